Background: an optimization exercise with open tools, aiming at a short achievable clock period and few clock cycles. Do not read the settings as production practice.
The RTL was checked by simulation tests, not by an equivalence proof against the original design.
Order is by start time. A run may have started before the one above it ended, and the first run may already hold edits.
Not every run is shown, and edits may drop behaviour that the tests do not exercise.
Power is estimated from default activity; no workload was simulated.

`flow/design.v`:
```
module lce #(
    parameter MAX_LEN = 64,
    parameter IDXW    = 8             
) (
    input  wire                    clk,
    input  wire                    rst,         
    input  wire                    in_valid,
    input  wire                    in_kind,     
    input  wire [15:0]             in_data,     
    output wire                    in_ready,
    output wire [7:0]              status,
    output wire [15:0]             flags,
    output wire [IDXW-1:0]         nbits,
    output wire [IDXW-1:0]         nsig,
    output wire [IDXW-1:0]         pal_start,
    output wire [IDXW-1:0]         pal_len,
    output wire [IDXW-1:0]         zr_start,
    output wire [IDXW-1:0]         zr_count,
    output wire [MAX_LEN-1:0]      bits_buf,
    output wire [4*MAX_LEN-1:0]    sig_buf
);
    localparam N  = MAX_LEN;
    localparam NS = 2*MAX_LEN;        
    localparam [1:0] LV_ZERO = 2'b00, LV_POS = 2'b01, LV_NEG = 2'b11;
    localparam [1:0] ERR_INVSEL = 2'd1, ERR_CAP = 2'd2, ERR_PRECOND = 2'd3;
    localparam [1:0] M_B8ZS = 2'd1, M_HDB3 = 2'd2, M_ZRUN = 2'd3;
    reg [N-1:0]         bits_q;
    reg [2*NS-1:0]      sig_q;
    reg [IDXW-1:0]      nbits_q, nsig_q;
    reg                 fault_q;
    reg [1:0]           errcode_q;
    reg [2:0]           sig_scheme_q;
    reg [1:0]           sig_scr_q;
    reg                 double_q, pal_valid_q, zr_valid_q;
    reg [IDXW-1:0]      pal_start_q, pal_len_q, zr_start_q, zr_count_q;
    reg                 ready_q, busy_q;
    reg [N:0]           oh_q;          
    reg                 par_q;         
    reg [N-1:0]         pb_q;          
    reg [N:1]           s_q;
    reg [N-1:0]         r_q, rv_q;
    reg [N:0]           bloh_q;        
    reg [IDXW-1:0]      bl_q, pst_q;   
    reg [IDXW-1:0]      d_q;           
    reg [IDXW-1:0]      zas_q, zal_q, zbs_q, zbl_q;
    reg [2*N-1:0]       b8_q;
    reg [2:0]           zc8_q;
    reg                 s8_q;
    reg [IDXW-1:0]      cs8_q, b8s_q, b8l_q;
    reg [2*N-1:0]       hd_q;
    reg [1:0]           zch_q;
    reg                 och_q, sh_q;
    reg [IDXW-1:0]      csh_q, hds_q, hdl_q;
    reg                 fv_q;
    reg                 szk_q;
    reg [IDXW-1:0]      szs_q, szl_q;
    reg [1:0]           mode_q;
    reg [IDXW-1:0]      k_q;
    reg [3:0]           zc_q;
    reg                 oc_q, sp_q;
    reg [IDXW-1:0]      cur_start_q, cur_len_q;
    assign in_ready  = ready_q;
    assign status    = {4'b0, errcode_q, fault_q, busy_q};
    assign flags     = {8'b0, zr_valid_q, pal_valid_q, double_q, sig_scr_q, sig_scheme_q};
    assign nbits     = nbits_q;
    assign nsig      = nsig_q;
    assign pal_start = pal_start_q;
    assign pal_len   = pal_len_q;
    assign zr_start  = zr_start_q;
    assign zr_count  = zr_count_q;
    assign bits_buf  = bits_q;
    assign sig_buf   = sig_q;
    function [1:0] lv;                
        input pos;
        lv = pos ? LV_POS : LV_NEG;
    endfunction
    wire [3:0] grp = in_data[15:12];
    wire [3:0] sel = in_data[11:8];
    wire       imm_zero = (in_data[7:0] == 8'd0);
    wire is_nop   = imm_zero && grp == 4'd0 && sel == 4'd0;
    wire is_clrb  = imm_zero && grp == 4'd0 && sel == 4'd1;
    wire is_enc   = imm_zero && grp == 4'd2 && sel <= 4'd4;
    wire is_snone = imm_zero && grp == 4'd3 && sel == 4'd0;
    wire is_scr   = imm_zero && grp == 4'd3 && (sel == 4'd1 || sel == 4'd2);
    wire is_apal  = imm_zero && grp == 4'd4 && sel == 4'd0;
    wire is_azrun = imm_zero && grp == 4'd4 && sel == 4'd1;
    wire cmd_valid = is_nop | is_clrb | is_enc | is_snone | is_scr | is_apal | is_azrun;
    wire scr_ok    = (sig_scheme_q == 3'd4) && (sig_scr_q == 2'd0);
    wire acc      = in_valid & ready_q & ~fault_q;
    wire acc_cmd  = acc & ~in_kind;
    wire do_push  = acc & in_kind & ~oh_q[N];
    wire do_clrb  = acc_cmd & is_clrb;
    wire do_enc   = acc_cmd & is_enc;
    wire do_scr   = acc_cmd & is_scr & scr_ok;
    wire do_scrf  = do_scr & fv_q;           
    wire do_scrs  = do_scr & ~fv_q;          
    wire do_apal  = acc_cmd & is_apal;
    wire do_azrun = acc_cmd & is_azrun;
    wire do_azf   = do_azrun & szk_q;
    wire do_azs   = do_azrun & ~szk_q;
    wire b        = in_data[0];
    wire [N-1:0] sx   = {s_q[N-1:1], 1'b1};           
    wire [N-1:0] pm   = sx & rv_q;                    
    wire [N-1:0] a2   = bloh_q[N-1:0] & pm;           
    wire [N-1:0] a1   = bloh_q[N:1]   & pm;           
    wire hit2_1 = |(a2 & r_q),  hit2_0 = |(a2 & ~r_q);
    wire hit1_1 = bloh_q[0] | (|(a1 & r_q));
    wire hit1_0 = bloh_q[0] | (|(a1 & ~r_q));
    wire hit2   = b ? hit2_1 : hit2_0;
    wire hit1   = b ? hit1_1 : hit1_0;
    wire [N:1] s_new1 = {pm & r_q,  1'b1};
    wire [N:1] s_new0 = {pm & ~r_q, 1'b1};
    wire [IDXW-1:0] b8_fs = (zc8_q > b8l_q) ? cs8_q : b8s_q;
    wire [IDXW-1:0] b8_fl = (zc8_q > b8l_q) ? {5'd0, zc8_q} : b8l_q;
    wire [IDXW-1:0] hd_fs = ({6'd0, zch_q} > hdl_q) ? csh_q : hds_q;
    wire [IDXW-1:0] hd_fl = ({6'd0, zch_q} > hdl_q) ? {6'd0, zch_q} : hdl_q;
    wire [IDXW-1:0] hd_ss = och_q ? csh_q : csh_q + 1'b1;    
    wire [IDXW-1:0] hd_sl = och_q ? 8'd3 : 8'd2;
    reg [2*NS-1:0] enc_v;
    integer j;
    always @(*) begin
        for (j = 0; j < NS; j = j + 1) begin
            if (sel[2]) begin                        
                enc_v[2*j +: 2] = (j < N) ? {bits_q[j % N] & pb_q[j % N], bits_q[j % N]}
                                          : {~bits_q[j/2] ^ j[0], 1'b1};
            end else if (sel[1]) begin               
                enc_v[2*j +: 2] = {(bits_q[j/2] ^ (sel[0] & pb_q[j/2])) ^ j[0], 1'b1};
            end else begin                           
                enc_v[2*j +: 2] = (j < N) ? {~(bits_q[j % N] ^ (sel[0] & pb_q[j % N])), 1'b1}
                                          : {~bits_q[j/2] ^ j[0], 1'b1};
            end
        end
    end
    wire [1:0]  e0     = sig_q[1:0];
    wire        act    = (k_q < nsig_q);
    wire [3:0]  zc_inc = (e0 == LV_ZERO) ? zc_q + 4'd1 : 4'd0;
    reg [2*NS-1:0] rot_t;
    reg         sub8, subh, subhb;
    always @(*) begin
        sub8  = act && (mode_q == M_B8ZS) && (zc_inc == 4'd8);
        subh  = act && (mode_q == M_HDB3) && (e0 == LV_ZERO) && (zc_inc == 4'd4);
        subhb = subh && !oc_q;
        rot_t = sig_q;
        if (sub8) begin
            rot_t[1:0]     = lv(~sp_q);
            rot_t[253:252] = lv(sp_q);
        end
        if (subh) rot_t[1:0] = lv(sp_q);
        if (subhb) rot_t[251:250] = lv(sp_q);
    end
    wire slow_run = (mode_q != 2'd0);
    wire slow_end = slow_run && (k_q == NS - 1);
    integer i;
    always @(posedge clk) begin
        if (do_push) begin
            r_q <= {r_q[N-2:0], b};
            s_q <= b ? s_new1 : s_new0;
        end
        for (i = 0; i < N; i = i + 1) begin
            if (do_push && oh_q[i]) begin
                bits_q[i] <= b;
                pb_q[i]   <= par_q;
                b8_q[2*i +: 2] <= b ? {par_q, 1'b1} : (zc8_q == 3'd7) ? {s8_q, 1'b1} : LV_ZERO;
                hd_q[2*i +: 2] <= b ? {par_q, 1'b1} : (zch_q == 2'd3) ? {~sh_q, 1'b1} : LV_ZERO;
            end
            if (i + 2 <= N)
                if (do_push && oh_q[i+2] && !b && zc8_q == 3'd7)
                    b8_q[2*i +: 2] <= {~s8_q, 1'b1};
            if (i + 3 <= N)
                if (do_push && oh_q[i+3] && !b && zch_q == 2'd3 && !och_q)
                    hd_q[2*i +: 2] <= {~sh_q, 1'b1};
        end
        if (do_enc)
            sig_q <= enc_v;
        else if (do_scrf)
            sig_q[2*N-1:0] <= sel[1] ? hd_q : b8_q;
        else if (slow_run)
            sig_q <= {rot_t[1:0], rot_t[2*NS-1:2]};
    end
    always @(posedge clk) begin
        if (rst) begin
            ready_q      <= 1'b1;
            busy_q       <= 1'b0;
            nbits_q      <= 0;
            nsig_q       <= 0;
            fault_q      <= 1'b0;
            errcode_q    <= 2'd0;
            sig_scheme_q <= 3'd7;
            sig_scr_q    <= 2'd0;
            double_q     <= 1'b0;
            pal_valid_q  <= 1'b0;
            zr_valid_q   <= 1'b0;
            pal_start_q  <= 0;
            pal_len_q    <= 0;
            zr_start_q   <= 0;
            zr_count_q   <= 0;
            oh_q         <= 1;
            par_q        <= 1'b0;
            rv_q         <= 0;
            bloh_q       <= 1;
            bl_q         <= 0;
            pst_q        <= 0;
            d_q          <= 0;
            zas_q        <= 0;
            zal_q        <= 0;
            zbs_q        <= 0;
            zbl_q        <= 0;
            zc8_q        <= 3'd0;
            s8_q         <= 1'b1;
            cs8_q        <= 0;
            b8s_q        <= 0;
            b8l_q        <= 0;
            zch_q        <= 2'd0;
            och_q        <= 1'b0;
            sh_q         <= 1'b1;
            csh_q        <= 0;
            hds_q        <= 0;
            hdl_q        <= 0;
            fv_q         <= 1'b0;
            szk_q        <= 1'b1;
            szs_q        <= 0;
            szl_q        <= 0;
            mode_q       <= 2'd0;
            k_q          <= 0;
            zc_q         <= 4'd0;
            oc_q         <= 1'b0;
            sp_q         <= 1'b1;
            cur_start_q  <= 0;
            cur_len_q    <= 0;
        end else begin
            if (acc & in_kind & oh_q[N]) begin
                fault_q   <= 1'b1;
                errcode_q <= ERR_CAP;
            end
            if (do_push) begin
                nbits_q     <= nbits_q + 1'b1;
                oh_q        <= {oh_q[N-1:0], 1'b0};
                par_q       <= par_q ^ b;
                rv_q        <= {rv_q[N-2:0], 1'b1};
                pal_valid_q <= 1'b0;
                fv_q        <= 1'b0;
                if (hit2) begin
                    bl_q   <= bl_q + 2'd2;
                    bloh_q <= {bloh_q[N-2:0], 2'b0};
                    pst_q  <= d_q - 1'b1;
                    d_q    <= d_q - 1'b1;
                end else if (hit1) begin
                    bl_q   <= bl_q + 1'b1;
                    bloh_q <= {bloh_q[N-1:0], 1'b0};
                    pst_q  <= d_q;
                end else begin
                    d_q    <= d_q + 1'b1;
                end
                if (b) begin
                    zal_q <= 0;
                end else begin
                    if (zal_q == 0) zas_q <= nbits_q;
                    zal_q <= zal_q + 1'b1;
                    if (zal_q + 1'b1 > zbl_q) begin
                        zbl_q <= zal_q + 1'b1;
                        zbs_q <= (zal_q == 0) ? nbits_q : zas_q;
                    end
                end
                if (b) begin
                    if ({5'd0, zc8_q} > b8l_q) begin
                        b8s_q <= cs8_q;
                        b8l_q <= {5'd0, zc8_q};
                    end
                    zc8_q <= 3'd0;
                end else if (zc8_q == 3'd7) begin
                    if (b8l_q < 8'd5) begin
                        b8s_q <= cs8_q;
                        b8l_q <= 8'd5;
                    end
                    s8_q  <= ~s8_q;
                    zc8_q <= 3'd0;
                end else begin
                    if (zc8_q == 3'd0) cs8_q <= nbits_q;
                    zc8_q <= zc8_q + 1'b1;
                end
                if (b) begin
                    if ({6'd0, zch_q} > hdl_q) begin
                        hds_q <= csh_q;
                        hdl_q <= {6'd0, zch_q};
                    end
                    och_q <= ~och_q;
                    zch_q <= 2'd0;
                end else if (zch_q == 2'd3) begin
                    if (hd_sl > hdl_q) begin
                        hds_q <= hd_ss;
                        hdl_q <= hd_sl;
                    end
                    sh_q  <= ~sh_q;
                    och_q <= 1'b0;
                    zch_q <= 2'd0;
                end else begin
                    if (zch_q == 2'd0) csh_q <= nbits_q;
                    zch_q <= zch_q + 1'b1;
                end
            end
            if (acc_cmd) begin
                if (!cmd_valid) begin
                    fault_q   <= 1'b1;
                    errcode_q <= ERR_INVSEL;
                end else if (is_scr && !scr_ok) begin
                    fault_q   <= 1'b1;
                    errcode_q <= ERR_PRECOND;
                end
            end
            if (do_clrb) begin
                nbits_q     <= 0;
                pal_valid_q <= 1'b0;
                fv_q        <= 1'b0;
                oh_q        <= 1;
                par_q       <= 1'b0;
                rv_q        <= 0;
                bloh_q      <= 1;
                bl_q        <= 0;
                pst_q       <= 0;
                d_q         <= 0;
                zas_q       <= 0;
                zal_q       <= 0;
                zbs_q       <= 0;
                zbl_q       <= 0;
                zc8_q       <= 3'd0;
                s8_q        <= 1'b1;
                cs8_q       <= 0;
                b8s_q       <= 0;
                b8l_q       <= 0;
                zch_q       <= 2'd0;
                och_q       <= 1'b0;
                sh_q        <= 1'b1;
                csh_q       <= 0;
                hds_q       <= 0;
                hdl_q       <= 0;
            end
            if (do_enc) begin
                nsig_q       <= sel[1] && !sel[2] ? {nbits_q[IDXW-2:0], 1'b0} : nbits_q;
                sig_scheme_q <= sel[2:0];
                sig_scr_q    <= 2'd0;
                double_q     <= sel[1] && !sel[2];
                zr_valid_q   <= 1'b0;
                fv_q         <= sel[2];
                szk_q        <= 1'b1;
                szs_q        <= sel[2] ? zbs_q : 8'd0;
                szl_q        <= sel[2] ? zbl_q : 8'd0;
            end
            if (do_scrf) begin
                sig_scr_q  <= sel[1] ? 2'd2 : 2'd1;
                zr_valid_q <= 1'b0;
                fv_q       <= 1'b0;
                szk_q      <= 1'b1;
                szs_q      <= sel[1] ? hd_fs : b8_fs;
                szl_q      <= sel[1] ? hd_fl : b8_fl;
            end
            if (do_scrs) begin
                mode_q  <= sel[1] ? M_HDB3 : M_B8ZS;
                ready_q <= 1'b0;
                busy_q  <= 1'b1;
                k_q     <= 0;
                zc_q    <= 4'd0;
                oc_q    <= 1'b0;
                sp_q    <= 1'b1;
            end
            if (do_apal) begin
                pal_len_q   <= bl_q;
                pal_start_q <= pst_q;
                pal_valid_q <= 1'b1;
            end
            if (do_azf) begin
                zr_start_q <= szs_q;
                zr_count_q <= szl_q;
                zr_valid_q <= 1'b1;
            end
            if (do_azs) begin
                mode_q      <= M_ZRUN;
                ready_q     <= 1'b0;
                busy_q      <= 1'b1;
                k_q         <= 0;
                zr_start_q  <= 0;
                zr_count_q  <= 0;
                cur_start_q <= 0;
                cur_len_q   <= 0;
            end
            if (slow_run) begin
                k_q <= k_q + 1'b1;
                case (mode_q)
                M_B8ZS: if (act) zc_q <= sub8 ? 4'd0 : zc_inc;
                M_HDB3: if (act) begin
                    if (e0 != LV_ZERO) begin
                        oc_q <= ~oc_q;
                        zc_q <= 4'd0;
                    end else if (subh) begin
                        oc_q <= 1'b0;
                        zc_q <= 4'd0;
                    end else begin
                        zc_q <= zc_inc;
                    end
                end
                default: if (act) begin
                    if (e0 == LV_ZERO) begin
                        if (cur_len_q == 0)
                            cur_start_q <= k_q;
                        cur_len_q <= cur_len_q + 1'b1;
                        if (cur_len_q + 1'b1 > zr_count_q) begin
                            zr_count_q <= cur_len_q + 1'b1;
                            zr_start_q <= (cur_len_q == 0) ? k_q : cur_start_q;
                        end
                    end else begin
                        cur_len_q <= 0;
                    end
                end
                endcase
                if (sub8 || subh) sp_q <= ~sp_q;
                if (slow_end) begin
                    mode_q  <= 2'd0;
                    ready_q <= 1'b1;
                    busy_q  <= 1'b0;
                    if (mode_q == M_ZRUN) begin
                        zr_valid_q <= 1'b1;
                    end else begin
                        sig_scr_q  <= (mode_q == M_HDB3) ? 2'd2 : 2'd1;
                        zr_valid_q <= 1'b0;
                        szk_q      <= 1'b0;
                    end
                end
            end
        end
    end
endmodule
```
`flow/run.sh`:
```
#!/bin/bash
# synth_recipe.tcl (not shown) runs the flow's synth.tcl, then flattens the netlist and writes it again
# the make line also repeats each setting of config.mk as NAME=value (left out here)
make -C /OpenROAD-flow-scripts/flow DESIGN_CONFIG=/design/flow/config.mk WORK_HOME=/design/flow/orfs CLKGATE_MAP_FILE= SYNTH_SCRIPT=/design/flow/synth_recipe.tcl finish
```
`flow/config.mk`:
```
export PLATFORM = sky130hd
export DESIGN_NAME = lce
export DESIGN_NICKNAME = lce
export VERILOG_FILES = /design/flow/design.v
export SDC_FILE = /design/flow/constraint.sdc
export NUM_CORES = 4
export LEC_CHECK = 0
export CAP_MARGIN = 20
export CORE_MARGIN = 2
export CORE_UTILIZATION = 40
export SLEW_MARGIN = 20
```
`flow/constraint.sdc`:
```
create_clock -name core_clock -period 10.0 [get_ports {clk}]
set_input_delay 2.0000 -clock core_clock [delete_from_list [all_inputs] [get_ports {clk}]]
set_output_delay 2.0000 -clock core_clock [all_outputs]
set_load 0.01 [all_outputs]
```
==> results of run 1 <==
-- cell type report --
class,count,area (µm²)
Fill cell,12800,72000
Sequential cell,1179,30000
Multi-Input combinational cell,3930,23200
Timing Repair Buffer,462,4490
Clock buffer,193,3950
Tap cell,1794,2240
Clock inverter,55,597
Inverter,155,592
Antenna cell,2,5.00
-- synthesized netlist by cell type (24+ instances only) --
cell type / instances / share of area [%]
dfxtp_1: 538 / 20
buf_2: 68 / 0.62
a21o_1: 24 / 0.33
nor3b_1: 61 / 0.83
and3_1: 78 / 0.88
o22ai_1: 63 / 0.71
nand4_1: 99 / 1.1
a21oi_1: 477 / 4.3
o2111ai_1: 26 / 0.41
o21ai_0: 231 / 2.1
ha_1: 53 / 1.2
a22oi_1: 30 / 0.41
clkbuf_1: 240 / 1.6
nor2_1: 391 / 2.7
nand2_1: 915 / 6.2
o211ai_1: 117 / 1.6
mux2_2: 73 / 1.5
edfxtp_1: 641 / 35
nand2b_1: 73 / 0.83
nor4_1: 25 / 0.28
o21a_1: 40 / 0.54
a211oi_1: 38 / 0.52
a22o_1: 41 / 0.65
a31oi_1: 41 / 0.46
nand3_1: 305 / 2.8
buf_1: 38 / 0.26
a221oi_1: 32 / 0.51
xnor2_1: 131 / 2.1
inv_1: 153 / 1.0
nor3_1: 48 / 0.44
mux2i_1: 292 / 5.3
-- worst max-delay path by stage --
stage                     from    endpoint  cells after the start
floorplan           in_data[8]  sig_q[128]                      9
global placement    in_data[1]   sig_q[79]                      9
detailed placement  in_data[1]   sig_q[81]                      9
CTS                 in_data[1]   sig_q[77]                      9
global route        in_data[1]   sig_q[24]                      9
finish              in_data[1]   sig_q[26]                      9
-- worst max-delay path, stage by stage --
cell             delay [ns]
clkdlybuf4s50_1        0.42
nor4_2                 1.02
nand4_1                0.42
nor4_2                 0.60
and2_4                 0.61
nor2_4                 0.06
buf_4                  0.31
nand2_4                0.67
buf_4                  0.58
-- report_power, final --
group	internal, µW	leakage [µW]	switching, µW
logic	112	0.0116	266
registers	5110	0.00993	50.2
clock network	3020	0.00223	2080
-- registers in the layout, indices dropped and copies added, names as in the netlist, 62 cells and up --
signal  count
s_q        62
bits_q     64
pb_q       64
oh_q       65
rv_q       64
bloh_q     65
b8_q      128
hd_q      128
sig_q     256
r_q        64
-- layer usage --
| layer | GRT usage (%) | vias to the layer above | part of all wire [%] |
|---|---|---|---|
| met5 | 0 | - | 0.015 |
| met3 | 4.85 | 327 | 8.3 |
| met1 | 34.9 | 21800 | 43 |
| met4 | 9.49 | 4 | 3.6 |
| li1 | - | 20900 | - |
| met2 | 40.0 | 1809 | 45 |
-- through the flow --
step	hold slack, ns	cell area, µm²	utilization [%]	std cells	total power (µW)
after detailed placement	0.434	60600	44.2	7520	5640
after global placement	0.431	60600	44.2	7519	5640
after global routing	0.460	65100	47.5	7768	10900
after CTS	0.443	65100	47.5	7768	10700
after floorplan	0.423	55200	-	5628	5510
final	0.443	65100	47.5	7770	10600
-- cells by family (layout without fill, tap and decap cells) --
family | count (synthesis) | count (layout) | share of synthesized area (%)
AO/OA/AOI/OAI | 1256 | 1256 | 14.1
XOR/XNOR | 153 | 153 | 2.43
adder cells (fa/ha/maj) | 53 | 53 | 1.20
buffers and inverters | 519 | 865 | 3.82
flip-flops | 1179 | 1179 | 54.4
multiplexers | 365 | 365 | 6.78
other | 1 | 14 | 0.00679
AND/OR/NAND/NOR | 2091 | 2091 | 17.3
==> flow_summary_export.csv, run 1 <==
group,metric,value,unit
timing,grt_setup_unrepaired,"no",
clock_tree,clk_latency,0.77,ns
die,coreArea,137000,µm²
synth,synth-warning-count,1,
timing,worst_clock_skew,0.0307,ns
timing,slew_viol_final,0,
synth,seq_area_frac_synth,54.4,%
setup_path,cp-end-kind,"flip-flop",
drt,drt-initial-drc-count,4883,
global_routing,grt_start_max_net_pins,175,
clock_tree,tritoncts.num_buffers,134,
placed_design,place_hpwl,125000,µm
die,boundaryPins,413,
placed_design,gpl.final_weighted_congestion,0.997,
drt,wirelength,185000,µm
min_path,worstHoldPathType,"reg2reg",
drt,post_route_antenna_net_violation_count,0,
global_routing,globalRouteTotalUtil,25.5,%
die,chipWidth,375,µm
drt,drc,0,
clock_tree,maximum_level_of_the_cts_h_tree,4,
clock_tree,tritoncts,"done",
power_and_ir_drop,vdd_ir_drop_max,160,µV
timing,fmaxAchievable,155,MHz
timing,min_period,6.43,ns
setup_path,r2r_start,"ready_q",
timing,finalCritPeriodShare,64.3,%
cells_and_area,layout-drive-gt1-share,6.61,%
timing,slew_headroom,19.5,%
die,floorplan.die.height,375,µm
global_routing,first_global_vias,42000,
setup_path,r2r_cells,8,
placed_design,worst_slack_placed,2.78,ns
clock_tree,cts.root.buffer_cell,"clkbuf_16",
drt,routedWlPerCell,23.8,µm
setup_path,timing.reg2reg.setup_slack,5.30,ns
setup_path,required,10.39,ns
placed_design,buffer_ports.inserted,400,
min_path,hold_start,"oh_q[0]",
synth,synth.lib_cells_used.distinct,74,
clock_tree,clkSinkCount,1179,
status,run_status,"timing/DRC/antenna clean",
timing,layout_setup_ws,3.57,ns
die,die_area,141000,µm²
clock_tree,ctsLongestPathBuffers,3,
cells_and_area,mostFrequentLayoutCell,"nand2_1",
cells_and_area,finish.net_count,5935,
timing,setup_viol_count_final,0,
drt,vias,44800,
min_path,whs_endpoint,"oh_q[0]",
synth,synthesis.instances,5617,
drt,drt_first_pass_iters,6,
timing,final.setup.tns,0,ns
global_routing,grt_overflow_total,0,
drt,drt-vias-per-instance,5.77,
setup_path,critPathArrivalTime,6.83,ns
synth,synth_async_sr_flop_share,0,%
synth,synth.avg_cell_area,9.83,µm²
global_routing,grt_first_pass_wirelength,275000,µm
min_path,min_path_cells,2,
synth,syn-cell-area,55200,µm²
clock_tree,post-cts-setup-buffer-count,0,
cells_and_area,most-common-layout-cells,"912 x nand2_1, 641 x edfxtp_1, 535 x dfxtp_1",
die,initial_utilization,40.2,%
setup_path,worst-setup-path-type,"in2reg",
timing,worstMarginPinSlew,1.20,ns
clock_tree,post_cts_resized,0,
run,max_cap_violations,0,
clock_tree,hold_buffers,0,
synth,synth_enable_flop_cells,641,
setup_path,r2r-end,"sig_q[26]",
power_and_ir_drop,p_leak,0.0238,µW
synth,postSynth.topFlopCell,"edfxtp_1",
global_routing,number_of_antenna_violations_at_the_first_check_in_global_routing,5,
power_and_ir_drop,power_per_cell_area,163,nW/µm²
setup_path,critPathLaunchType,"input port",
setup_path,worstPathMaxFanout,53,
timing,timing.final.hold_violations,0,
cells_and_area,area.growth.synth_to_final,18.0,%
clock_tree,path_clk_slew,0.06,ns
synth,ys_ff_latch,1179,
die,floorplan.rows,136,
Testbench counts, summed over its fixed seeds: cycles 16,628.
==> inputs of run 2 (changes only) <==
--- a/flow/design.v
+++ b/flow/design.v
@@ -40,6 +40,7 @@
     reg [N:1]           s_q;
     reg [N-1:0]         r_q, rv_q;
     reg [N:0]           bloh_q;        
+    reg                 p2_q, x2_q, p1_q, x1_q;
     reg [IDXW-1:0]      bl_q, pst_q;   
     reg [IDXW-1:0]      d_q;           
     reg [IDXW-1:0]      zas_q, zal_q, zbs_q, zbl_q;
@@ -99,15 +100,31 @@
     wire do_azf   = do_azrun & szk_q;
     wire do_azs   = do_azrun & ~szk_q;
     wire b        = in_data[0];
-    wire [N-1:0] sx   = {s_q[N-1:1], 1'b1};           
-    wire [N-1:0] pm   = sx & rv_q;                    
-    wire [N-1:0] a2   = bloh_q[N-1:0] & pm;           
-    wire [N-1:0] a1   = bloh_q[N:1]   & pm;           
-    wire hit2_1 = |(a2 & r_q),  hit2_0 = |(a2 & ~r_q);
-    wire hit1_1 = bloh_q[0] | (|(a1 & r_q));
-    wire hit1_0 = bloh_q[0] | (|(a1 & ~r_q));
-    wire hit2   = b ? hit2_1 : hit2_0;
-    wire hit1   = b ? hit1_1 : hit1_0;
+    wire [N-1:0] sx  = {s_q[N-1:1], 1'b1};           
+    wire [N-1:0] pm  = sx & rv_q;
+    wire [N+5:0] t1x = {2'b0, pm & r_q,  3'b111};
+    wire [N+5:0] t0x = {2'b0, pm & ~r_q, 3'b111};
+    wire [N+5:0] rvx = {2'b0, rv_q, 3'b100};
+    wire [N+5:0] rx  = {2'b0, r_q, 3'b000};
+    reg [4:0] t1l, t0l, rvl, rl;
+    integer k, jj;
+    always @(*) begin
+        for (jj = 0; jj < 5; jj = jj + 1) begin
+            t1l[jj] = 1'b0; t0l[jj] = 1'b0; rvl[jj] = 1'b0; rl[jj] = 1'b0;
+            for (k = 0; k <= N; k = k + 1) begin
+                t1l[jj] = t1l[jj] | (bloh_q[k] & t1x[k + jj]);
+                t0l[jj] = t0l[jj] | (bloh_q[k] & t0x[k + jj]);
+                rvl[jj] = rvl[jj] | (bloh_q[k] & rvx[k + jj]);
+                rl[jj]  = rl[jj]  | (bloh_q[k] & rx[k + jj]);
+            end
+        end
+    end
+    wire [4:0] tl   = b ? t1l : t0l;
+    wire hit2 = p2_q & (x2_q == b);
+    wire hit1 = bloh_q[0] | (p1_q & (x1_q == b));
+    wire p2n0 = tl[1] & rvl[2], x2n0 = rl[2], p1n0 = tl[0] & rvl[1], x1n0 = bloh_q[1] ? b : rl[1];
+    wire p2n1 = tl[2] & rvl[3], x2n1 = rl[3], p1n1 = tl[1] & rvl[2], x1n1 = bloh_q[0] ? b : rl[2];
+    wire p2n2 = tl[3] & rvl[4], x2n2 = rl[4], p1n2 = tl[2] & rvl[3], x1n2 = rl[3];
     wire [N:1] s_new1 = {pm & r_q,  1'b1};
     wire [N:1] s_new0 = {pm & ~r_q, 1'b1};
     wire [IDXW-1:0] b8_fs = (zc8_q > b8l_q) ? cs8_q : b8s_q;
@@ -198,6 +215,10 @@
             par_q        <= 1'b0;
             rv_q         <= 0;
             bloh_q       <= 1;
+            p2_q         <= 1'b0;
+            x2_q         <= 1'b0;
+            p1_q         <= 1'b0;
+            x1_q         <= 1'b0;
             bl_q         <= 0;
             pst_q        <= 0;
             d_q          <= 0;
@@ -240,6 +261,13 @@
                 pal_valid_q <= 1'b0;
                 fv_q        <= 1'b0;
                 if (hit2) begin
+                    p2_q <= p2n2; x2_q <= x2n2; p1_q <= p1n2; x1_q <= x1n2;
+                end else if (hit1) begin
+                    p2_q <= p2n1; x2_q <= x2n1; p1_q <= p1n1; x1_q <= x1n1;
+                end else begin
+                    p2_q <= p2n0; x2_q <= x2n0; p1_q <= p1n0; x1_q <= x1n0;
+                end
+                if (hit2) begin
                     bl_q   <= bl_q + 2'd2;
                     bloh_q <= {bloh_q[N-2:0], 2'b0};
                     pst_q  <= d_q - 1'b1;
@@ -315,6 +343,10 @@
                 par_q       <= 1'b0;
                 rv_q        <= 0;
                 bloh_q      <= 1;
+                p2_q        <= 1'b0;
+                x2_q        <= 1'b0;
+                p1_q        <= 1'b0;
+                x1_q        <= 1'b0;
                 bl_q        <= 0;
                 pst_q       <= 0;
                 d_q         <= 0;
==> flow/flow/run.sh (new file) <==
#!/bin/bash
# Standard layout, with timing repair aimed well below the clock period.
set -o pipefail
bash standard.sh SETUP_SLACK_MARGIN=6.8 TNS_END_PERCENT=10 ABC_CLOCK_PERIOD_IN_PS=2000 finish > standard_flow.log 2>&1
==> flow/standard.sh (new file) <==
#!/bin/bash
# synth_recipe.tcl (not shown) runs the flow's synth.tcl, then flattens the netlist and writes it again
# the make line also repeats each setting of config.mk as NAME=value (left out here)
make -C /OpenROAD-flow-scripts/flow DESIGN_CONFIG=/design/flow/config.mk WORK_HOME=/design/flow/orfs CLKGATE_MAP_FILE= SYNTH_SCRIPT=/design/flow/synth_recipe.tcl "${@:-finish}"
removed: flow/run.sh
==> flow_summary_export.csv, run 2 <==
group,metric,value,unit
status,run_status,"timing/DRC/antenna clean",
timing,worst_clock_skew,0.0304,ns
clock_tree,clkSinkCount,1183,
placed_design,buffer_ports.inserted,400,
setup_path,r2r_cells,8,
setup_path,worstPathMaxFanout,8,
setup_path,critical_path_source,"in_data[6]",
synth,synth.lib_cells_used.distinct,76,
synth,yosysTopAreaCellShare,31.5,%
clock_tree,tritoncts.num_buffers,137,
global_routing,grt_overflow_total,0,
global_routing,grt_start_max_net_pins,100,
power_and_ir_drop,vdd_ir_drop_max,123,µV
timing,slew_viol_final,0,
synth,synth_async_sr_flop_share,0,%
setup_path,crit_path_cell_trace,"buf_6 -> nor4_4 -> nand3_4 -> nor4_4 -> buf_4 -> buf_6 -> nand2_8 -> buf_16 -> buf_16 -> a211oi_4 -> a31oi_1",
drt,post_route_antenna_net_violation_count,0,
synth,postSynth.topFlopCell,"edfxtp_1",
clock_tree,maximum_level_of_the_cts_h_tree,4,
clock_tree,clk_latency,0.82,ns
synth,seq_area_frac_synth,49.2,%
cells_and_area,mostFrequentLayoutCell,"nand2_1",
min_path,worstHoldPathType,"reg2reg",
cells_and_area,post_layout_nonfiller_instances,9183,
timing,grt_setup_unrepaired,"yes",
cells_and_area,finish.net_count,7103,
clock_tree,tritoncts,"done",
global_routing,globalRouteTotalUtil,37.9,%
setup_path,cp_slowest_cell,"nor4_4",
run,max_cap_violations,0,
placed_design,placedCellCount,8521,
die,die_area,156000,µm²
die,boundaryPins,413,
global_routing,first_global_vias,55200,
timing,worstMarginPinSlew,1.21,ns
die,floorplan.die.height,395,µm
die,floorplan.rows,143,
setup_path,timing.critical_path.to,"sig_q[92]",
timing,setup_viol_count_final,0,
timing,min_period,3.71,ns
cells_and_area,fill_cell_count,13800,
synth,syn-cell-area,61100,µm²
cells_and_area,most-common-layout-cells,"866 x nand2_1, 641 x edfxtp_1, 509 x dfxtp_1",
setup_path,r2r_start,"r_q[8]",
cells_and_area,area.growth.synth_to_final,26.7,%
cells_and_area,postLayoutCoreUtil,51.0,%
die,initial_utilization,40.2,%
timing,timing.final.hold_violations,0,
drt,drt-initial-drc-count,10100,
placed_design,gpl.final_weighted_congestion,1.07,
cells_and_area,registers_with_the_most_flip_flops,"sig_q x256, b8_q x128, hd_q x128",
setup_path,critPathLaunchType,"input port",
timing,finalCritPeriodShare,37.1,%
synth,synth.avg_cell_area,9.31,µm²
global_routing,grt_first_pass_wirelength,427000,µm
cells_and_area,layout-drive-gt1-share,17.2,%
timing,final.setup.tns,0,ns
die,coreArea,152000,µm²
timing,fmaxAchievable,270,MHz
cells_and_area,max_reg_flops,256,
setup_path,cp-end-kind,"flip-flop",
setup_path,timing.reg2reg.setup_slack,6.52,ns
setup_path,critPathArrivalTime,4.24,ns
setup_path,worst-setup-path-type,"in2reg",
drt,routedWlPerCell,35.1,µm
drt,wirelength,322000,µm
synth,synthesis.instances,6566,
placed_design,place_hpwl,183000,µm
setup_path,critical_path.max_stage_delay,0.41,ns
timing,layout_setup_ws,6.29,ns
clock_tree,ctsLongestPathBuffers,3,
setup_path,r2r-end,"x1_q",
timing,slew_headroom,18.8,%
setup_path,required,10.53,ns
power_and_ir_drop,p_leak,0.0291,µW
clock_tree,cts.root.buffer_cell,"clkbuf_16",
synth,most_common_cell_in_the_synthesized_netlist,"nand2_1",
clock_tree,path_clk_slew,0.06,ns
synth,post_synth_main_area_contributors,"edfxtp_1 31%, dfxtp_1 18%, nand2_1 5.5%",
drt,vias,61600,
drt,drc,0,
drt,drt-vias-per-instance,6.71,
drt,drt_first_pass_iters,9,
synth,synth-warning-count,1,
die,chipWidth,395,µm
synth,synth_enable_flop_cells,641,
power_and_ir_drop,overall_power,11300,µW
synth,ys_ff_latch,1183,
global_routing,number_of_antenna_violations_at_the_first_check_in_global_routing,21,
synth,netlist.top_cell.by_area,"edfxtp_1",
power_and_ir_drop,power_per_cell_area,146,nW/µm²
cells_and_area,largest-register,"sig_q",
placed_design,worst_slack_placed,3.60,ns
synth,synthTopCellsByCount,"902 x nand2_1, 641 x edfxtp_1, 542 x dfxtp_1",
run 2: changes by cell type in the layout (fill, tap and decap cells not counted), moves of 57 or more:
cell             before  now
clkdlybuf4s50_1     395    0
buf_4                63  365
dlygate4sd2_1         0  265
a22oi_1              30  252
a211oi_1             38  154
nand3_1             305  192
a221oi_1             32  144
a22o_1               41  126
o21ai_0             230  307
nand2b_1             71    7
mux2_2               73   11
buf_16                0   57
or2_2                 8   65
run 2: layer usage:
layer,track usage [%],vias to the layer above,share of wire (%),wire [µm]
li1,-,25300,-,-
met1,48.9,30000,37,120000
met2,55.5,4988,42,135000
met3,11.7,1352,13,42500
met4,23.1,16,7.7,24700
met5,0,-,0.036,117
run 2: metrics by stage:
step | hold slack (ns) | area (µm²)
6_report | 0.448 | 77500
5_1_grt | 0.460 | 77400
4_1_cts | 0.449 | 74700
3_5_place_dp | 0.441 | 66600
3_3_place_gp | 0.433 | 66600
2_1_floorplan | 0.421 | 61300
run 2: worst min path at each step:
stage	start	cells after the start	endpoint	slack [ns]
floorplan	r_q[9]	0	r_q[10]	0.42
global placement	hd_q[54]	2	hd_q[54]	0.43
detailed placement	oh_q[0]	2	oh_q[0]	0.44
CTS	oh_q[0]	2	oh_q[0]	0.45
global route	pal_len_q[7]	2	pal_len_q[7]	0.46
finish	pal_start_q[2]	2	pal_start_q[2]	0.45
run 2: critical path, delay by kind of cell:
kind,cells,cell delay (ns)
AOI/OAI and AO/OA,2,0.30
and+or+nand+nor,4,1.06
buffers and inverters,5,0.85
run 2: final cells by class:
| type | instances | area, µm² | area share, % |
|---|---|---|---|
| antenna | 9 | 22.5 | 0.0291 |
| multi-input combinational | 4635 | 29600 | 38.2 |
| clock inverter | 64 | 726 | 0.937 |
| sequential | 1183 | 30200 | 38.9 |
| tap | 2030 | 2540 | 3.28 |
| timing repair buffer | 932 | 10000 | 12.9 |
| timing repair inverter | 2 | 32.5 | 0.0420 |
| clock buffer | 189 | 3800 | 4.90 |
| inverter | 139 | 564 | 0.729 |
run 2: what timing repair did:
item / CTS / global route
setup endpoints to repair: 1961 / 1769
hold buffers: 0 / 0
setup buffers: 194 / 105
gates cloned: 65 / 35
pin swaps: 27 / 75
resized for setup: 883 / 362
run 2: logic make-up (layout without fill, tap and decap cells):
logic type | after synthesis | count (layout) | share of synthesized area (%)
other cells | 1 | 21 | 0.00613
mux | 296 | 296 | 4.87
flops | 1183 | 1183 | 49.2
simple gates | 2241 | 2253 | 17.5
buf+inv | 777 | 1326 | 4.96
compound gates | 1871 | 1877 | 20.3
xor+xnor | 144 | 144 | 2.06
fa+ha+maj | 53 | 53 | 1.08
run 2: report_power, final:
part	internal [µW]	switching [µW]	leakage [µW]
Combinational	279	675	0.0172
Clock	2880	2240	0.00220
Sequential	5140	82.7	0.00970
Total	8300	2990	0.0291
Testbench counts for the RTL of run 2, summed over its fixed seeds: cycles 16,628.
==> inputs of run 3 (changes only) <==
==> flow/design.v (replaced) <==
module lce #(
    parameter MAX_LEN = 64,
    parameter IDXW    = 8             
) (
    input  wire                    clk,
    input  wire                    rst,         
    input  wire                    in_valid,
    input  wire                    in_kind,     
    input  wire [15:0]             in_data,     
    output wire                    in_ready,
    output wire [7:0]              status,
    output wire [15:0]             flags,
    output wire [IDXW-1:0]         nbits,
    output wire [IDXW-1:0]         nsig,
    output wire [IDXW-1:0]         pal_start,
    output wire [IDXW-1:0]         pal_len,
    output wire [IDXW-1:0]         zr_start,
    output wire [IDXW-1:0]         zr_count,
    output wire [MAX_LEN-1:0]      bits_buf,
    output wire [4*MAX_LEN-1:0]    sig_buf
);
    localparam N  = MAX_LEN;
    localparam NS = 2*MAX_LEN;        
    localparam [1:0] LV_ZERO = 2'b00, LV_POS = 2'b01, LV_NEG = 2'b11;
    localparam [1:0] ERR_INVSEL = 2'd1, ERR_CAP = 2'd2, ERR_PRECOND = 2'd3;
    localparam [1:0] M_B8ZS = 2'd1, M_HDB3 = 2'd2, M_ZRUN = 2'd3;
    reg [N-1:0]         bits_o_q;      
    reg [2*NS-1:0]      sig_o_q;       
    reg [2*NS-1:0]      sig_c_q;       
    reg [IDXW-1:0]      nbits_q, nsig_q;
    reg [N:0]           oh_q;          
    reg                 fault_q;
    reg [1:0]           errcode_q;
    reg [2:0]           sig_scheme_q;
    reg [1:0]           sig_scr_q;
    reg                 double_q, pal_valid_q, zr_valid_q;
    reg [IDXW-1:0]      pal_start_q, pal_len_q, zr_start_q, zr_count_q;
    reg                 ready_q, busy_q;
    reg                 idle_q;        
    reg                 restore_q;     
    reg                 pend_q;        
    reg                 pendb_q;       
    reg                 pclr_q;        
    reg [N:0]           loh_q;         
    reg [IDXW-1:0]      lnb_q;         
    reg                 par_q;         
    reg [N-1:0]         bits_q;        
    reg [N-1:0]         pb_q;          
    reg [N:1]           s_q;
    reg [N-1:0]         r_q, rv_q;
    reg [N:0]           bloh_q;        
    reg                 p2_q, x2_q, p1_q, x1_q;
    reg [IDXW-1:0]      bl_q, pst_q;   
    reg [IDXW-1:0]      d_q;           
    reg [IDXW-1:0]      zas_q, zal_q, zbs_q, zbl_q;
    reg [2*N-1:0]       b8_q;
    reg [2:0]           zc8_q;
    reg                 s8_q;
    reg [IDXW-1:0]      cs8_q, b8s_q, b8l_q;
    reg [2*N-1:0]       hd_q;
    reg [1:0]           zch_q;
    reg                 och_q, sh_q;
    reg [IDXW-1:0]      csh_q, hds_q, hdl_q;
    reg                 fv_q;
    reg                 szk_q;
    reg [IDXW-1:0]      szs_q, szl_q;
    reg                 cmdc_q;        
    reg [4:0]           cmdsel_q;      
    reg                 scrf_q;        
    reg [1:0]           szcmd_q;       
    reg [1:0]           mode_q;
    reg [IDXW-1:0]      k_q;
    reg [3:0]           zc_q;
    reg                 oc_q, sp_q;
    reg [IDXW-1:0]      cur_start_q, cur_len_q;
    assign in_ready  = ready_q;
    assign status    = {4'b0, errcode_q, fault_q, busy_q};
    assign flags     = {8'b0, zr_valid_q, pal_valid_q, double_q, sig_scr_q, sig_scheme_q};
    assign nbits     = nbits_q;
    assign nsig      = nsig_q;
    assign pal_start = pal_start_q;
    assign pal_len   = pal_len_q;
    assign zr_start  = zr_start_q;
    assign zr_count  = zr_count_q;
    assign bits_buf  = bits_o_q;
    assign sig_buf   = sig_o_q;
    function [1:0] lv;                
        input pos;
        lv = pos ? LV_POS : LV_NEG;
    endfunction
    wire [3:0] grp = in_data[15:12];
    wire [3:0] sel = in_data[11:8];
    wire       imm_zero = (in_data[7:0] == 8'd0);
    wire is_nop   = imm_zero && grp == 4'd0 && sel == 4'd0;
    wire is_clrb  = imm_zero && grp == 4'd0 && sel == 4'd1;
    wire is_enc   = imm_zero && grp == 4'd2 && sel <= 4'd4;
    wire is_snone = imm_zero && grp == 4'd3 && sel == 4'd0;
    wire is_scr   = imm_zero && grp == 4'd3 && (sel == 4'd1 || sel == 4'd2);
    wire is_apal  = imm_zero && grp == 4'd4 && sel == 4'd0;
    wire is_azrun = imm_zero && grp == 4'd4 && sel == 4'd1;
    wire cmd_valid = is_nop | is_clrb | is_enc | is_snone | is_scr | is_apal | is_azrun;
    wire scr_ok    = (sig_scheme_q == 3'd4) && (sig_scr_q == 2'd0);
    wire [N:0] oh_e = pclr_q ? {{N{1'b0}}, 1'b1} : oh_q;
    wire acc      = in_valid & idle_q;
    wire acc_cmd  = acc & ~in_kind;
    wire do_push  = acc & in_kind & ~oh_e[N];
    wire do_clrb  = acc_cmd & is_clrb;
    wire do_enc   = acc_cmd & is_enc;
    wire do_scr   = acc_cmd & is_scr & scr_ok;
    wire do_scrf  = do_scr & fv_q;           
    wire do_scrs  = do_scr & ~fv_q;          
    wire do_apal  = acc_cmd & is_apal;
    wire do_azrun = acc_cmd & is_azrun;
    wire szk_now;
    wire do_azf   = do_azrun & szk_now;
    wire do_azs   = do_azrun & ~szk_now;
    wire sig_ld   = acc_cmd & (in_data[15:13] == 3'b001);
    wire sig_bad  = sig_ld & ~cmd_valid;
    wire b        = pendb_q;                 
    wire tk       = pend_q & ~pclr_q;        
    wire [N-1:0] sx  = {s_q[N-1:1], 1'b1};           
    wire [N-1:0] pm  = sx & rv_q;
    wire [N+5:0] t1x = {2'b0, pm & r_q,  3'b111};
    wire [N+5:0] t0x = {2'b0, pm & ~r_q, 3'b111};
    wire [N+5:0] rvx = {2'b0, rv_q, 3'b100};
    wire [N+5:0] rx  = {2'b0, r_q, 3'b000};
    reg [4:0] t1l, t0l, rvl, rl;
    integer k, jj;
    always @(*) begin
        for (jj = 0; jj < 5; jj = jj + 1) begin
            t1l[jj] = 1'b0; t0l[jj] = 1'b0; rvl[jj] = 1'b0; rl[jj] = 1'b0;
            for (k = 0; k <= N; k = k + 1) begin
                t1l[jj] = t1l[jj] | (bloh_q[k] & t1x[k + jj]);
                t0l[jj] = t0l[jj] | (bloh_q[k] & t0x[k + jj]);
                rvl[jj] = rvl[jj] | (bloh_q[k] & rvx[k + jj]);
                rl[jj]  = rl[jj]  | (bloh_q[k] & rx[k + jj]);
            end
        end
    end
    wire [4:0] tl   = b ? t1l : t0l;
    wire hit2 = p2_q & (x2_q == b);
    wire hit1 = bloh_q[0] | (p1_q & (x1_q == b));
    wire p2n0 = tl[1] & rvl[2], x2n0 = rl[2], p1n0 = tl[0] & rvl[1], x1n0 = bloh_q[1] ? b : rl[1];
    wire p2n1 = tl[2] & rvl[3], x2n1 = rl[3], p1n1 = tl[1] & rvl[2], x1n1 = bloh_q[0] ? b : rl[2];
    wire p2n2 = tl[3] & rvl[4], x2n2 = rl[4], p1n2 = tl[2] & rvl[3], x1n2 = rl[3];
    wire [N:1] s_new1 = {pm & r_q,  1'b1};
    wire [N:1] s_new0 = {pm & ~r_q, 1'b1};
    wire [IDXW-1:0] d_m1 = d_q - 1'b1;
    wire [IDXW-1:0] pal_len_now   = pclr_q ? 8'd0 : !pend_q ? bl_q :
                                    hit2 ? bl_q + 2'd2 : hit1 ? bl_q + 1'b1 : bl_q;
    wire [IDXW-1:0] pal_start_now = pclr_q ? 8'd0 : !pend_q ? pst_q :
                                    hit2 ? d_m1 : hit1 ? d_q : pst_q;
    wire [IDXW-1:0] zal_p1 = zal_q + 1'b1;
    wire            za_up  = tk & ~b & (zal_p1 > zbl_q);
    wire [IDXW-1:0] ami_zs_now = pclr_q ? 8'd0 : za_up ? ((zal_q == 0) ? lnb_q : zas_q) : zbs_q;
    wire [IDXW-1:0] ami_zl_now = pclr_q ? 8'd0 : za_up ? zal_p1 : zbl_q;
    wire [IDXW-1:0] b8_fs = (zc8_q > b8l_q) ? cs8_q : b8s_q;
    wire [IDXW-1:0] b8_fl = (zc8_q > b8l_q) ? {5'd0, zc8_q} : b8l_q;
    wire [IDXW-1:0] hd_fs = ({6'd0, zch_q} > hdl_q) ? csh_q : hds_q;
    wire [IDXW-1:0] hd_fl = ({6'd0, zch_q} > hdl_q) ? {6'd0, zch_q} : hdl_q;
    wire [IDXW-1:0] hd_ss = och_q ? csh_q : csh_q + 1'b1;    
    wire [IDXW-1:0] hd_sl = och_q ? 8'd3 : 8'd2;
    wire [N-1:0] pbe = tk ? ((pb_q & ~loh_q[N-1:0]) | ({N{par_q}} & loh_q[N-1:0])) : pb_q;
    wire [N-1:0] bte = tk ? ((bits_q & ~loh_q[N-1:0]) | ({N{b}} & loh_q[N-1:0])) : bits_q;
    function [2*NS-1:0] encv;        
        input [2:0]   es;
        input [N-1:0] bt, pe;
        integer j;
        begin
            for (j = 0; j < NS; j = j + 1) begin
                if (es[2]) begin                     
                    encv[2*j +: 2] = (j < N) ? {bt[j % N] & pe[j % N], bt[j % N]}
                                             : {~bt[j/2] ^ j[0], 1'b1};
                end else if (es[1]) begin            
                    encv[2*j +: 2] = {(bt[j/2] ^ (es[0] & pe[j/2])) ^ j[0], 1'b1};
                end else begin                       
                    encv[2*j +: 2] = (j < N) ? {~(bt[j % N] ^ (es[0] & pe[j % N])), 1'b1}
                                             : {~bt[j/2] ^ j[0], 1'b1};
                end
            end
        end
    endfunction
    wire [2*NS-1:0] enc_v  = encv(sel[2:0], bte, pbe);
    wire [2*NS-1:0] enc_vc = encv(cmdsel_q[2:0], bte, pbe);
    wire [2*NS-1:0] scr_vc = (scrf_q && (cmdsel_q[1] ^ cmdsel_q[0])) ?
                             {sig_c_q[2*NS-1:2*N], cmdsel_q[1] ? hd_q : b8_q} : sig_c_q;
    wire [2*NS-1:0] sig_c_next;       
    wire [2*NS-1:0] scr_v = (scr_ok && fv_q && (sel[1] ^ sel[0])) ?
                            {sig_c_next[2*NS-1:2*N], sel[1] ? hd_q : b8_q} : sig_c_next;
    wire [IDXW-1:0] sz_cs = (szcmd_q == 2'd1) ? (cmdsel_q[2] ? ami_zs_now : 8'd0) :
                            (cmdsel_q[1] ? hd_fs : b8_fs);
    wire [IDXW-1:0] sz_cl = (szcmd_q == 2'd1) ? (cmdsel_q[2] ? ami_zl_now : 8'd0) :
                            (cmdsel_q[1] ? hd_fl : b8_fl);
    assign szk_now = (szcmd_q != 2'd0) | szk_q;
    wire [IDXW-1:0] szs_now = (szcmd_q != 2'd0) ? sz_cs : szs_q;
    wire [IDXW-1:0] szl_now = (szcmd_q != 2'd0) ? sz_cl : szl_q;
    wire [1:0]  e0     = sig_c_q[1:0];
    wire        act    = (k_q < nsig_q);
    wire [3:0]  zc_inc = (e0 == LV_ZERO) ? zc_q + 4'd1 : 4'd0;
    reg [2*NS-1:0] rot_t;
    reg         sub8, subh, subhb;
    always @(*) begin
        sub8  = act && (mode_q == M_B8ZS) && (zc_inc == 4'd8);
        subh  = act && (mode_q == M_HDB3) && (e0 == LV_ZERO) && (zc_inc == 4'd4);
        subhb = subh && !oc_q;
        rot_t = sig_c_q;
        if (sub8) begin
            rot_t[1:0]     = lv(~sp_q);
            rot_t[253:252] = lv(sp_q);
        end
        if (subh) rot_t[1:0] = lv(sp_q);
        if (subhb) rot_t[251:250] = lv(sp_q);
    end
    wire slow_run = (mode_q != 2'd0);
    assign sig_c_next = slow_run ? {rot_t[1:0], rot_t[2*NS-1:2]} :
                        cmdc_q ? (cmdsel_q[4] ? scr_vc : enc_vc) : sig_c_q;
    wire            zs_up   = act && (e0 == LV_ZERO) && (cur_len_q + 1'b1 > szl_q);
    wire [IDXW-1:0] zscan_s = zs_up ? ((cur_len_q == 0) ? k_q : cur_start_q) : szs_q;
    wire [IDXW-1:0] zscan_l = zs_up ? cur_len_q + 1'b1 : szl_q;
    wire slow_end = slow_run && (k_q == NS - 1);
    integer i;
    always @(posedge clk) begin
        sig_o_q <= sig_ld ? (in_data[12] ? scr_v : enc_v) : sig_c_next;
        sig_c_q <= sig_c_next;
        for (i = 0; i < N; i = i + 1)
            bits_o_q[i] <= (do_push && oh_e[i]) ? in_data[0] : bte[i];
        if (tk) begin
            r_q <= {r_q[N-2:0], b};
            s_q <= b ? s_new1 : s_new0;
        end
        for (i = 0; i < N; i = i + 1) begin
            if (tk && loh_q[i]) begin
                bits_q[i] <= b;
                pb_q[i]   <= par_q;
                b8_q[2*i +: 2] <= b ? {par_q, 1'b1} : (zc8_q == 3'd7) ? {s8_q, 1'b1} : LV_ZERO;
                hd_q[2*i +: 2] <= b ? {par_q, 1'b1} : (zch_q == 2'd3) ? {~sh_q, 1'b1} : LV_ZERO;
            end
            if (i + 2 <= N)
                if (tk && loh_q[i+2] && !b && zc8_q == 3'd7)
                    b8_q[2*i +: 2] <= {~s8_q, 1'b1};
            if (i + 3 <= N)
                if (tk && loh_q[i+3] && !b && zch_q == 2'd3 && !och_q)
                    hd_q[2*i +: 2] <= {~sh_q, 1'b1};
        end
    end
    always @(posedge clk) begin
        if (rst || pclr_q) begin
            loh_q        <= 1;
            lnb_q        <= 0;
            par_q        <= 1'b0;
            rv_q         <= 0;
            bloh_q       <= 1;
            p2_q         <= 1'b0;
            x2_q         <= 1'b0;
            p1_q         <= 1'b0;
            x1_q         <= 1'b0;
            bl_q         <= 0;
            pst_q        <= 0;
            d_q          <= 0;
            zas_q        <= 0;
            zal_q        <= 0;
            zbs_q        <= 0;
            zbl_q        <= 0;
            zc8_q        <= 3'd0;
            s8_q         <= 1'b1;
            cs8_q        <= 0;
            b8s_q        <= 0;
            b8l_q        <= 0;
            zch_q        <= 2'd0;
            och_q        <= 1'b0;
            sh_q         <= 1'b1;
            csh_q        <= 0;
            hds_q        <= 0;
            hdl_q        <= 0;
        end else if (pend_q) begin
            lnb_q <= lnb_q + 1'b1;
            loh_q <= {loh_q[N-1:0], 1'b0};
            par_q <= par_q ^ b;
            rv_q  <= {rv_q[N-2:0], 1'b1};
            if (hit2) begin
                p2_q <= p2n2; x2_q <= x2n2; p1_q <= p1n2; x1_q <= x1n2;
            end else if (hit1) begin
                p2_q <= p2n1; x2_q <= x2n1; p1_q <= p1n1; x1_q <= x1n1;
            end else begin
                p2_q <= p2n0; x2_q <= x2n0; p1_q <= p1n0; x1_q <= x1n0;
            end
            if (hit2) begin
                bl_q   <= bl_q + 2'd2;
                bloh_q <= {bloh_q[N-2:0], 2'b0};
                pst_q  <= d_m1;
                d_q    <= d_m1;
            end else if (hit1) begin
                bl_q   <= bl_q + 1'b1;
                bloh_q <= {bloh_q[N-1:0], 1'b0};
                pst_q  <= d_q;
            end else begin
                d_q    <= d_q + 1'b1;
            end
            if (b) begin
                zal_q <= 0;
            end else begin
                if (zal_q == 0) zas_q <= lnb_q;
                zal_q <= zal_p1;
                if (za_up) begin
                    zbl_q <= zal_p1;
                    zbs_q <= (zal_q == 0) ? lnb_q : zas_q;
                end
            end
            if (b) begin
                if ({5'd0, zc8_q} > b8l_q) begin
                    b8s_q <= cs8_q;
                    b8l_q <= {5'd0, zc8_q};
                end
                zc8_q <= 3'd0;
            end else if (zc8_q == 3'd7) begin
                if (b8l_q < 8'd5) begin
                    b8s_q <= cs8_q;
                    b8l_q <= 8'd5;
                end
                s8_q  <= ~s8_q;
                zc8_q <= 3'd0;
            end else begin
                if (zc8_q == 3'd0) cs8_q <= lnb_q;
                zc8_q <= zc8_q + 1'b1;
            end
            if (b) begin
                if ({6'd0, zch_q} > hdl_q) begin
                    hds_q <= csh_q;
                    hdl_q <= {6'd0, zch_q};
                end
                och_q <= ~och_q;
                zch_q <= 2'd0;
            end else if (zch_q == 2'd3) begin
                if (hd_sl > hdl_q) begin
                    hds_q <= hd_ss;
                    hdl_q <= hd_sl;
                end
                sh_q  <= ~sh_q;
                och_q <= 1'b0;
                zch_q <= 2'd0;
            end else begin
                if (zch_q == 2'd0) csh_q <= lnb_q;
                zch_q <= zch_q + 1'b1;
            end
        end
    end
    reg ready_d, fault_d;
    always @(*) begin
        ready_d = ready_q;
        if (restore_q) ready_d = 1'b1;
        if (sig_bad | do_scrs | do_azs) ready_d = 1'b0;
        if (slow_end) ready_d = 1'b1;
        fault_d = fault_q | (acc & in_kind & oh_e[N]) |
                  (acc_cmd & (!cmd_valid | (is_scr & !scr_ok)));
    end
    always @(posedge clk) begin
        if (rst) begin
            ready_q      <= 1'b1;
            idle_q       <= 1'b1;
            busy_q       <= 1'b0;
            restore_q    <= 1'b0;
            pend_q       <= 1'b0;
            pendb_q      <= 1'b0;
            pclr_q       <= 1'b0;
            nbits_q      <= 0;
            oh_q         <= 1;
            nsig_q       <= 0;
            fault_q      <= 1'b0;
            errcode_q    <= 2'd0;
            sig_scheme_q <= 3'd7;
            sig_scr_q    <= 2'd0;
            double_q     <= 1'b0;
            pal_valid_q  <= 1'b0;
            zr_valid_q   <= 1'b0;
            pal_start_q  <= 0;
            pal_len_q    <= 0;
            zr_start_q   <= 0;
            zr_count_q   <= 0;
            fv_q         <= 1'b0;
            szk_q        <= 1'b1;
            szs_q        <= 0;
            szl_q        <= 0;
            cmdc_q       <= 1'b0;
            cmdsel_q     <= 5'd0;
            scrf_q       <= 1'b0;
            szcmd_q      <= 2'd0;
            mode_q       <= 2'd0;
            k_q          <= 0;
            zc_q         <= 4'd0;
            oc_q         <= 1'b0;
            sp_q         <= 1'b1;
            cur_start_q  <= 0;
            cur_len_q    <= 0;
        end else begin
            idle_q  <= ready_d & ~fault_d;
            cmdc_q   <= sig_ld & cmd_valid;
            cmdsel_q <= in_data[12:8];
            scrf_q   <= scr_ok & fv_q;
            szcmd_q  <= do_enc ? 2'd1 : do_scrf ? 2'd2 : 2'd0;
            pal_len_q   <= pal_len_now;
            pal_start_q <= pal_start_now;
            if (szcmd_q != 2'd0) begin
                szk_q <= 1'b1;
                szs_q <= sz_cs;
                szl_q <= sz_cl;
            end
            zr_start_q <= (mode_q == M_ZRUN) ? zscan_s : szs_now;
            zr_count_q <= (mode_q == M_ZRUN) ? zscan_l : szl_now;
            pend_q  <= do_push;
            pendb_q <= in_data[0];
            pclr_q  <= do_clrb;
            if (restore_q) begin
                restore_q <= 1'b0;
                ready_q   <= 1'b1;
                busy_q    <= 1'b0;
            end
            if (sig_bad) begin
                restore_q <= 1'b1;
                ready_q   <= 1'b0;
                busy_q    <= 1'b1;
            end
            if (acc & in_kind & oh_e[N]) begin
                fault_q   <= 1'b1;
                errcode_q <= ERR_CAP;
            end
            oh_q <= do_push ? {oh_e[N-1:0], 1'b0} : oh_e;
            if (do_push) begin
                nbits_q     <= nbits_q + 1'b1;
                pal_valid_q <= 1'b0;
                fv_q        <= 1'b0;
            end
            if (acc_cmd) begin
                if (!cmd_valid) begin
                    fault_q   <= 1'b1;
                    errcode_q <= ERR_INVSEL;
                end else if (is_scr && !scr_ok) begin
                    fault_q   <= 1'b1;
                    errcode_q <= ERR_PRECOND;
                end
            end
            if (do_clrb) begin
                nbits_q     <= 0;
                pal_valid_q <= 1'b0;
                fv_q        <= 1'b0;
            end
            if (do_enc) begin
                nsig_q       <= sel[1] && !sel[2] ? {nbits_q[IDXW-2:0], 1'b0} : nbits_q;
                sig_scheme_q <= sel[2:0];
                sig_scr_q    <= 2'd0;
                double_q     <= sel[1] && !sel[2];
                zr_valid_q   <= 1'b0;
                fv_q         <= sel[2];
            end
            if (do_scrf) begin
                sig_scr_q  <= sel[1] ? 2'd2 : 2'd1;
                zr_valid_q <= 1'b0;
                fv_q       <= 1'b0;
            end
            if (do_scrs) begin
                mode_q  <= sel[1] ? M_HDB3 : M_B8ZS;
                ready_q <= 1'b0;
                busy_q  <= 1'b1;
                k_q     <= 0;
                zc_q    <= 4'd0;
                oc_q    <= 1'b0;
                sp_q    <= 1'b1;
            end
            if (do_apal)
                pal_valid_q <= 1'b1;
            if (do_azf)
                zr_valid_q <= 1'b1;
            if (do_azs) begin
                mode_q      <= M_ZRUN;
                ready_q     <= 1'b0;
                busy_q      <= 1'b1;
                k_q         <= 0;
                szk_q       <= 1'b0;
                szs_q       <= 0;
                szl_q       <= 0;
                cur_start_q <= 0;
                cur_len_q   <= 0;
            end
            if (slow_run) begin
                k_q <= k_q + 1'b1;
                case (mode_q)
                M_B8ZS: if (act) zc_q <= sub8 ? 4'd0 : zc_inc;
                M_HDB3: if (act) begin
                    if (e0 != LV_ZERO) begin
                        oc_q <= ~oc_q;
                        zc_q <= 4'd0;
                    end else if (subh) begin
                        oc_q <= 1'b0;
                        zc_q <= 4'd0;
                    end else begin
                        zc_q <= zc_inc;
                    end
                end
                default: if (act) begin
                    if (e0 == LV_ZERO) begin
                        if (cur_len_q == 0)
                            cur_start_q <= k_q;
                        cur_len_q <= cur_len_q + 1'b1;
                        szs_q <= zscan_s;
                        szl_q <= zscan_l;
                    end else begin
                        cur_len_q <= 0;
                    end
                end
                endcase
                if (sub8 || subh) sp_q <= ~sp_q;
                if (slow_end) begin
                    mode_q  <= 2'd0;
                    ready_q <= 1'b1;
                    busy_q  <= 1'b0;
                    if (mode_q == M_ZRUN) begin
                        zr_valid_q <= 1'b1;
                        szk_q      <= 1'b1;
                    end else begin
                        sig_scr_q  <= (mode_q == M_HDB3) ? 2'd2 : 2'd1;
                        zr_valid_q <= 1'b0;
                        szk_q      <= 1'b0;
                    end
                end
            end
        end
    end
endmodule
==> flow/flow/run.sh (replaced) <==
#!/bin/bash
# Standard layout, with timing repair aimed well below the clock period.
set -o pipefail
bash standard.sh SETUP_SLACK_MARGIN=7.0 TNS_END_PERCENT=100 finish > standard_flow.log 2>&1
--- a/flow/config.mk
+++ b/flow/config.mk
@@ -5,7 +5,10 @@
 export SDC_FILE = /design/flow/constraint.sdc
 export NUM_CORES = 4
 export LEC_CHECK = 0
+export ABC_CLOCK_PERIOD_IN_PS = 2000
 export CAP_MARGIN = 20
 export CORE_MARGIN = 2
-export CORE_UTILIZATION = 40
+export CORE_UTILIZATION = 65
+export CTS_CLUSTER_DIAMETER = 200
+export CTS_CLUSTER_SIZE = 40
 export SLEW_MARGIN = 20
==> flow_summary_export.csv, run 3 <==
group,metric,value,unit
placed_design,gpl.final_weighted_congestion,1.11,
synth,post_synth_main_area_contributors,"dfxtp_1 29%, edfxtp_1 14%, nand2_1 6.0%",
synth,synthesis.instances,9241,
clock_tree,cts.root.buffer_cell,"clkbuf_16",
placed_design,dpl_cell_area,86100,µm²
synth,synth.lib_cells_used.distinct,113,
global_routing,grt_overflow_total,12,
synth,yosysTopAreaCellShare,29.4,%
clock_tree,hold_buffers,0,
global_routing,globalRouteTotalUtil,78.0,%
placed_design,buffer_ports.inserted,400,
clock_tree,clkSinkCount,1573,
synth,synth.avg_cell_area,8.74,µm²
synth,synth_async_sr_flop_share,0,%
die,chipWidth,357,µm
synth,postSynth.topFlopCell,"dfxtp_1",
status,error_message,"[ERROR GRT-0116] Global routing finished with congestion. Check the congestion regions in the DRC Viewer.",
synth,synth-warning-count,1,
die,boundaryPins,413,
clock_tree,maximum_level_of_the_cts_h_tree,2,
global_routing,first_global_vias,96700,
placed_design,place_hpwl,251000,µm
synth,syn-cell-area,80800,µm²
status,run_status,"aborted with a tool error",
placed_design,placedCellCount,10600,
synth,seq_area_frac_synth,43.7,%
die,floorplan.die.height,357,µm
die,initial_utilization,65.4,%
synth,ys_ff_latch,1573,
synth,netlist.top_cell.by_area,"dfxtp_1",
clock_tree,ctsLongestPathBuffers,3,
global_routing,grt_first_pass_wirelength,721000,µm
die,floorplan.rows,129,
synth,synth_enable_flop_cells,385,
global_routing,grt_start_max_net_pins,135,
synth,most_common_cell_in_the_synthesized_netlist,"nand2_1",
synth,synthTopCellsByCount,"1,283 x nand2_1, 1,188 x dfxtp_1, 825 x nor2_1",
clock_tree,tritoncts.num_buffers,45,
status,lastStage,"5_1_grt",
[run 3: changes by cell type after synthesis, moves of 77 or more]
cell / delta
a311oi_1: +77
a21oi_1: +148
mux2_2: +166
mux2i_1: +131
nor2_1: +345
o211ai_1: +89
a211oi_1: -93
clkbuf_1: +135
dfxtp_1: +646
nand2_1: +381
edfxtp_1: -256
o21ai_0: +162
[run 3: logic make-up after synthesis]
family	Yosys count	synth area share [%]
simple gates	3100	17.6
compound gates	2707	23.0
flops	1573	43.7
buf+inv	1016	5.11
mux	595	7.67
xor+xnor	194	2.10
fa+ha+maj	55	0.852
other cells	1	0.00464
[run 3: timing repair]
item / 4_1_cts
setup buffers: 208
pin swaps: 120
gates resized for setup: 2788
endpoints found under the hold margin: 0
cloned: 83
endpoints found under the setup margin: 1639
[run 3: worst max-delay path by stage]
stage                       startpoint      endpoint  slack (ns)  cells after the start
after CTS                 sig_o_q[109]  sig_buf[109]        6.68                      1
after detailed placement      in_valid    sig_o_q[9]        4.16                      7
after floorplan             in_data[9]   sig_o_q[26]        6.12                     14
after global placement        in_valid   sig_o_q[23]        4.27                      7
[run 3: per-stage QoR]
stage               util [%]  power (µW)  hold slack (ns)  setup slack, ns
detailed placement      69.7        8290            0.449             4.16
global placement        69.7        8250            0.442             4.27
floorplan                  -        7690            0.421             6.12
CTS                     76.1       11100            0.470             6.68
[run 3: routing by layer]
metal | GRT overflow | global-route usage, %
met1 | 0 | 79.1
met2 | 1 | 92.0
met3 | 3 | 65.6
met4 | 8 | 73.2
met5 | 0 | 43.0
[run 3: power groups by stage]
stage               logic, µW  registers, µW  clock network, µW
CTS                      1360           6900               2860
detailed placement       1240           7050                  0
global placement         1210           7040                  0
floorplan                 702           6990                  0
Testbench counts for the RTL of run 3, summed over its fixed seeds: cycles 16,628.
==> inputs of run 4 (changes only) <==
--- a/flow/config.mk
+++ b/flow/config.mk
@@ -8,7 +8,5 @@
 export ABC_CLOCK_PERIOD_IN_PS = 2000
 export CAP_MARGIN = 20
 export CORE_MARGIN = 2
-export CORE_UTILIZATION = 65
-export CTS_CLUSTER_DIAMETER = 200
-export CTS_CLUSTER_SIZE = 40
+export CORE_UTILIZATION = 40
 export SLEW_MARGIN = 20
==> flow_summary_export.csv, run 4 <==
group,metric,value,unit
setup_path,worst-setup-path-type,"reg2out",
die,die_area,206000,µm²
synth,synth-warning-count,1,
placed_design,buffer_ports.inserted,400,
synth,post_synth_main_area_contributors,"dfxtp_1 29%, edfxtp_1 14%, nand2_1 6.0%",
global_routing,grt_first_pass_wirelength,602000,µm
setup_path,cell_type_group_with_the_largest_total_delay_on_the_critical_path,"flip-flops",
cells_and_area,multiInputGateArea,44800,µm²
cells_and_area,finish.net_count,9692,
setup_path,critPathLaunchType,"flip-flop",
power_and_ir_drop,p_leak,0.0395,µW
clock_tree,hold_buffers,0,
synth,synth_async_sr_flop_share,0,%
cells_and_area,post_layout_nonfiller_instances,12500,
synth,most_common_cell_in_the_synthesized_netlist,"nand2_1",
cells_and_area,postLayoutCoreUtil,51.5,%
placed_design,worst_slack_placed,4.47,ns
timing,grt_setup_unrepaired,"yes",
timing,timing.final.hold_violations,0,
clock_tree,clkSinkCount,1573,
power_and_ir_drop,swShare,26.8,%
global_routing,number_of_antenna_violations_at_the_first_check_in_global_routing,44,
clock_tree,cts.root.buffer_cell,"clkbuf_16",
clock_tree,maximum_level_of_the_cts_h_tree,4,
setup_path,number_of_buffers_and_inverters_on_the_critical_path,1,
drt,routedWlPerCell,36.5,µm
synth,synthTopCellsByCount,"1,283 x nand2_1, 1,188 x dfxtp_1, 825 x nor2_1",
placed_design,place_hpwl,270000,µm
cells_and_area,layout-drive-gt1-share,26.2,%
setup_path,required,8.00,ns
timing,layout_setup_ws,6.49,ns
power_and_ir_drop,net-switching-power,4150,µW
die,initial_utilization,40.3,%
drt,drc,0,
power_and_ir_drop,vdd_ir_drop_max,191,µV
drt,drt-initial-drc-count,16200,
timing,setup_viol_count_final,0,
timing,finalCritPeriodShare,35.1,%
synth,seq_area_frac_synth,43.7,%
power_and_ir_drop,clkPwrFrac,45.2,%
power_and_ir_drop,power_per_cell_area,150,nW/µm²
cells_and_area,fill_cell_count,18200,
synth,netlist.top_cell.by_area,"dfxtp_1",
synth,ys_ff_latch,1573,
clock_tree,tritoncts.num_buffers,178,
global_routing,grt_overflow_total,0,
timing,min_period,3.51,ns
placed_design,placedCellCount,11700,
power_and_ir_drop,sequentialPowerShare,44.9,%
timing,worstMarginPinSlew,1.25,ns
setup_path,crit_path_cell_trace,"buf_6",
cells_and_area,registers_with_the_most_flip_flops,"sig_c_q x256, sig_o_q x256",
synth,postSynth.topFlopCell,"dfxtp_1",
drt,drt-vias-per-instance,6.93,
clock_tree,tritoncts,"done",
timing,fmaxAchievable,285,MHz
power_and_ir_drop,comb_power_share,9.8,%
timing,worst_clock_skew,0.0738,ns
synth,syn-cell-area,80800,µm²
synth,synth_enable_flop_cells,385,
cells_and_area,mostFrequentLayoutCell,"nand2_1",
cells_and_area,sequential_cell_area,36100,µm²
drt,vias,86200,
synth,synth.lib_cells_used.distinct,113,
placed_design,gpl.final_weighted_congestion,1.07,
cells_and_area,most-common-layout-cells,"1,190 x nand2_1, 834 x dfxtp_1, 794 x nor2_1",
timing,slew_viol_final,0,
drt,drt_first_pass_iters,15,
die,coreArea,200000,µm²
power_and_ir_drop,internal_power,11400,µW
drt,wirelength,454000,µm
global_routing,grt_start_max_net_pins,162,
synth,yosysTopAreaCellShare,29.4,%
setup_path,cp_slowest_cell,"dfxtp_4",
status,run_status,"timing/DRC/antenna clean",
clock_tree,path_clk_slew,0.06,ns
global_routing,first_global_vias,77800,
die,floorplan.rows,164,
timing,slew_headroom,16.4,%
power_and_ir_drop,overall_power,15500,µW
setup_path,critPathArrivalTime,1.51,ns
die,boundaryPins,413,
min_path,worstHoldPathType,"reg2reg",
setup_path,critical_path.max_stage_delay,0.49,ns
global_routing,globalRouteTotalUtil,40.6,%
clock_tree,ctsLongestPathBuffers,3,
synth,synth.avg_cell_area,8.74,µm²
drt,post_route_antenna_net_violation_count,0,
die,chipWidth,453,µm
timing,final.setup.tns,0,ns
run,max_cap_violations,0,
cells_and_area,area.growth.synth_to_final,27.6,%
synth,synthesis.instances,9241,
die,floorplan.die.height,453,µm
clock_tree,clk_latency,0.88,ns
setup_path,cp-end-kind,"primary output",
setup_path,worstPathMaxFanout,1,
run 4: path summary, 6_finish.rpt:
| check | start | end | slack (ns) | cells past startpoint |
|---|---|---|---|---|
| setup / recovery | sig_o_q[249] | sig_buf[249] | 6.49 | 1 |
| hold / removal | sig_c_q[132] | sig_c_q[130] | 0.47 | 2 |
| setup reg to reg | r_q[14] | p2_q | 6.82 | 8 |
| hold reg to reg | sig_c_q[132] | sig_c_q[130] | 0.47 | 2 |
run 4: power groups by stage:
stage	Clock, µW	Sequential, µW	Combinational (µW)
final	7020	6970	1530
after global routing	7290	6970	1550
after CTS	7020	6940	1370
after detailed placement	0	7080	1250
after global placement	0	7080	1240
after floorplan	0	6990	702
run 4: cell type report:
class,count,area share [%]
Clock inverter,76,0.920
Clock buffer,253,5.10
Timing Repair inverter,2,0.0194
Multi-Input combinational cell,6682,43.4
Sequential cell,1573,35.0
Timing Repair Buffer,1039,11.7
Inverter,141,0.581
Antenna cell,29,0.0704
Tap cell,2656,3.22
run 4: cells by family (layout without fill, tap and decap cells):
family / Yosys count / in the layout / synth area share (%)
other cells: 1 / 41 / 0.00464
compound gates: 2707 / 2708 / 23.0
simple gates: 3100 / 3118 / 17.6
buf+inv: 1016 / 1511 / 5.11
xor+xnor: 194 / 194 / 2.10
flops: 1573 / 1573 / 43.7
fa+ha+maj: 55 / 55 / 0.852
mux: 595 / 595 / 7.67
run 4: what timing repair did:
| item | CTS | global route |
|---|---|---|
| pin swaps | 50 | 130 |
| resized for setup | 2638 | 529 |
| setup buffers | 203 | 131 |
| setup endpoints to repair | 1788 | 845 |
| cloned | 51 | 50 |
run 4: layer usage:
metal  vias to the layer above  global-route usage (%)  share of wire, %
met2                      7729                    54.0                38
met3                      2020                    18.3                17
met4                        38                    24.0               7.7
li1                      34600                       -                 -
met5                         -                   0.326              0.22
met1                     41900                    53.3                37
run 4: per-stage QoR:
stage / hold WS [ns] / cell area, µm²
after floorplan: 0.421 / 82400
after global routing: 0.494 / 103000
after global placement: 0.443 / 87400
after CTS: 0.461 / 98800
final: 0.468 / 103000
after detailed placement: 0.460 / 87400
==> inputs of run 5 (changes only) <==
==> flow/flow/run.sh (replaced) <==
#!/bin/bash
# Standard layout, with timing repair aimed well below the clock period; after
# placement each output port buffer is moved beside the register driving it.
set -eo pipefail
ARGS=(SETUP_SLACK_MARGIN=7.0 TNS_END_PERCENT=100)
bash standard.sh "${ARGS[@]}" place > standard_flow_place.log 2>&1
RESULTS=$PWD/orfs/results/sky130hd/lce/base openroad -no_init -exit flow/place_obuf.tcl > place_obuf.log 2>&1
bash standard.sh "${ARGS[@]}" finish > standard_flow.log 2>&1
==> flow/flow/move_obuf.tcl (new file) <==
# Move each output port's buffer next to the cell that drives it, so the
# strong port buffer (not the register) drives the long wire to the pin.
set block [ord::get_db_block]
set moved 0
foreach bterm [$block getBTerms] {
  if { [$bterm getIoType] != "OUTPUT" } { continue }
  set net [$bterm getNet]
  if { $net == "NULL" } { continue }
  set drv ""
  foreach it [$net getITerms] { if { [$it isOutputSignal] } { set drv $it } }
  if { $drv == "" } { continue }
  set buf [$drv getInst]
  set src ""
  foreach it [$buf getITerms] {
    if { [$it isInputSignal] } {
      set n2 [$it getNet]
      if { $n2 != "NULL" } {
        foreach it2 [$n2 getITerms] { if { [$it2 isOutputSignal] } { set src [$it2 getInst] } }
      }
    }
  }
  if { $src == "" } { continue }
  lassign [$src getLocation] x y
  $buf setLocation $x $y
  $buf setPlacementStatus PLACED
  incr moved
}
puts "moved $moved output buffers"
==> flow/flow/place_obuf.tcl (new file) <==
# After placement: put each output port's buffer beside the register that
# drives it, then legalize. The pins stay where the standard flow put them.
set res $::env(RESULTS)
read_db $res/3_place.odb
source [file join [file dirname [info script]] move_obuf.tcl]
detailed_placement
check_placement
write_db $res/3_place.odb
==> flow_summary_export.csv, run 5 <==
group,metric,value,unit
status,run_status,"timing/DRC/antenna clean",
synth,synth_async_sr_flop_share,0,%
synth,synth.avg_cell_area,8.74,µm²
synth,synthesis.instances,9241,
global_routing,grt_overflow_total,0,
cells_and_area,fill_cell_count,17900,
power_and_ir_drop,vdd_ir_drop_max,192,µV
cells_and_area,post_layout_nonfiller_instances,12500,
clock_tree,hold_buffers,0,
power_and_ir_drop,power_per_cell_area,149,nW/µm²
die,initial_utilization,40.3,%
global_routing,globalRouteTotalUtil,41.6,%
clock_tree,tritoncts,"done",
setup_path,required,8.00,ns
setup_path,cp-end-kind,"primary output",
setup_path,critPathLaunchType,"flip-flop",
power_and_ir_drop,p_leak,0.0403,µW
clock_tree,path_clk_slew,0.06,ns
setup_path,critical_path.max_stage_delay,0.35,ns
die,floorplan.rows,164,
synth,ys_ff_latch,1573,
drt,vias,86900,
global_routing,first_global_vias,78500,
cells_and_area,registers_with_the_most_flip_flops,"sig_c_q x256, sig_o_q x256",
synth,synth.lib_cells_used.distinct,113,
timing,min_period,3.40,ns
cells_and_area,most-common-layout-cells,"1,182 x nand2_1, 791 x nor2_1, 791 x dfxtp_1",
cells_and_area,finish.net_count,9716,
timing,grt_setup_unrepaired,"yes",
cells_and_area,area.growth.synth_to_final,29.7,%
drt,drt-initial-drc-count,15100,
drt,drc,0,
die,floorplan.die.height,453,µm
synth,seq_area_frac_synth,43.7,%
run,max_cap_violations,0,
setup_path,critPathArrivalTime,1.40,ns
min_path,worstHoldPathType,"reg2reg",
timing,setup_viol_count_final,0,
synth,syn-cell-area,80800,µm²
timing,slew_viol_final,0,
placed_design,placedCellCount,11700,
setup_path,cell_type_group_with_the_largest_total_delay_on_the_critical_path,"flip-flops",
setup_path,number_of_buffers_and_inverters_on_the_critical_path,1,
synth,post_synth_main_area_contributors,"dfxtp_1 29%, edfxtp_1 14%, nand2_1 6.0%",
clock_tree,ctsLongestPathBuffers,3,
die,die_area,206000,µm²
synth,postSynth.topFlopCell,"dfxtp_1",
timing,worst_clock_skew,0.0563,ns
timing,fmaxAchievable,294,MHz
drt,drt_first_pass_iters,14,
drt,routedWlPerCell,37.3,µm
drt,post_route_antenna_net_violation_count,0,
die,boundaryPins,413,
die,chipWidth,453,µm
drt,drt-vias-per-instance,6.96,
placed_design,worst_slack_placed,4.47,ns
cells_and_area,mostFrequentLayoutCell,"nand2_1",
timing,timing.final.hold_violations,0,
timing,layout_setup_ws,6.60,ns
timing,slew_headroom,16.5,%
setup_path,cp_slowest_cell,"dfxtp_2",
placed_design,buffer_ports.inserted,400,
clock_tree,clk_latency,0.89,ns
synth,netlist.top_cell.by_area,"dfxtp_1",
drt,wirelength,465000,µm
setup_path,worst-setup-path-type,"reg2out",
clock_tree,tritoncts.num_buffers,180,
global_routing,grt_start_max_net_pins,162,
synth,yosysTopAreaCellShare,29.4,%
die,coreArea,200000,µm²
placed_design,gpl.final_weighted_congestion,1.07,
timing,final.setup.tns,0,ns
synth,synth-warning-count,1,
clock_tree,maximum_level_of_the_cts_h_tree,4,
clock_tree,clkSinkCount,1573,
global_routing,grt_first_pass_wirelength,616000,µm
setup_path,crit_path_cell_trace,"buf_12",
synth,most_common_cell_in_the_synthesized_netlist,"nand2_1",
timing,worstMarginPinSlew,1.25,ns
cells_and_area,layout-drive-gt1-share,27.7,%
setup_path,worstPathMaxFanout,1,
timing,finalCritPeriodShare,34.0,%
synth,synth_enable_flop_cells,385,
placed_design,place_hpwl,270000,µm
synth,synthTopCellsByCount,"1,283 x nand2_1, 1,188 x dfxtp_1, 825 x nor2_1",
clock_tree,cts.root.buffer_cell,"clkbuf_16",
global_routing,number_of_antenna_violations_at_the_first_check_in_global_routing,39,
==> run 5: cell types whose count changed in the layout (fill, tap and decap cells not counted), moves of 19 or more <==
| cell | delta |
|---|---|
| dfxtp_2 | +135 |
| nand2b_1 | -33 |
| o21ai_2 | +24 |
| dfxtp_4 | -92 |
| buf_8 | +27 |
| dfxtp_1 | -43 |
| buf_16 | +20 |
| nand2b_4 | +33 |
| o21ai_1 | -19 |
| buf_6 | +19 |
| buf_2 | -44 |
==> run 5: metrics by stage <==
stage / total power, µW / area [µm²] / utilization, % / hold slack [ns]
6_report: 15600 / 105000 / 52.3 / 0.471
5_1_grt: 15900 / 105000 / 52.3 / 0.494
4_1_cts: 15400 / 100000 / 49.9 / 0.472
3_5_place_dp: 8340 / 87400 / 43.6 / 0.460
3_3_place_gp: 8330 / 87400 / 43.6 / 0.443
2_1_floorplan: 7690 / 82400 / - / 0.421
==> run 5: report_power, final <==
group | internal [µW] | switching [µW] | leakage [µW] | total [µW]
logic | 620 | 1070 | 0.0241 | 1690
registers | 6730 | 194 | 0.0131 | 6930
clock network | 4040 | 2960 | 0.00307 | 7000
==> run 5: final timing paths <==
| kind | start | end | slack, ns | cells past startpoint |
|---|---|---|---|---|
| setup / recovery | sig_o_q[251] | sig_buf[251] | 6.60 | 1 |
| hold / removal | b8_q[62] | b8_q[62] | 0.47 | 2 |
| setup reg to reg | cmdc_q | sig_o_q[125] | 6.77 | 9 |
| hold reg to reg | b8_q[62] | b8_q[62] | 0.47 | 2 |
==> run 5: worst reg2reg max path, cell delays in order (launching register included) <==
cell	delay (ns)
dfxtp_1	0.32
buf_6	0.37
inv_1	0.39
nor2_4	0.36
buf_4	0.39
nand2_2	0.39
a311oi_1	0.33
o21ai_0	0.16
a22o_1	0.24
o21a_1	0.20
==> run 5: layout make-up <==
class / count / area (µm²) / area share (%)
sequential: 1573 / 35900 / 34.3
clock inverter: 77 / 821 / 0.784
inverter: 141 / 611 / 0.583
clock buffer: 262 / 5420 / 5.17
multi-input combinational: 6680 / 45400 / 43.3
antenna: 26 / 65.1 / 0.0621
timing repair inverter: 2 / 20.0 / 0.0191
tap: 2656 / 3320 / 3.17
timing repair buffer: 1063 / 13200 / 12.6
==> run 5: cells by family (layout without fill, tap and decap cells) <==
group                    count (synthesis)  count (layout)  synth area share [%]
buffers and inverters                 1016            1545                  5.11
XOR/XNOR                               194             194                  2.10
multiplexers                           595             595                  7.67
flip-flops                            1573            1573                  43.7
other                                    1              38               0.00464
AO/OA/AOI/OAI                         2707            2708                  23.0
AND/OR/NAND/NOR                       3100            3116                  17.6
adder cells (fa/ha/maj)                 55              55                 0.852
==> run 5: repair_timing <==
item | 4_1_cts | 5_1_grt
resized for setup | 2998 | 594
pin swaps | 71 | 173
endpoints found under the hold margin | 0 | 0
endpoints found under the setup margin | 1785 | 991
gates cloned | 71 | 51
setup buffers | 212 | 123
==> run 5: per-layer routing <==
metal / part of all wire, % / vias up / global-route usage (%) / wire length, µm
met5: 0.18 / - / 1.14 / 818
met4: 8.1 / 32 / 25.1 / 37700
met3: 18 / 2262 / 21.5 / 83300
met2: 37 / 7649 / 54.7 / 172000
met1: 37 / 42300 / 53.2 / 171000
li1: - / 34700 / - / -

==> port drivers added, routing unchanged <==
The flow's constraints put no driver on any port. The routed layouts listed below were extracted and timed again, unchanged, in two steps.
Step 1 assumes that a clkbuf_16 drives the clock port and a buf_2 every other input.
Step 2 moves the port delays by t, midway between the first and last clock arrival at a register: inputs arrive t later, outputs are due t later. That takes back most of the time a late clock gives input paths.
a / b / c = ideal / step 1 / step 2; a / b = the first two.
run | t, ns | setup slack, ns | cell pins on the clock port's net
run 1 | 0.832 | 3.568 / 3.623 / 2.791 | 1
run 2 | 0.883 | 6.291 / 6.182 / 5.300 | 1
run 4 | 0.942 | 6.494 / 6.404 / 5.760 | 1
run 5 | 0.950 | 6.597 / 6.502 / 5.678 | 1
After both steps setup and hold are still met in every run listed. For run 2, which loses most, drivers alone change the setup slack by -0.109 ns; drivers and shift together by -0.991 ns.
